Source: an optimization exercise on an open RTL-to-GDS flow (aim: small area). Production flows keep margins and buffers that such runs may drop.
Where RTL was checked, it was by simulation tests only, not by an equivalence proof against the original.
Order is by start time. A run may have started before the one above it ended, and the first run may already hold edits.
The series may have gaps, and a smaller design here may also do less where the tests do not look.
Function not checked in runs 3 to 5: the RTL went through the layout flow alone.

<file path="flow/run.sh">
#!/bin/bash
# synth_recipe.tcl (not shown) runs the flow's synth.tcl, then flattens the netlist and writes it again
# the make line also repeats each setting of config.mk as NAME=value (left out here)
make -C /OpenROAD-flow-scripts/flow DESIGN_CONFIG=/design/flow/config.mk WORK_HOME=/design/flow/orfs CLKGATE_MAP_FILE= SYNTH_SCRIPT=/design/flow/synth_recipe.tcl finish
</file>
<file path="flow/design.v">
module can2matrix (
  input  wire        clk,
  input  wire        rst,           
  input  wire        host_we,
  input  wire [7:0]  host_addr,
  input  wire [7:0]  host_wdata,
  output reg  [7:0]  host_rdata,
  output wire        tx_valid,
  output wire        tx_bus,        
  output wire [10:0] tx_id,
  output wire [3:0]  tx_dlc,
  output wire [63:0] tx_data,       
  input  wire        tx_ready
);
  localparam [10:0] ID_M_IGN   = 11'h010, ID_M_WHEEL = 11'h020,
                    ID_M_ODO   = 11'h030, ID_M_RPM   = 11'h040,
                    ID_L_START = 11'h050, ID_L_ACK   = 11'h051;
  localparam [10:0] ID_S_IGN  = 11'h200, ID_S_WHEEL = 11'h210, ID_S_GEAR = 11'h220,
                    ID_S_DIM  = 11'h230, ID_S_ODO   = 11'h240, ID_S_LANG = 11'h250,
                    ID_S_CFG  = 11'h260;
  localparam [10:0] ID_L_OPEN = 11'h300, ID_L_PRE = 11'h301,
                    ID_L_DATA = 11'h302, ID_L_CLOSE = 11'h303;
  localparam [7:0]  S_KEYIN = 8'h01, S_ACC = 8'h02, S_IGN_ON = 8'h04, S_START = 8'h08;
  localparam [7:0]  S_GEAR_REV = 8'h02, S_GEAR_DRIVE = 8'h01;
  localparam [7:0]  LANG_DEFAULT = 8'h02;
  localparam [7:0]  DIM_LOWER = 8'h40, DIM_UPPER = 8'h60;
  localparam [7:0]  START_ACK_B0 = 8'hC1, PRE_ACK_B0 = 8'hC3, ACK_MARK = 8'hB0;
  localparam [3:0]  CLOSE_NIB = 4'hA;
  localparam [3:0]  MK_MORE = 4'd2, MK_LAST = 4'd1;
  localparam [7:0]  CLOSE_DATA = 8'hA8;
  localparam [15:0] WAIT_LIMIT = 16'd3;
  localparam        BUF_CAP = 64;
  localparam [2:0]  L_IDLE = 3'd0, L_START = 3'd1, L_PRE = 3'd2, L_INFO = 3'd3,
                    L_WAIT = 3'd4, L_STOP = 3'd5;
  localparam E_BAD_CMD = 0, E_BUSY = 1, E_BAD_FRAME = 2, E_DECODE_SHORT = 3,
             E_BAD_TARGET = 4, E_BUF_OVF = 5, E_BUF_BUSY = 6, E_BUF_EMPTY = 7,
             E_LINK_TIMEOUT = 8;
  localparam FW = 80;
  reg [7:0]  ignition, gearbox, temperature;
  reg [15:0] speed, rpm;
  reg [10:0] wheel_pulse, wheel_delta;
  reg [23:0] odometer;
  reg [15:0] dim_avg;
  reg        night_mode;
  reg [7:0]  tick_cnt;
  reg [2:0]  lstate;
  reg [3:0]  seq;
  reg [15:0] wait_cnt;
  reg [7:0]  buf_mem [0:BUF_CAP-1];
  reg [15:0] buf_len;
  reg [15:0] cursor;
  reg [3:0]  chunk_len;
  reg        chunk_last;
  reg [63:0] chunk_data;
  reg [7:0]  cmd_stage1, cmd_stage2, cmd_stage3;
  reg [10:0] rx_id;
  reg [3:0]  rx_dlc;
  reg [63:0] rx_data;
  reg [FW-1:0] txq [0:6];
  reg [2:0]  tx_head;
  reg [2:0]  tx_count;
  reg [15:0] err;
  integer i;
  function [FW-1:0] mk_frame;
    input        bus;
    input [10:0] id;
    input [3:0]  dlc;
    input [63:0] data;
    mk_frame = {bus, id, dlc, data};
  endfunction
  wire [7:0] rx_b0 = rx_data[7:0];
  wire [7:0] rx_b1 = rx_data[15:8];
  wire [7:0] rx_b2 = rx_data[23:16];
  wire [7:0] rx_b3 = rx_data[31:24];
  wire [7:0] rx_b4 = rx_data[39:32];
  wire [2:0] rx_b5 = rx_data[42:40];    
  wire [7:0] rx_b6 = rx_data[55:48];
  wire [FW-1:0] f_ign   = mk_frame(1'b1, ID_S_IGN,   4'd2, {56'd0, ignition});
  wire [FW-1:0] f_wheel = mk_frame(1'b1, ID_S_WHEEL, 4'd8,
                                   {16'd0, 5'd0, wheel_delta, rpm, speed});
  wire [FW-1:0] f_gear  = mk_frame(1'b1, ID_S_GEAR,  4'd7, {40'd0, gearbox, 16'd0});
  wire [FW-1:0] f_dim   = mk_frame(1'b1, ID_S_DIM,   4'd3,
                                   {48'd0, 7'd0, night_mode, dim_avg[15:8]});
  wire [FW-1:0] f_odo   = mk_frame(1'b1, ID_S_ODO,   4'd7, {32'd0, temperature, odometer});
  wire [FW-1:0] f_lang  = mk_frame(1'b1, ID_S_LANG,  4'd4,
                                   {56'd0, LANG_DEFAULT[3:0], 3'b000, 1'b1});
  wire [FW-1:0] f_cfg   = mk_frame(1'b1, ID_S_CFG,   4'd8, 64'h0000_0000_0000_0001);
  wire [FW-1:0] f_open  = mk_frame(1'b0, ID_L_OPEN, 4'd3, 64'h0000_0000_0003_0201);
  wire [FW-1:0] f_pre   = mk_frame(1'b0, ID_L_PRE,  4'd6, 64'h0000_1514_1312_1110);
  wire [FW-1:0] f_cls   = mk_frame(1'b0, ID_L_CLOSE, 4'd1, {56'd0, CLOSE_DATA});
  wire [FW-1:0] f_cack  = mk_frame(1'b0, ID_L_DATA, 4'd1,
                                   {56'd0, ACK_MARK[7:4], rx_b0[3:0] + 4'd1});
  reg [63:0] chunk_bytes;
  always @* begin
    for (i = 0; i < 8; i = i + 1)
      chunk_bytes[8*i +: 8] = buf_mem[{cursor[5:3], i[2:0]}];
  end
  wire [15:0] cursor_plus8 = cursor + 16'd8;
  wire        nc_last   = (cursor_plus8 >= buf_len);
  wire [3:0]  nc_len    = nc_last ? ((buf_len[2:0] == 3'd0) ? 4'd8 : {1'b0, buf_len[2:0]})
                                  : 4'd8;
  wire [15:0] nc_cursor = nc_last ? 16'd0 : cursor_plus8;
  reg [63:0] chunk_payload;
  always @* begin
    chunk_payload = 64'd0;
    chunk_payload[7:0] = {(nc_last ? MK_LAST : MK_MORE), seq};
    for (i = 1; i < 8; i = i + 1)
      if (i < nc_len) chunk_payload[8*i +: 8] = chunk_bytes[8*i +: 8];
  end
  wire [FW-1:0] f_chunk = mk_frame(1'b0, ID_L_DATA, nc_len, chunk_payload);
  wire [31:0] cmd_word = {cmd_stage3, cmd_stage2, cmd_stage1, host_wdata};
  wire        trigger  = host_we && (host_addr == 8'h00);
  wire        q_busy   = (tx_count != 3'd0);
  wire op_nop    = (cmd_word == 32'h0000_0000);
  wire op_mframe = (cmd_word == 32'h0000_0001);
  wire op_sframe = (cmd_word == 32'h0000_0002);
  wire op_tick   = (cmd_word == 32'h0000_0003);
  wire op_dim    = (cmd_word[15:0] == 16'h0004);
  wire op_enc    = (cmd_word[15:0] == 16'h0005) && (cmd_word[31:27] == 5'd0);
  wire op_lstep  = ((cmd_word & 32'hFFFF_FCFF) == 32'h0000_0006);
  wire op_lreset = (cmd_word == 32'h0000_0007);
  wire op_bclr   = (cmd_word == 32'h0000_0008);
  wire op_bapp   = (cmd_word[15:0] == 16'h0009) && (cmd_word[31:24] == 8'd0);
  wire op_chunk  = (cmd_word == 32'h0000_000A);
  wire op_eclr   = (cmd_word[15:0] == 16'h000B);
  wire op_sreset = (cmd_word == 32'h0000_000C);
  wire op_legal  = op_nop | op_mframe | op_sframe | op_tick | op_dim | op_enc | op_lstep |
                   op_lreset | op_bclr | op_bapp | op_chunk | op_eclr | op_sreset;
  wire [15:0] arg     = cmd_word[31:16];
  wire        f_req   = cmd_word[8];
  wire        f_frame = cmd_word[9];
  wire rx_bad     = (rx_dlc > 4'd8);
  wire streaming  = (lstate == L_INFO) || (lstate == L_WAIT);
  wire rx_has     = (rx_dlc != 4'd0);
  wire is_start_ack = rx_has && (rx_id == ID_L_START) && (rx_b0 == START_ACK_B0);
  wire is_pre_ack   = rx_has && (rx_id == ID_L_ACK) && (rx_b0 == PRE_ACK_B0);
  wire is_chunk_ack = rx_has && (rx_id == ID_L_ACK) && (rx_b0 == (ACK_MARK | {4'd0, seq}));
  wire is_close     = rx_has && (rx_id == ID_L_ACK) && (rx_b0[7:4] == CLOSE_NIB);
  reg [7:0]  n_ignition, n_gearbox, n_temperature;
  reg [15:0] n_speed, n_rpm;
  reg [10:0] n_wheel_pulse, n_wheel_delta;
  reg [23:0] n_odometer;
  reg [15:0] n_dim_avg;
  reg        n_night_mode;
  reg [7:0]  n_tick_cnt;
  reg [2:0]  n_lstate;
  reg [3:0]  n_seq;
  reg [15:0] n_wait_cnt;
  reg [15:0] n_buf_len, n_cursor;
  reg [3:0]  n_chunk_len;
  reg        n_chunk_last;
  reg [63:0] n_chunk_data;
  reg [15:0] n_err;
  reg        buf_we;
  reg        do_sreset;
  reg [2:0]  push_n;
  reg [FW-1:0] push0, push1, push2, push3, push4, push5, push6;
  reg        ls_req, ls_frame, ls_run;
  reg [15:0] dim_next;
  reg [7:0]  tick_inc;
  reg [15:0] wait_inc;
  always @* begin
    n_ignition = ignition; n_gearbox = gearbox; n_temperature = temperature;
    n_speed = speed; n_rpm = rpm; n_wheel_pulse = wheel_pulse; n_wheel_delta = wheel_delta;
    n_odometer = odometer; n_dim_avg = dim_avg; n_night_mode = night_mode;
    n_tick_cnt = tick_cnt; n_lstate = lstate; n_seq = seq; n_wait_cnt = wait_cnt;
    n_buf_len = buf_len; n_cursor = cursor;
    n_chunk_len = chunk_len; n_chunk_last = chunk_last; n_chunk_data = chunk_data;
    n_err = err;
    buf_we = 1'b0; do_sreset = 1'b0;
    push_n = 3'd0;
    push0 = {FW{1'b0}}; push1 = {FW{1'b0}}; push2 = {FW{1'b0}}; push3 = {FW{1'b0}};
    push4 = {FW{1'b0}}; push5 = {FW{1'b0}}; push6 = {FW{1'b0}};
    ls_req = 1'b0; ls_frame = 1'b0; ls_run = 1'b0;
    dim_next = 16'd0; tick_inc = 8'd0; wait_inc = 16'd0;
    if (trigger) begin
      if (q_busy && !op_sreset) begin
        n_err[E_BUSY] = 1'b1;
      end else if (!op_legal) begin
        n_err[E_BAD_CMD] = 1'b1;
      end else if (op_sreset) begin
        do_sreset = 1'b1;
      end else if (op_mframe) begin
        if (rx_bad) n_err[E_BAD_FRAME] = 1'b1;
        else if (rx_id == ID_M_IGN) begin
          if (rx_dlc < 4'd1) n_err[E_DECODE_SHORT] = 1'b1;
          else if (rx_b0[1]) n_ignition = S_KEYIN | S_IGN_ON;
          else if (rx_b0[2]) n_ignition = S_KEYIN | S_START;
          else if (rx_b0[0]) n_ignition = S_KEYIN | S_ACC;
          else               n_ignition = 8'h00;
        end else if (rx_id == ID_M_WHEEL) begin
          if (rx_dlc < 4'd7) n_err[E_DECODE_SHORT] = 1'b1;
          else begin
            n_gearbox     = rx_b0[1] ? S_GEAR_REV : S_GEAR_DRIVE;
            n_speed       = {rx_b3, rx_b2} << 1;
            n_wheel_pulse = {rx_b5, rx_b4};
            n_wheel_delta = {rx_b5, rx_b4} - wheel_pulse;
            n_temperature = rx_b6;
          end
        end else if (rx_id == ID_M_ODO) begin
          if (rx_dlc < 4'd3) n_err[E_DECODE_SHORT] = 1'b1;
          else n_odometer = {rx_b2, rx_b1, rx_b0} << 1;
        end else if (rx_id == ID_M_RPM) begin
          if (rx_dlc < 4'd2) n_err[E_DECODE_SHORT] = 1'b1;
          else n_rpm = {rx_b1, rx_b0} >> 2;
        end else if (rx_id == ID_L_START || rx_id == ID_L_ACK) begin
          ls_run = 1'b1; ls_req = 1'b0; ls_frame = 1'b1;
        end
      end else if (op_sframe) begin
        if (rx_bad) n_err[E_BAD_FRAME] = 1'b1;
      end else if (op_tick) begin
        tick_inc = (tick_cnt == 8'd39) ? 8'd0 : tick_cnt + 8'd1;
        n_tick_cnt = tick_inc;
        if (tick_inc % 8'd2 == 8'd0) begin
          push0 = f_ign; push1 = f_wheel; push2 = f_odo; push_n = 3'd3;
        end
        if (tick_inc % 8'd10 == 8'd0) begin
          push3 = f_dim; push4 = f_gear; push_n = 3'd5;
        end
        if (tick_inc % 8'd20 == 8'd0) begin
          push5 = f_lang; push_n = 3'd6;
        end
        if (tick_inc == 8'd0) begin
          push6 = f_cfg; push_n = 3'd7;
        end
        if (lstate == L_START || lstate == L_PRE || lstate == L_WAIT) begin
          wait_inc = wait_cnt + 16'd1;
          n_wait_cnt = wait_inc;
          if (wait_inc >= WAIT_LIMIT) begin
            n_lstate = L_IDLE; n_seq = 4'd0; n_wait_cnt = 16'd0; n_cursor = 16'd0;
            n_err[E_LINK_TIMEOUT] = 1'b1;
          end
        end
      end else if (op_dim) begin
        dim_next = {4'd0, arg[15:4]} + dim_avg - {4'd0, dim_avg[15:4]};
        n_dim_avg = dim_next;
        if (!night_mode && dim_next[15:8] < DIM_LOWER) n_night_mode = 1'b1;
        else if (night_mode && dim_next[15:8] > DIM_UPPER) n_night_mode = 1'b0;
      end else if (op_enc) begin
        push_n = 3'd1;
        case (arg[10:0])
          ID_S_IGN:   push0 = f_ign;
          ID_S_WHEEL: push0 = f_wheel;
          ID_S_GEAR:  push0 = f_gear;
          ID_S_DIM:   push0 = f_dim;
          ID_S_ODO:   push0 = f_odo;
          ID_S_LANG:  push0 = f_lang;
          ID_S_CFG:   push0 = f_cfg;
          default: begin
            push_n = 3'd0;
            n_err[E_BAD_TARGET] = 1'b1;
          end
        endcase
      end else if (op_lstep) begin
        if (f_frame && rx_bad) n_err[E_BAD_FRAME] = 1'b1;
        else begin
          ls_run = 1'b1; ls_req = f_req; ls_frame = f_frame;
        end
      end else if (op_lreset) begin
        n_lstate = L_IDLE; n_seq = 4'd0; n_wait_cnt = 16'd0; n_cursor = 16'd0;
      end else if (op_bclr) begin
        if (streaming) n_err[E_BUF_BUSY] = 1'b1;
        else begin
          n_buf_len = 16'd0; n_cursor = 16'd0;
        end
      end else if (op_bapp) begin
        if (streaming) n_err[E_BUF_BUSY] = 1'b1;
        else if (buf_len == BUF_CAP) n_err[E_BUF_OVF] = 1'b1;
        else begin
          buf_we = 1'b1;
          n_buf_len = buf_len + 16'd1;
        end
      end else if (op_chunk) begin
        if (streaming) n_err[E_BUF_BUSY] = 1'b1;
        else if (buf_len == 16'd0) n_err[E_BUF_EMPTY] = 1'b1;
        else begin
          n_chunk_data = chunk_bytes;
          n_chunk_len  = nc_len;
          n_chunk_last = nc_last;
          n_cursor     = nc_cursor;
        end
      end else if (op_eclr) begin
        n_err = err & ~arg;
      end
      if (ls_run) begin
        case (lstate)
          L_IDLE: if (ls_req) begin
            push0 = f_open; push_n = 3'd1;
            n_lstate = L_START; n_wait_cnt = 16'd0;
          end
          L_START: if (ls_frame && is_start_ack) begin
            push0 = f_pre; push_n = 3'd1;
            n_lstate = L_PRE; n_wait_cnt = 16'd0;
          end
          L_PRE: if (ls_frame && is_pre_ack) begin
            n_lstate = L_INFO; n_wait_cnt = 16'd0;
          end
          L_INFO: begin
            if (ls_frame && is_close) begin
              push0 = f_cack; push_n = 3'd1;
              n_lstate = L_STOP; n_wait_cnt = 16'd0;
            end else if (buf_len == 16'd0) begin
              n_err[E_BUF_EMPTY] = 1'b1;
            end else begin
              push0 = f_chunk; push_n = 3'd1;
              n_seq = seq + 4'd1;
              n_cursor = nc_cursor;
              if (!nc_last) begin
                n_lstate = L_WAIT; n_wait_cnt = 16'd0;
              end
            end
          end
          L_WAIT: if (ls_frame && is_chunk_ack) begin
            n_lstate = L_INFO; n_wait_cnt = 16'd0;
          end
          L_STOP: begin
            n_seq = 4'd0;
            push0 = f_cls; push_n = 3'd1;
            n_lstate = L_IDLE; n_wait_cnt = 16'd0;
          end
          default: ;
        endcase
      end
    end
  end
  wire pop = tx_valid && tx_ready;
  always @(posedge clk) begin
    if (rst || do_sreset) begin
      ignition <= 8'd0; gearbox <= 8'd0; temperature <= 8'd0;
      speed <= 16'd0; rpm <= 16'd0; wheel_pulse <= 11'd0; wheel_delta <= 11'd0;
      odometer <= 24'd0; dim_avg <= 16'h8000; night_mode <= 1'b0;
      tick_cnt <= 8'd0; lstate <= L_IDLE; seq <= 4'd0; wait_cnt <= 16'd0;
      for (i = 0; i < BUF_CAP; i = i + 1) buf_mem[i] <= 8'd0;
      buf_len <= 16'd0; cursor <= 16'd0;
      chunk_len <= 4'd0; chunk_last <= 1'b0; chunk_data <= 64'd0;
      cmd_stage1 <= 8'd0; cmd_stage2 <= 8'd0; cmd_stage3 <= 8'd0;
      rx_id <= 11'd0; rx_dlc <= 4'd0; rx_data <= 64'd0;
      for (i = 0; i < 7; i = i + 1) txq[i] <= {FW{1'b0}};
      tx_head <= 3'd0; tx_count <= 3'd0;
      err <= 16'd0;
    end else begin
      ignition <= n_ignition; gearbox <= n_gearbox; temperature <= n_temperature;
      speed <= n_speed; rpm <= n_rpm; wheel_pulse <= n_wheel_pulse;
      wheel_delta <= n_wheel_delta; odometer <= n_odometer;
      dim_avg <= n_dim_avg; night_mode <= n_night_mode;
      tick_cnt <= n_tick_cnt; lstate <= n_lstate; seq <= n_seq; wait_cnt <= n_wait_cnt;
      buf_len <= n_buf_len; cursor <= n_cursor;
      chunk_len <= n_chunk_len; chunk_last <= n_chunk_last; chunk_data <= n_chunk_data;
      err <= n_err;
      if (buf_we) buf_mem[buf_len[5:0]] <= arg[7:0];
      if (host_we) begin
        case (host_addr)
          8'h00: begin cmd_stage1 <= 8'd0; cmd_stage2 <= 8'd0; cmd_stage3 <= 8'd0; end
          8'h01: cmd_stage1 <= host_wdata;
          8'h02: cmd_stage2 <= host_wdata;
          8'h03: cmd_stage3 <= host_wdata;
          8'h24: rx_id[7:0] <= host_wdata;
          8'h25: rx_id[10:8] <= host_wdata[2:0];
          8'h26: rx_dlc <= host_wdata[3:0];
          8'h28: rx_data[7:0]   <= host_wdata;
          8'h29: rx_data[15:8]  <= host_wdata;
          8'h2A: rx_data[23:16] <= host_wdata;
          8'h2B: rx_data[31:24] <= host_wdata;
          8'h2C: rx_data[39:32] <= host_wdata;
          8'h2D: rx_data[47:40] <= host_wdata;
          8'h2E: rx_data[55:48] <= host_wdata;
          8'h2F: rx_data[63:56] <= host_wdata;
          default: ;
        endcase
      end
      if (push_n != 3'd0) begin
        txq[0] <= push0; txq[1] <= push1; txq[2] <= push2; txq[3] <= push3;
        txq[4] <= push4; txq[5] <= push5; txq[6] <= push6;
        tx_head <= 3'd0;
        tx_count <= push_n;
      end else if (pop) begin
        tx_head <= tx_head + 3'd1;
        tx_count <= tx_count - 3'd1;
      end
    end
  end
  wire [FW-1:0] head = txq[tx_head];
  assign tx_valid = q_busy;
  assign tx_bus   = head[79];
  assign tx_id    = head[78:68];
  assign tx_dlc   = head[67:64];
  assign tx_data  = head[63:0];
  always @* begin
    case (host_addr)
      8'h04: host_rdata = {5'd0, 1'b1, night_mode, q_busy};
      8'h05: host_rdata = {seq, 1'b0, lstate};
      8'h06: host_rdata = err[7:0];
      8'h07: host_rdata = err[15:8];
      8'h08: host_rdata = tick_cnt;
      8'h09: host_rdata = ignition;
      8'h0A: host_rdata = gearbox;
      8'h0B: host_rdata = temperature;
      8'h0C: host_rdata = speed[7:0];
      8'h0D: host_rdata = speed[15:8];
      8'h0E: host_rdata = rpm[7:0];
      8'h0F: host_rdata = rpm[15:8];
      8'h10: host_rdata = wheel_pulse[7:0];
      8'h11: host_rdata = {5'd0, wheel_pulse[10:8]};
      8'h12: host_rdata = wheel_delta[7:0];
      8'h13: host_rdata = {5'd0, wheel_delta[10:8]};
      8'h14: host_rdata = odometer[7:0];
      8'h15: host_rdata = odometer[15:8];
      8'h16: host_rdata = odometer[23:16];
      8'h17: host_rdata = dim_avg[15:8];
      8'h18: host_rdata = dim_avg[7:0];
      8'h19: host_rdata = dim_avg[15:8];
      8'h1A: host_rdata = LANG_DEFAULT;
      8'h1C: host_rdata = buf_len[7:0];
      8'h1D: host_rdata = buf_len[15:8];
      8'h1E: host_rdata = cursor[7:0];
      8'h1F: host_rdata = cursor[15:8];
      8'h20: host_rdata = wait_cnt[7:0];
      8'h21: host_rdata = wait_cnt[15:8];
      8'h22: host_rdata = {5'd0, tx_count};
      8'h24: host_rdata = rx_id[7:0];
      8'h25: host_rdata = {5'd0, rx_id[10:8]};
      8'h26: host_rdata = {4'd0, rx_dlc};
      8'h28: host_rdata = rx_data[7:0];
      8'h29: host_rdata = rx_data[15:8];
      8'h2A: host_rdata = rx_data[23:16];
      8'h2B: host_rdata = rx_data[31:24];
      8'h2C: host_rdata = rx_data[39:32];
      8'h2D: host_rdata = rx_data[47:40];
      8'h2E: host_rdata = rx_data[55:48];
      8'h2F: host_rdata = rx_data[63:56];
      8'h30: host_rdata = {4'd0, chunk_len};
      8'h31: host_rdata = {7'd0, chunk_last};
      8'h38: host_rdata = chunk_data[7:0];
      8'h39: host_rdata = chunk_data[15:8];
      8'h3A: host_rdata = chunk_data[23:16];
      8'h3B: host_rdata = chunk_data[31:24];
      8'h3C: host_rdata = chunk_data[39:32];
      8'h3D: host_rdata = chunk_data[47:40];
      8'h3E: host_rdata = chunk_data[55:48];
      8'h3F: host_rdata = chunk_data[63:56];
      default: host_rdata = 8'h00;
    endcase
  end
endmodule
</file>
<file path="flow/config.mk">
export PLATFORM = sky130hd
export DESIGN_NAME = can2matrix
export DESIGN_NICKNAME = can2matrix
export VERILOG_FILES = /design/flow/design.v
export SDC_FILE = /design/flow/constraint.sdc
export NUM_CORES = 4
export LEC_CHECK = 0
export CAP_MARGIN = 20
export CORE_MARGIN = 2
export CORE_UTILIZATION = 40
export SLEW_MARGIN = 20
</file>
<file path="flow/constraint.sdc">
create_clock -name core_clock -period 10.0 [get_ports {clk}]
set_input_delay 2.0000 -clock core_clock [delete_from_list [all_inputs] [get_ports {clk}]]
set_output_delay 2.0000 -clock core_clock [all_outputs]
set_load 0.01 [all_outputs]
</file>
==> results of run 1 <==
## cells in the mapped netlist (17+ instances only)
master,count,share of area [%]
o22ai_1,19,0.23
a211oi_1,78,1.1
nand2_1,515,3.8
clkbuf_1,350,2.6
xnor2_1,48,0.82
nand3_1,206,2.0
mux2i_1,81,1.6
a31oi_1,19,0.23
nand4_1,53,0.65
and3_1,33,0.40
nor2b_1,26,0.32
mux4_2,129,5.7
a22oi_1,96,1.4
o21ai_0,188,1.8
edfxtp_1,512,30
a21oi_1,336,3.3
buf_1,34,0.25
a222oi_1,40,0.78
or3_1,28,0.34
o211ai_1,18,0.26
nand2b_1,17,0.21
dfxtp_1,527,21
a21o_1,21,0.31
nor4_1,30,0.37
and2_1,311,3.8
a22o_1,157,2.7
nor2_1,375,2.8
nor3_1,319,3.1
a221oi_1,47,0.80
ha_1,63,1.5
inv_1,141,1.0
## per-stage QoR
step	utilization, %	hold WS [ns]	cells
2_1_floorplan	-	0.4071	5108
3_3_place_gp	42.47	0.4223	6613
3_5_place_dp	42.48	0.4347	6613
4_1_cts	45.60	0.4461	6826
5_1_grt	45.64	0.4693	6830
6_report	45.65	0.4446	6833
## per-layer routing
| metal | share of wire [%] | vias up | wire [µm] |
|---|---|---|---|
| met5 | 0.043 | - | 95 |
| li1 | - | 18810 | - |
| met4 | 5.8 | 14 | 12860 |
| met1 | 43 | 21560 | 94340 |
| met3 | 9.3 | 419 | 20690 |
| met2 | 42 | 2304 | 93670 |
## sequential cells by signal, summed over array words and instances (netlist names), 14 cells and up, named ones only
signal      flops
speed          15
txq           162
buf_len        16
odometer       23
rx_data        64
cursor         16
buf_mem       512
dim_avg        16
chunk_data     64
err            16
rpm            14
wait_cnt       16
## worst max path at each step
stage | startpoint | end | cells past startpoint
CTS | host_addr[4] | host_rdata[3] | 8
detailed placement | host_addr[4] | host_rdata[3] | 8
floorplan | host_addr[1] | host_rdata[1] | 9
finish | host_addr[5] | host_rdata[2] | 8
global route | host_addr[1] | host_rdata[4] | 10
global placement | host_addr[0] | host_rdata[0] | 10
## area by class of cell
cell class              instances  area share (%)
inverters                     144          0.9310
multi-input cells            3511           40.01
repair buffers                260           3.929
diodes                          4         0.01724
clock buffers                 160           5.508
well taps                    1662           3.582
flip-flops and latches       1039           44.68
clock inverters                53           1.347
## cells by family (layout without fill, tap and decap cells)
logic type                 Yosys count  count (layout)  share of synthesized area, %
xor gates and xnor gates            62              62                         1.061
adders and majority gates           77              77                         2.068
muxes                              223             223                         7.548
and+or+nand+nor                   1993            1993                         19.12
other                                1               8                      0.007328
DFF                               1039            1039                         50.66
AOI/OAI and AO/OA                 1152            1152                         15.24
buffers and inverters              558             617                         4.288
## worst register-to-register path: stages, from the launching register on
cell	delay, ns
dfxtp_1	0.76
ha_1	0.51
nand3_1	0.44
o21ai_0	0.67
nand2_1	0.20
inv_1	0.15
ha_1	0.33
inv_1	0.20
or3_1	0.38
mux4_2	0.49
a32oi_1	0.34
or3b_1	0.40
o2bb2ai_2	0.33
o211ai_1	0.19
a21oi_1	0.25
ha_1	0.23
a41oi_1	0.06
a211o_1	0.37
or3_1	0.69
o31ai_1	0.31
==> results_dict.tcl, run 1 <==
set metrics [dict create \
    run_status "timing/DRC/antenna clean" \
    crit_arrival_ns 6.01 \
    grt_overflow 0 \
    io_buffers 104 \
    rr_endpoint "txq[3][77]" \
    first_pass_iters 7 \
    hold_path.class "register to register" \
    postCtsSetupBuffers 0 \
    start_kind "input port" \
    wirelength_um 221700 \
    detail_route.vias_per_cell 6.309 \
    worstHoldStart "txq[0][44]" \
    initial_core_util_pct 40.23 \
    cts_resized 0 \
    vias 43110 \
    cp.required_ns 8.00 \
    final_common_cell "dfxtp_1" \
    busiest_layer "met2" \
    crit_type "input port to primary output" \
    final_area_mm2 0.05806 \
    htree_levels 3 \
    grt_pass1_wl_um 310000 \
    clock_latency_ns 0.76 \
    fmax_mhz 124.9 \
    ys_seq_area_share_pct 50.66 \
    gp_congestion 1.033 \
    dpl.hpwl_um 162100 \
    die_h_um 361.7 \
    crit_fanout 16 \
    endpoint_kind "primary output" \
    cts-root-buf "clkbuf_16" \
    ant_nets 0 \
    seqCellArea_mm2 0.02594 \
    use_met3_pct 6.346 \
    finalMaxSlewViolations 0 \
    cp_top_family "simple AND/OR/NAND/NOR gates" \
    fp.coreArea_mm2 0.1272 \
    hold_depth 2 \
    die_width_um 361.7 \
    place_area_mm2 0.05403 \
    synthCells 5105 \
    dieArea_mm2 0.1308 \
    ys_ff_latch 1039 \
    ys_types 107 \
    dp_slack_ns 2.129 \
    ctsHoldBuffers 0 \
    slew_headroom_pct 19.42 \
    io_pins 109 \
    grt_util_met1_pct 46.93 \
    cts.clk_slew.worst_paths_ns 0.06 \
    fp-row-count 131 \
    crit_chain "clkdlybuf4s50_1 -> nand2b_1 -> nor2_1 -> a22o_1 -> a221oi_1 -> nand4_1 -> or4_1 -> clkdlybuf4s50_1" \
    fillers 11940 \
    avgSynthCellArea_um2 10.02 \
    drive_above_1_share_pct 10.95 \
    worst_slack_ns 1.992 \
    hold_end "txq[0][44]" \
    synth_area_mm2 0.05118 \
    hold_viol 0 \
    timing.rr.start "tick_cnt[0]" \
    tns_ns 0 \
    final_cell_mix "dfxtp_1 (520), nand2_1 (515), edfxtp_1 (512), nor2_1 (368), a21oi_1 (334)" \
    slowest_stage "nand2b_1" \
    numCtsBuffers 113 \
    r2r_setup_slack_ns 2.62 \
    ctsLongestPathBuffers 3 \
    grt_pass1_vias 39720 \
    drc 0 \
    multiInputGateArea_mm2 0.02323 \
    cts.sinks 1039 \
    grt_usage_pct 33.23 \
    tightest_slew_ns 1.204 \
    min_period_over_period_pct 80.08 \
    reg2reg_depth 19 \
    synth_flop_cell "dfxtp_1" \
    cp_num_buf_inv 2 \
    drtIter0Drc 6404 \
    synth_warnings 2 \
    antenna_found_initial 17 \
    finalCriticalPeriod_ns 8.008 \
    finalNetCount 5165 \
    wire_per_inst_um 32.44 \
    use_met2_pct 48.41 \
    synth_edf_count 512 \
    setup_violations 0 \
    fin_worst_skew_ns 0.05034 \
    slowest_delay_ns 0.81 \
    grt_setup_unrepaired "false" \
    maxCapViolCount 0 \
    async_flop_share_pct 0 \
    area_growth_pct 13.45 \
    path_common_cell "clkdlybuf4s50_1" \
    grt_max_degree 153 \
    cts_tree "built" \
]
Power of run 1 is not shown: the default activity estimate is doubtful for this run.
==> run 2, diff against run 1 <==
==> flow/design.v (replaced) <==
module can2matrix (
  input  wire        clk,
  input  wire        rst,           
  input  wire        host_we,
  input  wire [7:0]  host_addr,
  input  wire [7:0]  host_wdata,
  output reg  [7:0]  host_rdata,
  output wire        tx_valid,
  output wire        tx_bus,
  output wire [10:0] tx_id,
  output wire [3:0]  tx_dlc,
  output wire [63:0] tx_data,
  input  wire        tx_ready
);
  localparam [2:0] L_IDLE = 3'd0, L_START = 3'd1, L_PRE = 3'd2, L_INFO = 3'd3,
                   L_WAIT = 3'd4, L_STOP = 3'd5;
  localparam [3:0] K_IGN = 4'd0, K_WHEEL = 4'd1, K_GEAR = 4'd2, K_DIM = 4'd3,
                   K_ODO = 4'd4, K_LANG = 4'd5, K_CFG = 4'd6,
                   K_OPEN = 4'd8, K_PRE = 4'd9, K_CACK = 4'd10, K_CLOSE = 4'd11,
                   K_CHUNK = 4'd14;
  reg [1:0]  ign;           
  reg [1:0]  gear;
  reg [7:0]  temperature;
  reg [15:1] speed;
  reg [13:0] rpm;
  reg [10:0] wheel_pulse, wheel_delta;
  reg [23:1] odometer;
  reg [15:0] dim_avg;
  reg        night_mode;
  reg [5:0]  tick_cnt;
  reg [2:0]  lstate;
  reg [3:0]  seq;
  reg [1:0]  wait_cnt;
  reg [6:0]  buf_len;
  reg [2:0]  cursor;        
  reg [3:0]  chunk_len;
  reg        chunk_last;
  reg [63:0] chunk_data;
  reg        s1_b0, s1_b1, s1_hi;
  reg [7:0]  cmd_stage2, cmd_stage3;
  reg [10:0] rx_id;
  reg [3:0]  rx_dlc;
  reg [63:0] rx_data;
  reg [8:0]  err;
  reg [2:0]  q_cnt;
  reg [3:0]  q_kind;
  reg [3:0]  q_par;         
  reg [511:0] buf_mem;
  wire [7:0] rx_b0 = rx_data[7:0];
  wire        q_busy = (q_cnt != 3'd0);
  wire [2:0]  rd_row = q_busy ? q_par[2:0] : cursor;
  wire [63:0] row_bytes = buf_mem[rd_row*64 +: 64];
  wire [3:0]  row_p1    = {1'b0, cursor} + 4'd1;
  wire        nc_last   = ({row_p1, 3'b000} >= buf_len);
  wire [3:0]  nc_len    = (nc_last && buf_len[2:0] != 3'd0) ? {1'b0, buf_len[2:0]} : 4'd8;
  wire [2:0]  nc_cursor = nc_last ? 3'd0 : row_p1[2:0];
  wire [7:0] w0      = host_wdata;
  wire       trigger = host_we && (host_addr == 8'h00);
  wire       s1z     = !(s1_b0 | s1_b1 | s1_hi);
  wire       s2z     = (cmd_stage2 == 8'd0);
  wire       s3z     = (cmd_stage3 == 8'd0);
  wire       hiz     = s1z & s2z & s3z;
  wire op_nop    = hiz && w0 == 8'h00;
  wire op_mframe = hiz && w0 == 8'h01;
  wire op_sframe = hiz && w0 == 8'h02;
  wire op_tick   = hiz && w0 == 8'h03;
  wire op_dim    = s1z && w0 == 8'h04;
  wire op_enc    = s1z && w0 == 8'h05 && cmd_stage3[7:3] == 5'd0;
  wire op_lstep  = !s1_hi && s2z && s3z && w0 == 8'h06;
  wire op_lreset = hiz && w0 == 8'h07;
  wire op_bclr   = hiz && w0 == 8'h08;
  wire op_bapp   = s1z && s3z && w0 == 8'h09;
  wire op_chunk  = hiz && w0 == 8'h0A;
  wire op_eclr   = s1z && w0 == 8'h0B;
  wire op_sreset = hiz && w0 == 8'h0C;
  wire op_legal  = op_nop | op_mframe | op_sframe | op_tick | op_dim | op_enc | op_lstep |
                   op_lreset | op_bclr | op_bapp | op_chunk | op_eclr | op_sreset;
  wire rx_bad    = rx_dlc[3] && (rx_dlc[2:0] != 3'd0);
  wire streaming = (lstate == L_INFO) || (lstate == L_WAIT);
  wire rx_has       = (rx_dlc != 4'd0);
  wire is_start_ack = rx_has && (rx_id == 11'h050) && (rx_b0 == 8'hC1);
  wire is_pre_ack   = rx_has && (rx_id == 11'h051) && (rx_b0 == 8'hC3);
  wire is_chunk_ack = rx_has && (rx_id == 11'h051) && (rx_b0 == {4'hB, seq});
  wire is_close     = rx_has && (rx_id == 11'h051) && (rx_b0[7:4] == 4'hA);
  reg [1:0]  n_ign, n_gear;
  reg [7:0]  n_temperature;
  reg [15:1] n_speed;
  reg [13:0] n_rpm;
  reg [10:0] n_wheel_pulse, n_wheel_delta;
  reg [23:1] n_odometer;
  reg [15:0] n_dim_avg;
  reg        n_night_mode;
  reg [5:0]  n_tick_cnt;
  reg [2:0]  n_lstate;
  reg [3:0]  n_seq;
  reg [1:0]  n_wait_cnt;
  reg [6:0]  n_buf_len;
  reg [2:0]  n_cursor;
  reg [3:0]  n_chunk_len;
  reg        n_chunk_last;
  reg        chunk_we;
  reg [8:0]  n_err;
  reg        buf_we;
  reg        do_sreset;
  reg [2:0]  push_n;
  reg [3:0]  push_kind;
  reg        ls_req, ls_frame, ls_run;
  reg [15:0] dim_next;
  reg [5:0]  tick_inc;
  reg [1:0]  wait_inc;
  always @* begin
    n_ign = ign; n_gear = gear; n_temperature = temperature;
    n_speed = speed; n_rpm = rpm; n_wheel_pulse = wheel_pulse; n_wheel_delta = wheel_delta;
    n_odometer = odometer; n_dim_avg = dim_avg; n_night_mode = night_mode;
    n_tick_cnt = tick_cnt; n_lstate = lstate; n_seq = seq; n_wait_cnt = wait_cnt;
    n_buf_len = buf_len; n_cursor = cursor;
    n_chunk_len = chunk_len; n_chunk_last = chunk_last; chunk_we = 1'b0;
    n_err = err;
    buf_we = 1'b0; do_sreset = 1'b0;
    push_n = 3'd0; push_kind = K_IGN;
    ls_req = 1'b0; ls_frame = 1'b0; ls_run = 1'b0;
    dim_next = 16'd0; tick_inc = 6'd0; wait_inc = 2'd0;
    if (trigger) begin
      if (q_busy && !op_sreset) begin
        n_err[1] = 1'b1;
      end else if (!op_legal) begin
        n_err[0] = 1'b1;
      end else if (op_sreset) begin
        do_sreset = 1'b1;
      end else if (op_mframe) begin
        if (rx_bad) n_err[2] = 1'b1;
        else if (rx_id == 11'h010) begin
          if (rx_dlc < 4'd1) n_err[3] = 1'b1;
          else if (rx_b0[1]) n_ign = 2'd2;
          else if (rx_b0[2]) n_ign = 2'd3;
          else if (rx_b0[0]) n_ign = 2'd1;
          else               n_ign = 2'd0;
        end else if (rx_id == 11'h020) begin
          if (rx_dlc < 4'd7) n_err[3] = 1'b1;
          else begin
            n_gear        = rx_b0[1] ? 2'd2 : 2'd1;
            n_speed       = rx_data[30:16];
            n_wheel_pulse = rx_data[42:32];
            n_wheel_delta = rx_data[42:32] - wheel_pulse;
            n_temperature = rx_data[55:48];
          end
        end else if (rx_id == 11'h030) begin
          if (rx_dlc < 4'd3) n_err[3] = 1'b1;
          else n_odometer = rx_data[22:0];
        end else if (rx_id == 11'h040) begin
          if (rx_dlc < 4'd2) n_err[3] = 1'b1;
          else n_rpm = rx_data[15:2];
        end else if (rx_id == 11'h050 || rx_id == 11'h051) begin
          ls_run = 1'b1; ls_req = 1'b0; ls_frame = 1'b1;
        end
      end else if (op_sframe) begin
        if (rx_bad) n_err[2] = 1'b1;
      end else if (op_tick) begin
        tick_inc = (tick_cnt == 6'd39) ? 6'd0 : tick_cnt + 6'd1;
        n_tick_cnt = tick_inc;
        push_kind = K_IGN;
        if (tick_inc[0] == 1'b0) push_n = 3'd3;
        if (tick_inc == 6'd0 || tick_inc == 6'd10 || tick_inc == 6'd20 || tick_inc == 6'd30)
          push_n = 3'd5;
        if (tick_inc == 6'd0 || tick_inc == 6'd20) push_n = 3'd6;
        if (tick_inc == 6'd0) push_n = 3'd7;
        if (lstate == L_START || lstate == L_PRE || lstate == L_WAIT) begin
          wait_inc = wait_cnt + 2'd1;
          n_wait_cnt = wait_inc;
          if (wait_inc == 2'd3) begin
            n_lstate = L_IDLE; n_seq = 4'd0; n_wait_cnt = 2'd0; n_cursor = 3'd0;
            n_err[8] = 1'b1;
          end
        end
      end else if (op_dim) begin
        dim_next = {4'd0, cmd_stage3, cmd_stage2[7:4]} + dim_avg - {4'd0, dim_avg[15:4]};
        n_dim_avg = dim_next;
        if (!night_mode && dim_next[15:8] < 8'h40) n_night_mode = 1'b1;
        else if (night_mode && dim_next[15:8] > 8'h60) n_night_mode = 1'b0;
      end else if (op_enc) begin
        if (cmd_stage3[2:0] == 3'd2 && cmd_stage2[3:0] == 4'd0 && cmd_stage2[7] == 1'b0 &&
            cmd_stage2[6:4] != 3'd7) begin
          push_n = 3'd1;
          push_kind = {1'b0, cmd_stage2[6:4]};
        end else begin
          n_err[4] = 1'b1;
        end
      end else if (op_lstep) begin
        if (s1_b1 && rx_bad) n_err[2] = 1'b1;
        else begin
          ls_run = 1'b1; ls_req = s1_b0; ls_frame = s1_b1;
        end
      end else if (op_lreset) begin
        n_lstate = L_IDLE; n_seq = 4'd0; n_wait_cnt = 2'd0; n_cursor = 3'd0;
      end else if (op_bclr) begin
        if (streaming) n_err[6] = 1'b1;
        else begin
          n_buf_len = 7'd0; n_cursor = 3'd0;
        end
      end else if (op_bapp) begin
        if (streaming) n_err[6] = 1'b1;
        else if (buf_len[6]) n_err[5] = 1'b1;
        else begin
          buf_we = 1'b1;
          n_buf_len = buf_len + 7'd1;
        end
      end else if (op_chunk) begin
        if (streaming) n_err[6] = 1'b1;
        else if (buf_len == 7'd0) n_err[7] = 1'b1;
        else begin
          chunk_we     = 1'b1;
          n_chunk_len  = nc_len;
          n_chunk_last = nc_last;
          n_cursor     = nc_cursor;
        end
      end else if (op_eclr) begin
        n_err = err & ~{cmd_stage3[0], cmd_stage2};
      end
      if (ls_run) begin
        case (lstate)
          L_IDLE: if (ls_req) begin
            push_kind = K_OPEN; push_n = 3'd1;
            n_lstate = L_START; n_wait_cnt = 2'd0;
          end
          L_START: if (ls_frame && is_start_ack) begin
            push_kind = K_PRE; push_n = 3'd1;
            n_lstate = L_PRE; n_wait_cnt = 2'd0;
          end
          L_PRE: if (ls_frame && is_pre_ack) begin
            n_lstate = L_INFO; n_wait_cnt = 2'd0;
          end
          L_INFO: begin
            if (ls_frame && is_close) begin
              push_kind = K_CACK; push_n = 3'd1;
              n_lstate = L_STOP; n_wait_cnt = 2'd0;
            end else if (buf_len == 7'd0) begin
              n_err[7] = 1'b1;
            end else begin
              push_kind = K_CHUNK; push_n = 3'd1;
              n_seq = seq + 4'd1;
              n_cursor = nc_cursor;
              if (!nc_last) begin
                n_lstate = L_WAIT; n_wait_cnt = 2'd0;
              end
            end
          end
          L_WAIT: if (ls_frame && is_chunk_ack) begin
            n_lstate = L_INFO; n_wait_cnt = 2'd0;
          end
          L_STOP: begin
            n_seq = 4'd0;
            push_kind = K_CLOSE; push_n = 3'd1;
            n_lstate = L_IDLE; n_wait_cnt = 2'd0;
          end
          default: ;
        endcase
      end
    end
  end
  wire       wr_all = rst | do_sreset;      
  wire       pop    = q_busy && tx_ready;
  wire [7:0] wdz    = host_wdata & {8{!(rst | trigger)}};
  reg [3:0] kind_next;
  always @* begin
    case (q_kind[2:0])
      3'd0: kind_next = K_WHEEL;
      3'd1: kind_next = K_ODO;
      3'd4: kind_next = K_DIM;
      3'd3: kind_next = K_GEAR;
      3'd2: kind_next = K_LANG;
      default: kind_next = K_CFG;
    endcase
  end
  always @(posedge clk) begin
    if (wr_all) begin
      ign <= 2'd0; gear <= 2'd0; temperature <= 8'd0;
      speed <= 15'd0; rpm <= 14'd0; wheel_pulse <= 11'd0; wheel_delta <= 11'd0;
      odometer <= 23'd0; dim_avg <= 16'h8000; night_mode <= 1'b0;
      tick_cnt <= 6'd0; lstate <= L_IDLE; seq <= 4'd0; wait_cnt <= 2'd0;
      buf_len <= 7'd0; cursor <= 3'd0;
      chunk_len <= 4'd0; chunk_last <= 1'b0;
      err <= 9'd0;
      q_cnt <= 3'd0;
    end else begin
      ign <= n_ign; gear <= n_gear; temperature <= n_temperature;
      speed <= n_speed; rpm <= n_rpm; wheel_pulse <= n_wheel_pulse;
      wheel_delta <= n_wheel_delta; odometer <= n_odometer;
      dim_avg <= n_dim_avg; night_mode <= n_night_mode;
      tick_cnt <= n_tick_cnt; lstate <= n_lstate; seq <= n_seq; wait_cnt <= n_wait_cnt;
      buf_len <= n_buf_len; cursor <= n_cursor;
      chunk_len <= n_chunk_len; chunk_last <= n_chunk_last;
      err <= n_err;
      if (push_n != 3'd0) begin
        q_cnt <= push_n;
      end else if (pop) begin
        q_cnt <= q_cnt - 3'd1;
      end
    end
  end
  always @(posedge clk) begin
    if (push_n != 3'd0) begin
      q_kind <= push_kind;
      q_par  <= (push_kind == K_CACK) ? rx_b0[3:0] + 4'd1 : {1'b0, cursor};
    end else if (pop) begin
      q_kind <= kind_next;
    end
  end
  always @(posedge clk)
    if (wr_all | chunk_we) chunk_data <= row_bytes & {64{!wr_all}};
  wire we_s = host_we | rst;
  always @(posedge clk) begin
    if (we_s && (rst || host_addr == 8'h00 || host_addr == 8'h01)) begin
      s1_b0 <= wdz[0]; s1_b1 <= wdz[1]; s1_hi <= |wdz[7:2];
    end
    if (we_s && (rst || host_addr == 8'h00 || host_addr == 8'h02)) cmd_stage2 <= wdz;
    if (we_s && (rst || host_addr == 8'h00 || host_addr == 8'h03)) cmd_stage3 <= wdz;
    if (wr_all || (host_we && host_addr == 8'h24)) rx_id[7:0]  <= wdz;
    if (wr_all || (host_we && host_addr == 8'h25)) rx_id[10:8] <= wdz[2:0];
    if (wr_all || (host_we && host_addr == 8'h26)) rx_dlc      <= wdz[3:0];
  end
  genvar g, h;
  generate
    for (g = 0; g < 8; g = g + 1) begin : g_rx
      always @(posedge clk)
        if (wr_all || (host_we && host_addr == 8'h28 + g)) rx_data[8*g +: 8] <= wdz;
    end
  endgenerate
  wire [7:0] bw_data = cmd_stage2 & {8{!wr_all}};
  generate
    for (g = 0; g < 8; g = g + 1) begin : g_row
      wire row_en = wr_all | (buf_we && buf_len[5:3] == g);
      for (h = 0; h < 8; h = h + 1) begin : g_col
        wire col_en = wr_all | (buf_len[2:0] == h);
        always @(posedge clk)
          if (row_en & col_en) buf_mem[64*g + 8*h +: 8] <= bw_data;
      end
    end
  endgenerate
  wire       k_slave = !q_kind[3];
  wire       q_last  = (lstate != L_WAIT);    
  wire [3:0] q_len   = (q_last && buf_len[2:0] != 3'd0) ? {1'b0, buf_len[2:0]} : 4'd8;
  wire [3:0] seq_m1  = seq - 4'd1;
  reg [3:0]  h_dlc;
  reg [63:0] h_data;
  always @* begin
    h_data = 64'd0;
    case (q_kind)
      K_IGN:   begin h_dlc = 4'd2; h_data[7:0] = {4'd0, ign == 2'd3, ign == 2'd2, ign == 2'd1, ign != 2'd0}; end
      K_WHEEL: begin h_dlc = 4'd8; h_data[47:0] = {5'd0, wheel_delta, 2'd0, rpm, speed, 1'b0}; end
      K_GEAR:  begin h_dlc = 4'd7; h_data[23:16] = {6'd0, gear}; end
      K_DIM:   begin h_dlc = 4'd3; h_data[15:0] = {7'd0, night_mode, dim_avg[15:8]}; end
      K_ODO:   begin h_dlc = 4'd7; h_data[31:0] = {temperature, odometer, 1'b0}; end
      K_LANG:  begin h_dlc = 4'd4; h_data[7:0] = 8'h21; end
      K_CFG:   begin h_dlc = 4'd8; h_data[7:0] = 8'h01; end
      K_OPEN:  begin h_dlc = 4'd3; h_data[23:0] = 24'h030201; end
      K_PRE:   begin h_dlc = 4'd6; h_data[47:0] = 48'h151413121110; end
      K_CACK:  begin h_dlc = 4'd1; h_data[7:0] = {4'hB, q_par}; end
      K_CLOSE: begin h_dlc = 4'd1; h_data[7:0] = 8'hA8; end
      default: begin
        h_dlc = q_len;
        h_data[7:0] = {2'b00, !q_last, q_last, seq_m1};
        h_data[15:8]  = (q_len > 4'd1) ? row_bytes[15:8]  : 8'd0;
        h_data[23:16] = (q_len > 4'd2) ? row_bytes[23:16] : 8'd0;
        h_data[31:24] = (q_len > 4'd3) ? row_bytes[31:24] : 8'd0;
        h_data[39:32] = (q_len > 4'd4) ? row_bytes[39:32] : 8'd0;
        h_data[47:40] = (q_len > 4'd5) ? row_bytes[47:40] : 8'd0;
        h_data[55:48] = (q_len > 4'd6) ? row_bytes[55:48] : 8'd0;
        h_data[63:56] = (q_len > 4'd7) ? row_bytes[63:56] : 8'd0;
      end
    endcase
  end
  assign tx_valid = q_busy;
  assign tx_bus   = k_slave;
  assign tx_id    = {2'b01, q_kind[3], 1'b0, k_slave ? q_kind[2:0] : 3'd0,
                     2'b00, k_slave ? 2'b00 : q_kind[1:0]};
  assign tx_dlc   = h_dlc;
  assign tx_data  = h_data;
  always @* begin
    case (host_addr)
      8'h04: host_rdata = {5'd0, 1'b1, night_mode, q_busy};
      8'h05: host_rdata = {seq, 1'b0, lstate};
      8'h06: host_rdata = err[7:0];
      8'h07: host_rdata = {7'd0, err[8]};
      8'h08: host_rdata = {2'd0, tick_cnt};
      8'h09: host_rdata = {4'd0, ign == 2'd3, ign == 2'd2, ign == 2'd1, ign != 2'd0};
      8'h0A: host_rdata = {6'd0, gear};
      8'h0B: host_rdata = temperature;
      8'h0C: host_rdata = {speed[7:1], 1'b0};
      8'h0D: host_rdata = speed[15:8];
      8'h0E: host_rdata = rpm[7:0];
      8'h0F: host_rdata = {2'd0, rpm[13:8]};
      8'h10: host_rdata = wheel_pulse[7:0];
      8'h11: host_rdata = {5'd0, wheel_pulse[10:8]};
      8'h12: host_rdata = wheel_delta[7:0];
      8'h13: host_rdata = {5'd0, wheel_delta[10:8]};
      8'h14: host_rdata = {odometer[7:1], 1'b0};
      8'h15: host_rdata = odometer[15:8];
      8'h16: host_rdata = odometer[23:16];
      8'h17: host_rdata = dim_avg[15:8];
      8'h18: host_rdata = dim_avg[7:0];
      8'h19: host_rdata = dim_avg[15:8];
      8'h1A: host_rdata = 8'h02;
      8'h1C: host_rdata = {1'b0, buf_len};
      8'h1E: host_rdata = {2'd0, cursor, 3'd0};
      8'h20: host_rdata = {6'd0, wait_cnt};
      8'h22: host_rdata = {5'd0, q_cnt};
      8'h24: host_rdata = rx_id[7:0];
      8'h25: host_rdata = {5'd0, rx_id[10:8]};
      8'h26: host_rdata = {4'd0, rx_dlc};
      8'h28: host_rdata = rx_data[7:0];
      8'h29: host_rdata = rx_data[15:8];
      8'h2A: host_rdata = rx_data[23:16];
      8'h2B: host_rdata = rx_data[31:24];
      8'h2C: host_rdata = rx_data[39:32];
      8'h2D: host_rdata = rx_data[47:40];
      8'h2E: host_rdata = rx_data[55:48];
      8'h2F: host_rdata = rx_data[63:56];
      8'h30: host_rdata = {4'd0, chunk_len};
      8'h31: host_rdata = {7'd0, chunk_last};
      8'h38: host_rdata = chunk_data[7:0];
      8'h39: host_rdata = chunk_data[15:8];
      8'h3A: host_rdata = chunk_data[23:16];
      8'h3B: host_rdata = chunk_data[31:24];
      8'h3C: host_rdata = chunk_data[39:32];
      8'h3D: host_rdata = chunk_data[47:40];
      8'h3E: host_rdata = chunk_data[55:48];
      8'h3F: host_rdata = chunk_data[63:56];
      default: host_rdata = 8'h00;
    endcase
  end
endmodule
==> results_dict.tcl, run 2 <==
set metrics [dict create \
    drc 0 \
    fin_util_pct 46.71 \
    cts_resized 0 \
    final_cell_mix "edfxtp_1 (682), nand2_1 (295), nor2_1 (231), a21oi_1 (170), o21ai_0 (151)" \
    die_h_um 314.6 \
    hold_viol 0 \
    async_flop_share_pct 0 \
    antenna_found_initial 8 \
    start_kind "input port" \
    reg2reg_depth 9 \
    synth_area_mm2 0.03859 \
    endpoint_kind "primary output" \
    clock_latency_ns 0.66 \
    area_growth_pct 15.34 \
    top_register "buf_mem" \
    synth_warnings 1 \
    slew_headroom_pct 18.30 \
    place_area_mm2 0.04171 \
    synth_flop_cell "edfxtp_1" \
    run_status "timing/DRC/antenna clean" \
    wl_met3_um 13780 \
    tns_ns 0 \
    io_buffers 103 \
    numCtsBuffers 88 \
    synthCells 3031 \
    ctsLongestPathBuffers 3 \
    wirelength_um 144700 \
    hold_depth 2 \
    ant_nets 0 \
    postCtsSetupBuffers 0 \
    grt_pass1_wl_um 203000 \
    finalCriticalPeriod_ns 8.159 \
    wl_met2_um 64190 \
    grt_max_degree 135 \
    drt-met1-wl_um 59510 \
    largest_reg_flops 512 \
    fp.coreArea_mm2 0.09529 \
    ys_seq_area_share_pct 60.58 \
    synthTopCellsByCount "edfxtp_1 (682), nand2_1 (296), nor2_1 (236), a21oi_1 (171), o21ai_0 (159)" \
    finalNetCount 3257 \
    first_pass_iters 7 \
    cts.clk_slew.worst_paths_ns 0.06 \
    gp_congestion 1.049 \
    crit_type "input port to primary output" \
    io_pins 109 \
    synth.area.top_cells "edfxtp_1 (53%), dfxtp_1 (7.5%), mux4_2 (7.5%), nand2_1 (2.9%), mux2i_1 (2.4%)" \
    tightest_slew_ns 1.225 \
    initial_core_util_pct 40.50 \
    cts.sinks 827 \
    reg_top3 "buf_mem (512), chunk_data (64), rx_data (64)" \
    setup_violations 0 \
    r2r_setup_slack_ns 4.29 \
    fp-row-count 113 \
    dieArea_mm2 0.09899 \
    fmax_mhz 122.6 \
    stdcell_count 4518 \
    crit_fanout 24 \
    final_area_mm2 0.04452 \
    synth_edf_count 682 \
    synth_top_area_share_pct 53.06 \
    final_common_cell "edfxtp_1" \
    htree_levels 3 \
    cts-root-buf "clkbuf_16" \
    drtIter0Drc 4277 \
    grt_overflow 0 \
    min_period_over_period_pct 81.59 \
    avgSynthCellArea_um2 12.73 \
    fin_worst_skew_ns 0.03231 \
    grt_setup_unrepaired "false" \
    hold_path.class "register to register" \
    grt_usage_pct 28.88 \
    ys_types 105 \
    post-synth-top-area-cell "edfxtp_1" \
    dp_cells 4354 \
    maxCapViolCount 0 \
    wire_per_inst_um 32.04 \
    yosysMostFrequentCell "edfxtp_1" \
    ys_ff_latch 827 \
    drive_above_1_share_pct 14.30 \
    top_layer "met5" \
    crit_arrival_ns 6.16 \
    path_common_cell "clkdlybuf4s50_1" \
    dpl.hpwl_um 104100 \
    ctsHoldBuffers 0 \
    slowest_delay_ns 0.89 \
    grt_pass1_vias 26610 \
    cp.required_ns 8.00 \
    crit_chain "clkdlybuf4s50_1 -> nor2b_1 -> nand3_1 -> nor2_1 -> a22oi_1 -> nand4_1 -> nor3_1 -> o211ai_1 -> clkdlybuf4s50_1" \
    vias 28300 \
    die_width_um 314.6 \
    detail_route.vias_per_cell 6.264 \
    slowest_stage "clkdlybuf4s50_1" \
    finalMaxSlewViolations 0 \
    cts_tree "built" \
    fillers 8593 \
]
run 2: layer usage:
metal  up-vias  GRT usage, %
li1      12060             -
met1     14260         40.82
met2      1688         43.95
met3       286         4.816
met4         6         12.65
met5         -             0
run 2: kinds of logic (layout without fill, tap and decap cells):
group           count (synthesis)  in the layout  share of synthesized area (%)
buf+inv                       281            499                          2.879
mux                           227            227                          10.06
fa+ha+maj                      58             58                          2.133
other cells                     2              6                        0.01946
xor+xnor                       28             28                         0.6354
flops                         827            827                          60.58
simple gates                  917            917                          11.63
compound gates                691            691                          12.07
run 2: metrics by stage:
step                      hold slack, ns  setup slack (ns)
final                             0.4613             1.841
after global routing              0.4878             1.788
after CTS                         0.4581             2.078
after detailed placement          0.4507             2.108
after global placement            0.4377             2.116
after floorplan                   0.4313             4.202
run 2: worst paths after layout:
path             startpoint             end
max            host_addr[0]   host_rdata[4]
min          wheel_pulse[8]  wheel_pulse[8]
max reg2reg   cmd_stage3[5]    buf_mem[431]
min reg2reg  wheel_pulse[8]  wheel_pulse[8]
run 2: final cells by class:
class                   count  area [µm²]  area share, %
clock buffers             112        2355          5.290
clock inverters            51       432.9         0.9725
flip-flops and latches    827       23380          52.53
repair buffers            228        2007          4.508
inverters                 108       405.4         0.9107
multi-input cells        1926       14350          32.23
diodes                      1       2.502       0.005621
well taps                1265        1583          3.555
run 2: critical path, delay by kind of cell:
family,cells,cell delay (ns)
AND/OR/NAND/NOR,5,2.22
buffers and inverters,2,1.52
AO/OA/AOI/OAI,2,0.39
Power of run 2 is not shown: the default activity estimate is doubtful for this run.
==> run 3, diff against run 2 <==
--- a/flow/design.v
+++ b/flow/design.v
@@ -48,7 +48,14 @@
   reg [511:0] buf_mem;
   wire [7:0] rx_b0 = rx_data[7:0];
+  wire       wr_all;                        
   wire        q_busy = (q_cnt != 3'd0);
   wire [2:0]  rd_row = q_busy ? q_par[2:0] : cursor;
-  wire [63:0] row_bytes = buf_mem[rd_row*64 +: 64];
+  reg  [63:0] row_bytes;
+  integer r;
+  always @* begin
+    row_bytes = 64'd0;
+    for (r = 0; r < 8; r = r + 1)
+      row_bytes = row_bytes | (buf_mem[64*r +: 64] & {64{rd_row == r}});
+  end
   wire [3:0]  row_p1    = {1'b0, cursor} + 4'd1;
   wire        nc_last   = ({row_p1, 3'b000} >= buf_len);
@@ -258,5 +265,5 @@
     end
   end
-  wire       wr_all = rst | do_sreset;      
+  assign     wr_all = rst | do_sreset;
   wire       pop    = q_busy && tx_ready;
   wire [7:0] wdz    = host_wdata & {8{!(rst | trigger)}};
@@ -306,6 +313,11 @@
     end
   end
-  always @(posedge clk)
-    if (wr_all | chunk_we) chunk_data <= row_bytes & {64{!wr_all}};
+  reg chunk_vld;
+  always @(posedge clk) begin
+    if (wr_all) chunk_vld <= 1'b0;
+    else if (chunk_we) chunk_vld <= 1'b1;
+    if (chunk_we) chunk_data <= row_bytes;
+  end
+  wire [63:0] chunk_rd = chunk_data & {64{chunk_vld}};
   wire we_s = host_we | rst;
   always @(posedge clk) begin
@@ -418,12 +430,12 @@
       8'h30: host_rdata = {4'd0, chunk_len};
       8'h31: host_rdata = {7'd0, chunk_last};
-      8'h38: host_rdata = chunk_data[7:0];
-      8'h39: host_rdata = chunk_data[15:8];
-      8'h3A: host_rdata = chunk_data[23:16];
-      8'h3B: host_rdata = chunk_data[31:24];
-      8'h3C: host_rdata = chunk_data[39:32];
-      8'h3D: host_rdata = chunk_data[47:40];
-      8'h3E: host_rdata = chunk_data[55:48];
-      8'h3F: host_rdata = chunk_data[63:56];
+      8'h38: host_rdata = chunk_rd[7:0];
+      8'h39: host_rdata = chunk_rd[15:8];
+      8'h3A: host_rdata = chunk_rd[23:16];
+      8'h3B: host_rdata = chunk_rd[31:24];
+      8'h3C: host_rdata = chunk_rd[39:32];
+      8'h3D: host_rdata = chunk_rd[47:40];
+      8'h3E: host_rdata = chunk_rd[55:48];
+      8'h3F: host_rdata = chunk_rd[63:56];
       default: host_rdata = 8'h00;
     endcase
--- a/flow/config.mk
+++ b/flow/config.mk
@@ -8,4 +8,6 @@
 export CAP_MARGIN = 20
 export CORE_MARGIN = 2
-export CORE_UTILIZATION = 40
+export CORE_UTILIZATION = 60
+export CTS_BUF_LIST = sky130_fd_sc_hd__clkbuf_4
+export CTS_CLUSTER_SIZE = 30
 export SLEW_MARGIN = 20
==> results_dict.tcl, run 3 <==
set metrics [dict create \
    tns_ns 0 \
    cp_top_family "compound AO/OA/AOI/OAI gates" \
    tightest_slew_ns 1.337 \
    finalNetCount 3399 \
    synthMuxAreaShare_pct 0.9085 \
    multiInputGateArea_mm2 0.01276 \
    die_h_um 252.5 \
    synth_comb_area_leader "compound AO/OA/AOI/OAI gates" \
    first_pass_iters 7 \
    finalMaxSlewViolations 0 \
    slowest_delay_ns 1.13 \
    crit_fanout 42 \
    wire_per_inst_um 36.58 \
    synth_warnings 1 \
    area_growth_pct 12.29 \
    ctsHoldBuffers 0 \
    largest_reg_flops 512 \
    setup_violations 0 \
    run_status "timing/DRC/antenna clean" \
    top_register "buf_mem" \
    crit_arrival_ns 6.91 \
    synth-simple-area-share_pct 13.12 \
    cts.clk_slew.worst_paths_ns 0.07 \
    grt_overflow 0 \
    gp_congestion 1.027 \
    path_common_cell "inv_1" \
    slew_headroom_pct 10.10 \
    crit_type "register to primary output" \
    synthTopCellsByCount "edfxtp_1 (682), nand2_1 (323), nor2_1 (278), a22oi_1 (266), a21oi_1 (194)" \
    seqCellArea_mm2 0.02340 \
    hold_viol 0 \
    io_buffers 103 \
    crit_chain "inv_1 -> ha_1 -> nor2b_1 -> inv_1 -> o21ai_2 -> nor2_4 -> buf_4 -> a22o_1 -> a221oi_1 -> o221ai_1 -> a21o_1 -> clkdlybuf4s50_1" \
    use_met3_pct 15.72 \
    yosysMostFrequentCell "edfxtp_1" \
    grt_usage_pct 48.76 \
    synthAdderAreaFrac_pct 2.256 \
    grt_setup_unrepaired "false" \
    fin_util_pct 67.79 \
    min_period_over_period_pct 89.13 \
    final_common_cell "edfxtp_1" \
    grt_max_degree 75 \
    synth_compound_area_share_pct 16.90 \
    cp_num_buf_inv 4 \
    cp.required_ns 8.00 \
    slowest_stage "o21ai_2" \
    fp.coreArea_mm2 0.06137 \
    synth_top_area_share_pct 55.28 \
    ys_types 97 \
    dieArea_mm2 0.06375 \
    ctsLongestPathBuffers 3 \
    post-synth-top-area-cell "edfxtp_1" \
    initial_core_util_pct 60.37 \
    fmax_mhz 112.2 \
    hold_path.class "register to register" \
    drc 0 \
    synth_xor_area_share_pct 0.6619 \
    wirelength_um 156400 \
    grt_util_met1_pct 60.32 \
    numCtsBuffers 197 \
    reg_top3 "buf_mem (512), chunk_data (64), rx_data (64)" \
    die_width_um 252.5 \
    synth_area_mm2 0.03705 \
    postCtsSetupBuffers 0 \
    start_kind "register" \
    detail_route.vias_per_cell 7.478 \
    io_pins 109 \
    vias 31970 \
    synth_edf_count 682 \
    cts_tree "built" \
    dpl.hpwl_um 103200 \
    drtIter0Drc 5984 \
    maxCapViolCount 0 \
    async_flop_share_pct 0 \
    finalCriticalPeriod_ns 8.913 \
    fin_worst_skew_ns 0.1127 \
    synth_flop_cell "edfxtp_1" \
    avgSynthCellArea_um2 11.87 \
    cts_resized 0 \
    ant_nets 0 \
    grt_pass1_wl_um 218800 \
    use_met2_pct 73.53 \
    dp_slack_ns 2.067 \
    synthCells 3122 \
    cts.sinks 828 \
    htree_levels 4 \
    endpoint_kind "primary output" \
    fp-row-count 91 \
    clock_latency_ns 1.13 \
    fillers 3977 \
    worst_slack_ns 1.087 \
    synth.area.top_cells "edfxtp_1 (55%), dfxtp_1 (7.9%), a22oi_1 (5.4%), nand2_1 (3.3%), nor2_1 (2.8%)" \
    antenna_found_initial 10 \
    busiest_layer "met2" \
    ys_ff_latch 828 \
    drive_above_1_share_pct 12.95 \
    cts-root-buf "clkbuf_4" \
    ys_seq_area_share_pct 63.17 \
    grt_pass1_vias 30280 \
    final_cell_mix "edfxtp_1 (682), nand2_1 (323), clkbuf_4 (286), a22oi_1 (266), nor2_1 (261)" \
]
run 3: worst paths after layout:
check | from | slack [ns] | cells past startpoint | to
max reg2reg | q_cnt[0] | 4.56 | 10 | chunk_data[19]
max | q_cnt[0] | 1.09 | 12 | tx_data[19]
min | wheel_pulse[9] | 0.47 | 2 | wheel_pulse[9]
min reg2reg | wheel_pulse[9] | 0.47 | 2 | wheel_pulse[9]
run 3: final cells by class:
class                      instances  share of cell area (%)
clock inverter                    69                  0.9835
tap                              790                   2.376
clock buffer                     286                   5.161
multi-input combinational       2023                   30.66
sequential                       828                   56.25
antenna                            9                 0.05414
timing repair buffer             161                   3.525
inverter                         109                  0.9835
run 3: worst register-to-register path, cell delays in order, from the launching register on:
cell	delay (ns)
dfxtp_1	0.34
inv_1	0.10
ha_1	0.17
nor2b_1	0.61
inv_1	0.74
o21ai_2	1.15
nor2_4	0.32
buf_4	0.44
a22o_1	0.33
a221oi_1	0.33
o221ai_1	0.52
run 3: cells by family after synthesis:
kind of cell             Yosys count
AND/OR/NAND/NOR                 1020
AO/OA/AOI/OAI                    878
flip-flops                       828
buffers and inverters            274
adder cells (fa/ha/maj)           59
multiplexers                      33
XOR/XNOR                          28
other                              2
run 3: per-stage QoR:
stage          hold slack (ns)  area, µm²  cells
4_1_cts                 0.4671      41570   4265
5_1_grt                 0.4879      41590   4271
3_5_place_dp            0.4541      39010   3910
6_report                0.4670      41600   4275
2_1_floorplan           0.4285      37060   3125
3_3_place_gp            0.4378      39000   3910
run 3: metal layers:
metal,vias to the layer above,wire (µm)
met1,15030,51150
met4,6,13530
met3,868,23240
met5,-,78
met2,3470,68390
li1,12590,-
Power of run 3 is not shown: the default activity estimate is doubtful for this run.
==> run 4, diff against run 3 <==
--- a/flow/design.v
+++ b/flow/design.v
@@ -33,5 +33,5 @@
   reg [1:0]  wait_cnt;
   reg [6:0]  buf_len;
-  reg [2:0]  cursor;        
+  reg [7:0]  cursor;        
   reg [3:0]  chunk_len;
   reg        chunk_last;
@@ -50,5 +50,9 @@
   wire       wr_all;                        
   wire        q_busy = (q_cnt != 3'd0);
-  wire [2:0]  rd_row = q_busy ? q_par[2:0] : cursor;
+  wire [6:0]  bl_m1   = buf_len - 7'd1;
+  wire [7:0]  last_oh = 8'd1 << bl_m1[5:3];
+  wire        q_last  = (lstate != L_WAIT);
+  wire [7:0]  rd_sel  = !q_busy ? cursor :
+                        q_last  ? last_oh : {cursor[0], cursor[7:1]};
   reg  [63:0] row_bytes;
   integer r;
@@ -56,10 +60,14 @@
     row_bytes = 64'd0;
     for (r = 0; r < 8; r = r + 1)
-      row_bytes = row_bytes | (buf_mem[64*r +: 64] & {64{rd_row == r}});
+      row_bytes = row_bytes | (buf_mem[64*r +: 64] & {64{rd_sel[r]}});
+  end
+  reg         nc_last;
+  always @* begin
+    nc_last = 1'b0;
+    for (r = 0; r < 8; r = r + 1)
+      if (cursor[r] && buf_len <= 8*(r+1)) nc_last = 1'b1;
   end
-  wire [3:0]  row_p1    = {1'b0, cursor} + 4'd1;
-  wire        nc_last   = ({row_p1, 3'b000} >= buf_len);
   wire [3:0]  nc_len    = (nc_last && buf_len[2:0] != 3'd0) ? {1'b0, buf_len[2:0]} : 4'd8;
-  wire [2:0]  nc_cursor = nc_last ? 3'd0 : row_p1[2:0];
+  wire [7:0]  nc_cursor = nc_last ? 8'd1 : {cursor[6:0], cursor[7]};
   wire [7:0] w0      = host_wdata;
   wire       trigger = host_we && (host_addr == 8'h00);
@@ -90,11 +98,15 @@
   wire is_chunk_ack = rx_has && (rx_id == 11'h051) && (rx_b0 == {4'hB, seq});
   wire is_close     = rx_has && (rx_id == 11'h051) && (rx_b0[7:4] == 4'hA);
+  wire [10:0] wd_diff;
+  rc_add #(11) u_wd (.a(rx_data[42:32]), .b(~wheel_pulse), .cin(1'b1), .s(wd_diff));
+  wire [15:0] dm_x = dim_avg;
+  wire [15:0] dm_y = {4'd0, cmd_stage3, cmd_stage2[7:4]};
+  wire [15:0] dm_z = {4'hF, ~dim_avg[15:4]};
+  wire [15:0] dm_s = dm_x ^ dm_y ^ dm_z;
+  wire [15:0] dm_c = (dm_x & dm_y) | (dm_x & dm_z) | (dm_y & dm_z);
+  wire [15:0] dim_sum;
+  rc_add #(16) u_dim (.a(dm_s), .b({dm_c[14:0], 1'b1}), .cin(1'b0), .s(dim_sum));
   reg [1:0]  n_ign, n_gear;
-  reg [7:0]  n_temperature;
-  reg [15:1] n_speed;
-  reg [13:0] n_rpm;
-  reg [10:0] n_wheel_pulse, n_wheel_delta;
-  reg [23:1] n_odometer;
-  reg [15:0] n_dim_avg;
+  reg        ld_wheel, ld_odo, ld_rpm, ld_dim;
   reg        n_night_mode;
   reg [5:0]  n_tick_cnt;
@@ -103,5 +115,5 @@
   reg [1:0]  n_wait_cnt;
   reg [6:0]  n_buf_len;
-  reg [2:0]  n_cursor;
+  reg [7:0]  n_cursor;
   reg [3:0]  n_chunk_len;
   reg        n_chunk_last;
@@ -117,7 +129,6 @@
   reg [1:0]  wait_inc;
   always @* begin
-    n_ign = ign; n_gear = gear; n_temperature = temperature;
-    n_speed = speed; n_rpm = rpm; n_wheel_pulse = wheel_pulse; n_wheel_delta = wheel_delta;
-    n_odometer = odometer; n_dim_avg = dim_avg; n_night_mode = night_mode;
+    n_ign = ign; n_gear = gear; n_night_mode = night_mode;
+    ld_wheel = 1'b0; ld_odo = 1'b0; ld_rpm = 1'b0; ld_dim = 1'b0;
     n_tick_cnt = tick_cnt; n_lstate = lstate; n_seq = seq; n_wait_cnt = wait_cnt;
     n_buf_len = buf_len; n_cursor = cursor;
@@ -147,15 +158,12 @@
           else begin
             n_gear        = rx_b0[1] ? 2'd2 : 2'd1;
-            n_speed       = rx_data[30:16];
-            n_wheel_pulse = rx_data[42:32];
-            n_wheel_delta = rx_data[42:32] - wheel_pulse;
-            n_temperature = rx_data[55:48];
+            ld_wheel      = 1'b1;
           end
         end else if (rx_id == 11'h030) begin
           if (rx_dlc < 4'd3) n_err[3] = 1'b1;
-          else n_odometer = rx_data[22:0];
+          else ld_odo = 1'b1;
         end else if (rx_id == 11'h040) begin
           if (rx_dlc < 4'd2) n_err[3] = 1'b1;
-          else n_rpm = rx_data[15:2];
+          else ld_rpm = 1'b1;
         end else if (rx_id == 11'h050 || rx_id == 11'h051) begin
           ls_run = 1'b1; ls_req = 1'b0; ls_frame = 1'b1;
@@ -176,11 +184,11 @@
           n_wait_cnt = wait_inc;
           if (wait_inc == 2'd3) begin
-            n_lstate = L_IDLE; n_seq = 4'd0; n_wait_cnt = 2'd0; n_cursor = 3'd0;
+            n_lstate = L_IDLE; n_seq = 4'd0; n_wait_cnt = 2'd0; n_cursor = 8'd1;
             n_err[8] = 1'b1;
           end
         end
       end else if (op_dim) begin
-        dim_next = {4'd0, cmd_stage3, cmd_stage2[7:4]} + dim_avg - {4'd0, dim_avg[15:4]};
-        n_dim_avg = dim_next;
+        dim_next = dim_sum;
+        ld_dim = 1'b1;
         if (!night_mode && dim_next[15:8] < 8'h40) n_night_mode = 1'b1;
         else if (night_mode && dim_next[15:8] > 8'h60) n_night_mode = 1'b0;
@@ -199,9 +207,9 @@
         end
       end else if (op_lreset) begin
-        n_lstate = L_IDLE; n_seq = 4'd0; n_wait_cnt = 2'd0; n_cursor = 3'd0;
+        n_lstate = L_IDLE; n_seq = 4'd0; n_wait_cnt = 2'd0; n_cursor = 8'd1;
       end else if (op_bclr) begin
         if (streaming) n_err[6] = 1'b1;
         else begin
-          n_buf_len = 7'd0; n_cursor = 3'd0;
+          n_buf_len = 7'd0; n_cursor = 8'd1;
         end
       end else if (op_bapp) begin
@@ -281,17 +289,12 @@
   always @(posedge clk) begin
     if (wr_all) begin
-      ign <= 2'd0; gear <= 2'd0; temperature <= 8'd0;
-      speed <= 15'd0; rpm <= 14'd0; wheel_pulse <= 11'd0; wheel_delta <= 11'd0;
-      odometer <= 23'd0; dim_avg <= 16'h8000; night_mode <= 1'b0;
+      ign <= 2'd0; gear <= 2'd0; night_mode <= 1'b0;
       tick_cnt <= 6'd0; lstate <= L_IDLE; seq <= 4'd0; wait_cnt <= 2'd0;
-      buf_len <= 7'd0; cursor <= 3'd0;
+      buf_len <= 7'd0; cursor <= 8'd1;
       chunk_len <= 4'd0; chunk_last <= 1'b0;
       err <= 9'd0;
       q_cnt <= 3'd0;
     end else begin
-      ign <= n_ign; gear <= n_gear; temperature <= n_temperature;
-      speed <= n_speed; rpm <= n_rpm; wheel_pulse <= n_wheel_pulse;
-      wheel_delta <= n_wheel_delta; odometer <= n_odometer;
-      dim_avg <= n_dim_avg; night_mode <= n_night_mode;
+      ign <= n_ign; gear <= n_gear; night_mode <= n_night_mode;
       tick_cnt <= n_tick_cnt; lstate <= n_lstate; seq <= n_seq; wait_cnt <= n_wait_cnt;
       buf_len <= n_buf_len; cursor <= n_cursor;
@@ -305,8 +308,20 @@
     end
   end
+  wire [63:0] rxz = rx_data & {64{!wr_all}};
+  always @(posedge clk) begin
+    if (wr_all | ld_wheel) begin
+      speed       <= rxz[30:16];
+      wheel_pulse <= rxz[42:32];
+      wheel_delta <= wd_diff & {11{!wr_all}};
+      temperature <= rxz[55:48];
+    end
+    if (wr_all | ld_odo) odometer <= rxz[22:0];
+    if (wr_all | ld_rpm) rpm <= rxz[15:2];
+    if (wr_all | ld_dim) dim_avg <= {dim_sum[15] | wr_all, dim_sum[14:0] & {15{!wr_all}}};
+  end
   always @(posedge clk) begin
     if (push_n != 3'd0) begin
       q_kind <= push_kind;
-      q_par  <= (push_kind == K_CACK) ? rx_b0[3:0] + 4'd1 : {1'b0, cursor};
+      q_par  <= rx_b0[3:0] + 4'd1;
     end else if (pop) begin
       q_kind <= kind_next;
@@ -350,5 +365,4 @@
   endgenerate
   wire       k_slave = !q_kind[3];
-  wire       q_last  = (lstate != L_WAIT);    
   wire [3:0] q_len   = (q_last && buf_len[2:0] != 3'd0) ? {1'b0, buf_len[2:0]} : 4'd8;
   wire [3:0] seq_m1  = seq - 4'd1;
@@ -414,5 +428,5 @@
       8'h1A: host_rdata = 8'h02;
       8'h1C: host_rdata = {1'b0, buf_len};
-      8'h1E: host_rdata = {2'd0, cursor, 3'd0};
+      8'h1E: host_rdata = {2'd0, |(cursor & 8'hF0), |(cursor & 8'hCC), |(cursor & 8'hAA), 3'd0};
       8'h20: host_rdata = {6'd0, wait_cnt};
       8'h22: host_rdata = {5'd0, q_cnt};
@@ -442,2 +456,18 @@
   end
 endmodule
+module rc_add #(parameter W = 8) (
+  input  wire [W-1:0] a,
+  input  wire [W-1:0] b,
+  input  wire         cin,
+  output wire [W-1:0] s
+);
+  wire [W:0] c;
+  assign c[0] = cin;
+  genvar i;
+  generate
+    for (i = 0; i < W; i = i + 1) begin : g_bit
+      assign s[i]   = a[i] ^ b[i] ^ c[i];
+      assign c[i+1] = (a[i] & b[i]) | (c[i] & (a[i] ^ b[i]));
+    end
+  endgenerate
+endmodule
==> flow/flow/run.sh (new file) <==
#!/bin/bash
# Own flow: the standard layout, with two changes to how it is made:
#  - ports are buffered with the smallest buffer (sky130_fd_sc_hd__buf_1);
#  - clock tree synthesis uses clkbuf_8 buffers and no dummy loads.
# Each step's full output goes to its own log file here.
set -euo pipefail
export BUFFER_PORTS_ARGS="-buffer_cell sky130_fd_sc_hd__buf_1"
export CTS_ARGS="-sink_clustering_enable -repair_clock_nets -dont_use_dummy_load -buf_list sky130_fd_sc_hd__clkbuf_8 -sink_clustering_size 20 -sink_clustering_max_diameter 60"
for step in synth floorplan place cts route finish; do
  bash standard.sh "$step" > "flow_${step}.log" 2>&1
done
==> flow/standard.sh (new file) <==
#!/bin/bash
# synth_recipe.tcl (not shown) runs the flow's synth.tcl, then flattens the netlist and writes it again
# the make line also repeats each setting of config.mk as NAME=value (left out here)
make -C /OpenROAD-flow-scripts/flow DESIGN_CONFIG=/design/flow/config.mk WORK_HOME=/design/flow/orfs CLKGATE_MAP_FILE= SYNTH_SCRIPT=/design/flow/synth_recipe.tcl "${@:-finish}"
--- a/flow/config.mk
+++ b/flow/config.mk
@@ -8,6 +8,4 @@
 export CAP_MARGIN = 20
 export CORE_MARGIN = 2
-export CORE_UTILIZATION = 60
-export CTS_BUF_LIST = sky130_fd_sc_hd__clkbuf_4
-export CTS_CLUSTER_SIZE = 30
+export CORE_UTILIZATION = 50
 export SLEW_MARGIN = 20
removed: flow/run.sh
==> results_dict.tcl, run 4 <==
set metrics [dict create \
    postCtsSetupBuffers 0 \
    ctsHoldBuffers 0 \
    synth_edf_count 780 \
    wire_per_inst_um 34.80 \
    die_width_um 273.5 \
    cts.sinks 833 \
    cts-root-buf "clkbuf_8" \
    grt_setup_unrepaired "false" \
    min_period_over_period_pct 79.15 \
    tightest_slew_ns 1.282 \
    async_flop_share_pct 0 \
    final_common_cell "edfxtp_1" \
    post-synth-top-area-cell "edfxtp_1" \
    synth_xor_area_share_pct 0.5547 \
    grt_max_degree 71 \
    final_area_mm2 0.03889 \
    synthAdderAreaFrac_pct 2.481 \
    fillers 6081 \
    synth_top_area_share_pct 64.50 \
    cts_tree "built" \
    drive_above_1_share_pct 6.498 \
    ant_nets 0 \
    finalNetCount 2966 \
    antenna_found_initial 1 \
    yosysMostFrequentCell "edfxtp_1" \
    drc 0 \
    setup_violations 0 \
    fp-row-count 98 \
    slew_headroom_pct 13.99 \
    grt_usage_pct 35.47 \
    synth_warnings 1 \
    largest_reg_flops 512 \
    hold_path.class "register to register" \
    synthTopCellsByCount "edfxtp_1 (780), nand2_1 (292), a22oi_1 (248), nor2_1 (233), clkbuf_1 (133)" \
    finalMaxSlewViolations 0 \
    numCtsBuffers 61 \
    hold_viol 0 \
    avgSynthCellArea_um2 12.94 \
    hold_slack_ns 0.4647 \
    dp_slack_ns 2.790 \
    synth_flop_cell "edfxtp_1" \
    worst_slack_ns 2.085 \
    ys_seq_area_share_pct 67.42 \
    use_met3_pct 5.947 \
    crit_arrival_ns 5.92 \
    finalCriticalPeriod_ns 7.915 \
    ys_ff_latch 833 \
    ys_types 81 \
    start_kind "register" \
    detail_route.vias_per_cell 6.867 \
    synthCells 2806 \
    grt_pass1_vias 24550 \
    dpl.hpwl_um 94270 \
    maxCapViolCount 0 \
    drtIter0Drc 4330 \
    ctsLongestPathBuffers 3 \
    wirelength_um 133800 \
    io_pins 109 \
    grt_util_met1_pct 49.34 \
    use_met2_pct 55.49 \
    io_buffers 103 \
    fin_worst_skew_ns 0.08508 \
    cts.clk_slew.worst_paths_ns 0.08 \
    top_register "buf_mem" \
    place_area_mm2 0.03803 \
    synth_comb_area_leader "compound AO/OA/AOI/OAI gates" \
    fmax_mhz 126.3 \
    htree_levels 2 \
    busiest_layer "met2" \
    cts_resized 0 \
    fp.coreArea_mm2 0.07173 \
    synth-simple-area-share_pct 12.54 \
    cp.required_ns 8.00 \
    final_cell_mix "edfxtp_1 (780), nand2_1 (291), a22oi_1 (248), nor2_1 (227), buf_1 (103)" \
    endpoint_kind "primary output" \
    gp_congestion 1.007 \
    synth_area_mm2 0.03632 \
    grt_overflow 0 \
    vias 26400 \
    dieArea_mm2 0.07481 \
    initial_core_util_pct 50.63 \
    synth_compound_area_share_pct 14.28 \
    synthMuxAreaShare_pct 0.1723 \
    clock_latency_ns 0.74 \
    synth.area.top_cells "edfxtp_1 (64%), a22oi_1 (5.1%), nand2_1 (3.0%), dfxtp_1 (2.9%), nor2_1 (2.4%)" \
    crit_type "register to primary output" \
    grt_pass1_wl_um 187300 \
    run_status "timing/DRC/antenna clean" \
    die_h_um 273.5 \
    first_pass_iters 8 \
    area_growth_pct 7.080 \
    reg_top3 "buf_mem (512), chunk_data (64), rx_data (64)" \
    crit_fanout 35 \
    tns_ns 0 \
]
## run 4: cell types whose count changed after synthesis, moves of 27 or more
| cell | previous run | this run |
|---|---|---|
| nand2_1 | 323 | 292 |
| a22o_1 | 68 | 29 |
| a211oi_1 | 20 | 55 |
| mux2i_1 | 31 | 4 |
| edfxtp_1 | 682 | 780 |
| a21oi_1 | 194 | 103 |
| and2_1 | 17 | 90 |
| dfxtp_1 | 146 | 53 |
| ha_1 | 46 | 16 |
| nor2_1 | 278 | 233 |
## run 4: metrics by stage
stage,cells,utilization (%)
after floorplan,2809,-
after global routing,3844,54.21
after detailed placement,3782,53.02
after CTS,3843,54.19
final,3844,54.21
after global placement,3779,52.97
## run 4: layout make-up
type	instances	area [µm²]	area share, %
Antenna cell	1	2.502	0.006435
Inverter	92	345.3	0.8880
Tap cell	950	1189	3.057
Clock buffer	61	839.6	2.159
Multi-Input combinational cell	1739	11150	28.68
Timing Repair Buffer	168	875.8	2.252
Sequential cell	833	24480	62.96
## run 4: cells by family (layout without fill, tap and decap cells)
kind of cell               Yosys count  after routing
and+or+nand+nor                    939            939
buffers and inverters              237            321
xor gates and xnor gates            23             23
adders and majority gates           51             51
DFF                                833            833
muxes                                6              6
AOI/OAI and AO/OA                  715            715
other                                2              6
## run 4: layer usage
layer,vias up,wire length (µm)
li1,11020,-
met1,13340,52740
met2,1736,61170
met3,299,13060
met4,0,6801
met5,-,0
## run 4: path summary, 6_finish.rpt
kind | start | to | slack (ns) | cells past startpoint
max | q_cnt[0] | tx_data[44] | 2.08 | 13
min | chunk_len[0] | chunk_len[0] | 0.46 | 2
max reg2reg | dim_avg[5] | night_mode | 2.62 | 23
min reg2reg | chunk_len[0] | chunk_len[0] | 0.46 | 2
## run 4: critical path, cell delays in order (launching register included)
cell and delay (ns):
dfxtp_1 0.33, inv_1 0.12, ha_1 0.15, nor2b_1 0.77, clkinv_1 0.87, nor2_1 0.43
nor2_4 0.07, buf_4 0.28, buf_4 0.34, a22oi_1 0.25, nand2_1 0.10, a211oi_1 1.04
o32ai_1 0.24, buf_1 0.19
Power of run 4 is not shown: the default activity estimate is doubtful for this run.
==> run 5, diff against run 4 <==
==> flow/flow/run.sh (replaced) <==
#!/bin/bash
# Own flow: the standard layout, with two changes to how it is made:
#  - ports are buffered with the smallest buffer (sky130_fd_sc_hd__buf_1);
#  - clock tree synthesis uses clkbuf_4 buffers in clusters of up to 10 sinks and no dummy loads.
# Each step's full output goes to its own log file here.
set -euo pipefail
export BUFFER_PORTS_ARGS="-buffer_cell sky130_fd_sc_hd__buf_1"
export CTS_ARGS="-sink_clustering_enable -repair_clock_nets -dont_use_dummy_load -buf_list sky130_fd_sc_hd__clkbuf_4 -sink_clustering_size 10 -sink_clustering_max_diameter 40"
for step in synth floorplan place cts route finish; do
  bash standard.sh "$step" > "flow_${step}.log" 2>&1
done
==> results_dict.tcl, run 5 <==
set metrics [dict create \
    final_common_cell "edfxtp_1" \
    dieArea_mm2 0.07481 \
    fmax_mhz 121.3 \
    run_status "timing/DRC/antenna clean" \
    dp_cells 3782 \
    reg2reg_depth 23 \
    ant_nets 0 \
    ctsLongestPathBuffers 3 \
    top_register "buf_mem" \
    cts_resized 0 \
    clock_latency_ns 1.00 \
    cts-root-buf "clkbuf_4" \
    avgSynthCellArea_um2 12.94 \
    vias 26730 \
    synth_flop_cell "edfxtp_1" \
    min_period_over_period_pct 82.44 \
    synth_area_mm2 0.03632 \
    setup_violations 0 \
    fin_worst_skew_ns 0.1179 \
    fillers 6129 \
    io_buffers 103 \
    io_pins 109 \
    cts.sinks 833 \
    wire_per_inst_um 34.33 \
    crit_chain "inv_1 -> ha_1 -> nor2b_1 -> clkinv_1 -> nor2_1 -> nor2_4 -> buf_4 -> buf_4 -> a22oi_1 -> nand2_1 -> a211oi_1 -> o21ai_0 -> buf_1" \
    worstHoldStart "chunk_len[0]" \
    detail_route.vias_per_cell 6.821 \
    postCtsSetupBuffers 0 \
    path_common_cell "buf_4" \
    grt_setup_unrepaired "false" \
    endpoint_kind "primary output" \
    post-synth-top-area-cell "edfxtp_1" \
    hold_slack_ns 0.4606 \
    startpoint "q_cnt[0]" \
    slew_headroom_pct 17.65 \
    cts.clk_slew.worst_paths_ns 0.07 \
    dpl.hpwl_um 94270 \
    synthTopCellsByCount "edfxtp_1 (780), nand2_1 (292), a22oi_1 (248), nor2_1 (233), clkbuf_1 (133)" \
    fp-row-count 98 \
    synth.area.top_cells "edfxtp_1 (64%), a22oi_1 (5.1%), nand2_1 (3.0%), dfxtp_1 (2.9%), nor2_1 (2.4%)" \
    cp.required_ns 8.00 \
    largest_reg_flops 512 \
    grt_usage_pct 35.98 \
    drtIter0Drc 4284 \
    crit_type "register to primary output" \
    fp.coreArea_mm2 0.07173 \
    drc 0 \
    grt_max_degree 71 \
    area_growth_pct 7.511 \
    hold_depth 2 \
    die_width_um 273.5 \
    rr_endpoint "night_mode" \
    reg_top3 "buf_mem (512), chunk_data (64), rx_data (64)" \
    grt_overflow 0 \
    tightest_slew_ns 1.229 \
    finalCriticalPeriod_ns 8.244 \
    timing.rr.start "dim_avg[5]" \
    synth_edf_count 780 \
    grt_pass1_wl_um 189000 \
    async_flop_share_pct 0 \
    initial_core_util_pct 50.63 \
    finalNetCount 3035 \
    ctsHoldBuffers 0 \
    r2r_setup_slack_ns 2.68 \
    ys_ff_latch 833 \
    cts_tree "built" \
    htree_levels 4 \
    maxCapViolCount 0 \
    slowest_stage "a211oi_1" \
    antenna_found_initial 4 \
    ys_seq_area_share_pct 67.42 \
    drive_above_1_share_pct 8.710 \
    yosysMostFrequentCell "edfxtp_1" \
    hold_path.class "register to register" \
    numCtsBuffers 130 \
    crit_fanout 35 \
    synth_warnings 1 \
    finalMaxSlewViolations 0 \
    slowest_delay_ns 0.96 \
    crit_arrival_ns 6.24 \
    stdcell_count 3919 \
    gp_congestion 1.007 \
    wirelength_um 134500 \
    ys_types 81 \
    final_cell_mix "edfxtp_1 (780), nand2_1 (291), a22oi_1 (248), nor2_1 (227), clkbuf_4 (130)" \
    first_pass_iters 6 \
    start_kind "register" \
    hold_viol 0 \
    tns_ns 0 \
    synth_top_area_share_pct 64.50 \
    synthCells 2806 \
    grt_pass1_vias 25200 \
    die_h_um 273.5 \
    hold_end "chunk_len[0]" \
]
-- run 5: layout make-up --
type | instances | area [µm²] | area share [%]
diodes | 7 | 17.52 | 0.04486
flip-flops and latches | 833 | 24480 | 62.71
inverters | 92 | 345.3 | 0.8845
multi-input cells | 1739 | 11160 | 28.58
clock buffers | 130 | 975.9 | 2.500
repair buffers | 168 | 875.8 | 2.243
well taps | 950 | 1189 | 3.044
-- run 5: logic make-up after synthesis --
| family | count (synthesis) | synth area share [%] |
|---|---|---|
| other | 2 | 0.02068 |
| DFF | 833 | 67.42 |
| adders and majority gates | 51 | 2.481 |
| buffers and inverters | 237 | 2.536 |
| and+or+nand+nor | 939 | 12.54 |
| AOI/OAI and AO/OA | 715 | 14.28 |
| xor gates and xnor gates | 23 | 0.5547 |
| muxes | 6 | 0.1723 |
-- run 5: layer usage --
metal | up-vias | GRT usage, % | wire length [µm]
met5 | - | 0 | 0
met4 | 0 | 17.69 | 7322
met3 | 325 | 7.535 | 14230
met2 | 1824 | 55.10 | 60820
met1 | 13370 | 49.14 | 52160
li1 | 11210 | - | -
-- run 5: critical path, delay by kind of cell, from the launching register on --
kind,cells,cell delay [ns]
buf+inv,5,1.84
compound gates,3,1.52
simple gates,4,1.39
flops,1,0.32
fa+ha+maj,1,0.15
-- run 5: through the flow --
| step | util (%) | worst slack [ns] | instance area (µm²) |
|---|---|---|---|
| 4_1_cts | 54.38 | 1.985 | 39010 |
| 3_5_place_dp | 53.02 | 2.790 | 38030 |
| 2_1_floorplan | - | 3.203 | 36330 |
| 3_3_place_gp | 52.97 | 2.704 | 38000 |
| 6_report | 54.43 | 1.756 | 39040 |
| 5_1_grt | 54.43 | 1.651 | 39040 |
-- run 5: how the worst max path moves through the flow --
stage	end	cells after the start
floorplan	night_mode	23
global placement	night_mode	23
detailed placement	night_mode	23
CTS	tx_data[9]	13
global route	tx_data[17]	13
finish	tx_data[17]	13
Power of run 5 is not shown: the default activity estimate is doubtful for this run.
==> run 6, diff against run 5 <==
--- a/flow/design.v
+++ b/flow/design.v
@@ -33,5 +33,5 @@
   reg [1:0]  wait_cnt;
   reg [6:0]  buf_len;
-  reg [7:0]  cursor;        
+  reg [7:0]  rrow;
   reg [3:0]  chunk_len;
   reg        chunk_last;
@@ -50,9 +50,8 @@
   wire       wr_all;                        
   wire        q_busy = (q_cnt != 3'd0);
-  wire [6:0]  bl_m1   = buf_len - 7'd1;
-  wire [7:0]  last_oh = 8'd1 << bl_m1[5:3];
   wire        q_last  = (lstate != L_WAIT);
-  wire [7:0]  rd_sel  = !q_busy ? cursor :
-                        q_last  ? last_oh : {cursor[0], cursor[7:1]};
+  wire        chunk_q = q_busy && (q_kind == K_CHUNK);
+  wire [7:0]  cursor  = !chunk_q ? rrow : q_last ? 8'd1 : {rrow[6:0], rrow[7]};
+  wire [7:0]  rd_sel  = rrow;
   reg  [63:0] row_bytes;
   integer r;
@@ -66,8 +65,8 @@
     nc_last = 1'b0;
     for (r = 0; r < 8; r = r + 1)
-      if (cursor[r] && buf_len <= 8*(r+1)) nc_last = 1'b1;
+      if (rrow[r] && buf_len <= 8*(r+1)) nc_last = 1'b1;
   end
   wire [3:0]  nc_len    = (nc_last && buf_len[2:0] != 3'd0) ? {1'b0, buf_len[2:0]} : 4'd8;
-  wire [7:0]  nc_cursor = nc_last ? 8'd1 : {cursor[6:0], cursor[7]};
+  wire [7:0]  nc_cursor = nc_last ? 8'd1 : {rrow[6:0], rrow[7]};
   wire [7:0] w0      = host_wdata;
   wire       trigger = host_we && (host_addr == 8'h00);
@@ -132,5 +131,5 @@
     ld_wheel = 1'b0; ld_odo = 1'b0; ld_rpm = 1'b0; ld_dim = 1'b0;
     n_tick_cnt = tick_cnt; n_lstate = lstate; n_seq = seq; n_wait_cnt = wait_cnt;
-    n_buf_len = buf_len; n_cursor = cursor;
+    n_buf_len = buf_len; n_cursor = rrow;
     n_chunk_len = chunk_len; n_chunk_last = chunk_last; chunk_we = 1'b0;
     n_err = err;
@@ -253,6 +252,5 @@
             end else begin
               push_kind = K_CHUNK; push_n = 3'd1;
-              n_seq = seq + 4'd1;
-              n_cursor = nc_cursor;
+              n_seq = seq + 4'd1;    
               if (!nc_last) begin
                 n_lstate = L_WAIT; n_wait_cnt = 2'd0;
@@ -291,5 +289,5 @@
       ign <= 2'd0; gear <= 2'd0; night_mode <= 1'b0;
       tick_cnt <= 6'd0; lstate <= L_IDLE; seq <= 4'd0; wait_cnt <= 2'd0;
-      buf_len <= 7'd0; cursor <= 8'd1;
+      buf_len <= 7'd0; rrow <= 8'd1;
       chunk_len <= 4'd0; chunk_last <= 1'b0;
       err <= 9'd0;
@@ -298,5 +296,5 @@
       ign <= n_ign; gear <= n_gear; night_mode <= n_night_mode;
       tick_cnt <= n_tick_cnt; lstate <= n_lstate; seq <= n_seq; wait_cnt <= n_wait_cnt;
-      buf_len <= n_buf_len; cursor <= n_cursor;
+      buf_len <= n_buf_len; rrow <= (chunk_q && pop) ? cursor : n_cursor;
       chunk_len <= n_chunk_len; chunk_last <= n_chunk_last;
       err <= n_err;
==> results_dict.tcl, run 6 <==
set metrics [dict create \
    run_status "timing/DRC/antenna clean" \
    async_flop_share_pct 0 \
    crit_chain "inv_1 -> fa_1 -> fa_1 -> fa_1 -> fa_1 -> fa_1 -> fa_1 -> fa_1 -> fa_1 -> fa_1 -> fa_1 -> fa_1 -> fa_1 -> fa_1 -> fa_1 -> inv_1 -> fa_1 -> xnor2_1 -> xnor2_1 -> nand2_1 -> or2_0 -> a21oi_1" \
    cp.required_ns 10.81 \
    synth_edf_count 780 \
    detail_route.vias_per_cell 7.059 \
    startpoint "dim_avg[4]" \
    critPathCapture "night_mode" \
    synth_warnings 1 \
    start_kind "register" \
    synthAdderAreaFrac_pct 2.540 \
    finalCriticalPeriod_ns 7.279 \
    final_common_cell "edfxtp_1" \
    yosysMostFrequentCell "edfxtp_1" \
    ctsHoldBuffers 0 \
    numCtsBuffers 119 \
    cts_tree "built" \
    dpl.hpwl_um 95880 \
    die_h_um 272.9 \
    die_width_um 272.9 \
    cts-root-buf "clkbuf_4" \
    drive_above_1_share_pct 8.840 \
    finalNetCount 2866 \
    gp_congestion 1.027 \
    clock_latency_ns 0.98 \
    io_pins 109 \
    grt_usage_pct 36.66 \
    wirelength_um 137800 \
    cts.sinks 833 \
    reg2reg_depth 22 \
    initial_core_util_pct 50.59 \
    endpoint_kind "register" \
    maxCapViolCount 0 \
    ant_nets 0 \
    cts_resized 0 \
    io_buffers 103 \
    synthMuxAreaShare_pct 0.5951 \
    setup_violations 0 \
    fmax_mhz 137.4 \
    drc 0 \
    synth_xor_area_share_pct 0.4359 \
    seqCellArea_mm2 0.02449 \
    grt_max_degree 65 \
    wire_per_inst_um 36.76 \
    path_depth 22 \
    cp_top_family "adder cells" \
    crit_fanout 3 \
    grt_pass1_wl_um 190900 \
    timing.rr.start "dim_avg[4]" \
    area_growth_pct 6.743 \
    ctsLongestPathBuffers 3 \
    synth_area_mm2 0.03616 \
    synth.area.top_cells "edfxtp_1 (65%), a22oi_1 (6.8%), dfxtp_1 (2.9%), nor2_1 (2.1%), fa_1 (1.9%)" \
    crit_type "register to register" \
    largest_reg_flops 512 \
    dieArea_mm2 0.07449 \
    fp-row-count 98 \
    crit_arrival_ns 8.09 \
    htree_levels 3 \
    path_common_cell "fa_1" \
    ys_ff_latch 833 \
    ys_seq_area_share_pct 67.70 \
    synthTopCellsByCount "edfxtp_1 (780), a22oi_1 (328), nor2_1 (204), nand2_1 (138), clkbuf_1 (122)" \
    synth_compound_area_share_pct 14.65 \
    slowest_stage "fa_1" \
    fin_worst_skew_ns 0.1319 \
    finalMaxSlewViolations 0 \
    synth-simple-area-share_pct 11.75 \
    vias 26460 \
    synthCells 2663 \
    dp_slack_ns 2.758 \
    antenna_found_initial 8 \
    worst_slack_ns 2.721 \
    slowest_delay_ns 0.52 \
    avgSynthCellArea_um2 13.58 \
    hold_slack_ns 0.4943 \
    multiInputGateArea_mm2 0.01100 \
    top_register "buf_mem" \
    grt_pass1_vias 24580 \
    reg_top3 "buf_mem (512), chunk_data (64), rx_data (64)" \
    grt_overflow 0 \
    drtIter0Drc 4525 \
    final_cell_mix "edfxtp_1 (780), a22oi_1 (328), nor2_1 (200), nand2_1 (137), clkbuf_4 (119)" \
    first_pass_iters 6 \
    cp_num_buf_inv 2 \
    cts.clk_slew.worst_paths_ns 0.09 \
    hold_path.class "register to register" \
    tightest_slew_ns 1.213 \
    synth_top_area_share_pct 64.77 \
    postCtsSetupBuffers 0 \
    rr_endpoint "night_mode" \
    synth_comb_area_leader "compound AO/OA/AOI/OAI gates" \
    synth_flop_cell "edfxtp_1" \
    tns_ns 0 \
    fillers 6009 \
    fp.coreArea_mm2 0.07149 \
    min_period_over_period_pct 72.79 \
    grt_setup_unrepaired "false" \
    slew_headroom_pct 18.90 \
    ys_types 97 \
    r2r_setup_slack_ns 2.72 \
    post-synth-top-area-cell "edfxtp_1" \
    hold_viol 0 \
]
-- run 6: cell count changes after synthesis, moves of 13 or more --
cell / previous run / this run
a22oi_1: 248 / 328
and3_1: 15 / 28
a22o_1: 29 / 48
nor2_1: 233 / 204
mux2i_1: 4 / 17
nand4_1: 69 / 105
nand2_1: 292 / 138
a222oi_1: 29 / 8
o21ai_0: 81 / 50
inv_1: 90 / 59
a21oi_1: 103 / 87
a211oi_1: 55 / 7
-- run 6: worst min-delay path by stage --
stage / slack (ns) / to / startpoint / cells past startpoint
after floorplan: 0.43 / chunk_len[1] / chunk_len[1] / 2
after global placement: 0.47 / chunk_len[2] / chunk_len[2] / 2
after detailed placement: 0.48 / chunk_len[0] / chunk_len[0] / 2
after CTS: 0.50 / chunk_len[0] / chunk_len[0] / 2
after global routing: 0.51 / chunk_len[2] / chunk_len[2] / 2
final: 0.49 / chunk_len[0] / chunk_len[0] / 2
-- run 6: area by class of cell --
class                      instances  area share [%]
sequential                       833           63.45
multi-input combinational       1623           28.49
tap                              950           3.079
clock buffer                     119           2.314
timing repair buffer             156           2.026
inverter                          63          0.6126
antenna                            4         0.02593
-- run 6: metal layers --
| layer | routed length, µm | vias to the layer above | GRT usage, % |
|---|---|---|---|
| met5 | 0 | - | 0 |
| met4 | 4501 | 0 | 10.43 |
| met3 | 17060 | 254 | 9.085 |
| met2 | 59530 | 1925 | 53.37 |
| met1 | 56700 | 13440 | 54.80 |
| li1 | - | 10840 | - |
-- run 6: kinds of logic (layout without fill, tap and decap cells) --
family,Yosys count,after routing
other cells,2,9
flops,833,833
fa+ha+maj,53,53
compound gates,719,719
simple gates,807,807
mux,21,21
xor+xnor,18,18
buf+inv,210,338
-- run 6: metrics by stage --
stage	util [%]	cells	cell area [µm²]
2_1_floorplan	-	2666	36170
3_3_place_gp	52.70	3623	37670
3_5_place_dp	52.72	3624	37690
4_1_cts	53.97	3743	38580
5_1_grt	54.00	3747	38600
6_report	54.00	3748	38600
-- run 6: worst register-to-register path: cells and delay by family, from the launching register on --
kind | cells | cell delay [ns]
AO/OA/AOI/OAI | 1 | 0.16
XOR/XNOR | 2 | 0.30
adder cells (fa/ha/maj) | 15 | 5.80
buffers and inverters | 2 | 0.18
flip-flops | 1 | 0.49
AND/OR/NAND/NOR | 2 | 0.27
Power of run 6 is not shown: the default activity estimate is doubtful for this run.
==> run 7, diff against run 6 <==
==> flow/flow/run.sh (replaced) <==
#!/bin/bash
# Own flow: the standard layout, with these changes to how it is made:
#  - ports are buffered with the smallest buffer (sky130_fd_sc_hd__buf_1);
#  - clock tree synthesis uses clkbuf_4 buffers in clusters of up to 10 sinks and no dummy loads;
#  - after global routing, ORFS's power recovery (RECOVER_POWER) downsizes gates
#    on paths with positive slack.
# Each step's full output goes to its own log file here.
set -euo pipefail
export BUFFER_PORTS_ARGS="-buffer_cell sky130_fd_sc_hd__buf_1"
export RECOVER_POWER=100
export CTS_ARGS="-sink_clustering_enable -repair_clock_nets -dont_use_dummy_load -buf_list sky130_fd_sc_hd__clkbuf_4 -sink_clustering_size 10 -sink_clustering_max_diameter 40"
for step in synth floorplan place cts route finish; do
  bash standard.sh "$step" > "flow_${step}.log" 2>&1
done
==> results_dict.tcl, run 7 <==
set metrics [dict create \
    ys_types 97 \
    antenna_found_initial 8 \
    slowest_stage "clkbuf_1" \
    grt_pass1_wl_um 190900 \
    async_flop_share_pct 0 \
    endpoint_kind "register" \
    fillers 6047 \
    fp.coreArea_mm2 0.07149 \
    wire_per_inst_um 36.68 \
    synth_edf_count 780 \
    drc 0 \
    avgSynthCellArea_um2 13.58 \
    crit_chain "clkbuf_1 -> nor4_1 -> and3_1 -> clkbuf_1 -> a21oi_1 -> clkbuf_1 -> and2_2 -> clkbuf_1" \
    crit_fanout 64 \
    crit_arrival_ns 8.81 \
    io_pins 109 \
    cts_tree "built" \
    initial_core_util_pct 50.59 \
    vias 26550 \
    dpl.hpwl_um 95880 \
    cp_num_buf_inv 4 \
    first_pass_iters 6 \
    synthTopCellsByCount "edfxtp_1 (780), a22oi_1 (328), nor2_1 (204), nand2_1 (138), clkbuf_1 (122)" \
    cts.sinks 833 \
    cts_resized 0 \
    dieArea_mm2 0.07449 \
    synth_warnings 1 \
    post-synth-top-area-cell "edfxtp_1" \
    finalNetCount 2866 \
    area_growth_pct 6.186 \
    so.violations "max-capacitance violations, max-slew violations" \
    fp-row-count 98 \
    run_status "failed layout checks" \
    crit_type "input port to register" \
    start_kind "input port" \
    synth_area_mm2 0.03616 \
    ant_nets 0 \
    synth_top_area_share_pct 64.77 \
    grt_max_degree 65 \
    grt_usage_pct 36.66 \
    synth_flop_cell "edfxtp_1" \
    min_period_over_period_pct 85.16 \
    path_common_cell "clkbuf_1" \
    cts-root-buf "clkbuf_4" \
    htree_levels 3 \
    yosysMostFrequentCell "edfxtp_1" \
    reg_top3 "buf_mem (512), chunk_data (64), rx_data (64)" \
    synth.area.top_cells "edfxtp_1 (65%), a22oi_1 (6.8%), dfxtp_1 (2.9%), nor2_1 (2.1%), fa_1 (1.9%)" \
    final_cell_mix "edfxtp_1 (780), a22oi_1 (328), nor2_1 (203), nand2_1 (137), clkbuf_4 (119)" \
    fin_util_pct 53.72 \
    drtIter0Drc 4516 \
    fmax_mhz 117.4 \
    drive_above_1_share_pct 7.301 \
    ys_seq_area_share_pct 67.70 \
    top_register "buf_mem" \
    clock_latency_ns 0.97 \
    hold_path.class "register to register" \
    cp_top_family "buffers and inverters" \
    ys_ff_latch 833 \
    slowest_delay_ns 2.12 \
    synthCells 2663 \
    io_buffers 103 \
    ctsLongestPathBuffers 3 \
    tns_ns 0 \
    finalMaxSlewViolations 678 \
    largest_reg_flops 512 \
    final_common_cell "edfxtp_1" \
    die_h_um 272.9 \
    detail_route.vias_per_cell 7.087 \
    gp_congestion 1.027 \
    finalCriticalPeriod_ns 8.516 \
    slew_headroom_pct -117.1 \
    ctsHoldBuffers 0 \
    wirelength_um 137400 \
    hold_viol 0 \
    grt_overflow 0 \
    die_width_um 272.9 \
    cts.clk_slew.worst_paths_ns 0.09 \
    grt_pass1_vias 24580 \
    numCtsBuffers 119 \
    fin_worst_skew_ns 0.1240 \
    postCtsSetupBuffers 0 \
    grt_setup_unrepaired "false" \
    setup_violations 0 \
    cp.required_ns 10.29 \
    tightest_slew_ns 3.257 \
    maxCapViolCount 23 \
]
==> run 7: cell counts after synthesis <==
No cell type changed its count.
==> run 7: through the flow <==
step / hold slack (ns) / setup slack [ns] / cell area [µm²] / cells
2_1_floorplan: 0.4316 / 3.130 / 36170 / 2666
5_1_grt: 0.5129 / 1.235 / 38400 / 3747
4_1_cts: 0.4967 / 2.759 / 38580 / 3743
3_3_place_gp: 0.4694 / 2.829 / 37670 / 3623
3_5_place_dp: 0.4791 / 2.758 / 37690 / 3624
6_report: 0.4979 / 1.484 / 38400 / 3747
==> run 7: cell type report <==
type	instances	area [µm²]	area share (%)
multi-input cells	1623	10880	28.32
diodes	3	7.507	0.01955
flip-flops and latches	833	24490	63.78
inverters	63	236.5	0.6158
clock buffers	119	893.4	2.326
repair buffers	156	706.9	1.841
well taps	950	1189	3.095
==> run 7: tightest hold or removal path: cells and delay by family, from the launching register on <==
kind / cells / cell delay [ns]
AND/OR/NAND/NOR: 1 / 0.06
flip-flops: 1 / 0.34
AO/OA/AOI/OAI: 1 / 0.05
==> run 7: path summary, 6_finish.rpt <==
kind                      from            to  slack (ns)  cells past startpoint
hold reg to reg   chunk_len[0]  chunk_len[0]        0.50                      2
setup / recovery  host_addr[1]  buf_mem[283]        1.48                      8
hold / removal    chunk_len[0]  chunk_len[0]        0.50                      2
setup reg to reg    dim_avg[4]    night_mode        2.73                     22
==> run 7: logic make-up (layout without fill, tap and decap cells) <==
group	count (synthesis)	after routing	share of synthesized area (%)
multiplexers	21	21	0.5951
buffers and inverters	210	338	2.308
XOR/XNOR	18	18	0.4359
AND/OR/NAND/NOR	807	807	11.75
flip-flops	833	833	67.70
other	2	8	0.02077
AO/OA/AOI/OAI	719	719	14.65
adder cells (fa/ha/maj)	53	53	2.540
==> run 7: per-layer routing <==
layer / global-route usage, % / share of wire (%)
met1: 54.80 / 40
met2: 53.37 / 43
met3: 9.085 / 13
met4: 10.43 / 3.2
met5: 0 / 0
Power of run 7 is not shown: the default activity estimate is doubtful for this run.
==> run 8, diff against run 7 <==
==> flow/flow/run.sh (replaced) <==
#!/bin/bash
# Own flow: the standard layout, with these changes to how it is made:
#  - synthesis is the standard flow's synthesis script unchanged (same passes, registers,
#    flattening and renaming) except that Yosys's abc call maps the
#    combinational logic with an area-oriented ABC script (flow/area.abc)
#    instead of ORFS's delay-oriented one;
#  - ports are buffered with the smallest buffer (sky130_fd_sc_hd__buf_1);
#  - clock tree synthesis uses clkbuf_4 buffers in clusters of up to 10 sinks
#    and no dummy loads.
# Each step's full output goes to its own log file here.
set -euo pipefail
here=$(pwd)
export MY_ABC_SCRIPT="$here/flow/area.abc"
export BUFFER_PORTS_ARGS="-buffer_cell sky130_fd_sc_hd__buf_1"
export CTS_ARGS="-sink_clustering_enable -repair_clock_nets -dont_use_dummy_load -buf_list sky130_fd_sc_hd__clkbuf_4 -sink_clustering_size 10 -sink_clustering_max_diameter 40"

# synthesis script: synth_recipe.tcl with abc's -script argument replaced
{
  cat <<'EOT'
proc abc {args} {
  set i [lsearch -exact $args -script]
  if {$i >= 0} { set args [lreplace $args [expr {$i + 1}] [expr {$i + 1}] $::env(MY_ABC_SCRIPT)] }
  yosys abc {*}$args
}
EOT
  cat synth_recipe.tcl
} > synth_area.tcl
sed "s|SYNTH_SCRIPT=[^ ]*synth_recipe\.tcl|SYNTH_SCRIPT=$here/synth_area.tcl|" standard.sh > synth_area.sh
grep -q "SYNTH_SCRIPT=$here/synth_area.tcl" synth_area.sh
bash synth_area.sh synth > flow_synth.log 2>&1

for step in floorplan place cts route finish; do
  bash standard.sh "$step" > "flow_${step}.log" 2>&1
done
==> flow/flow/area.abc (new file) <==
strash
&get -n
&fraig -x
&put
scorr
dc2
strash
dch -f
amap -m -F 4 -A 8
topo
==> results_dict.tcl, run 8 <==
set metrics [dict create \
    async_flop_share_pct 0 \
    grt_pass1_vias 23520 \
    hold_viol 0 \
    synth_flop_cell "edfxtp_1" \
    dieArea_mm2 0.07122 \
    slew_headroom_pct 19.77 \
    drc 0 \
    cts_tree "built" \
    run_status "timing/DRC/antenna clean" \
    crit_type "register to register" \
    die_width_um 266.9 \
    largest_reg_flops 512 \
    fp.coreArea_mm2 0.06847 \
    synth.area.top_cells "edfxtp_1 (68%), a222oi_1 (4.8%), nor2_1 (3.1%), dfxtp_1 (3.1%), a22oi_1 (2.5%)" \
    synth_warnings 1 \
    fin_worst_skew_ns 0.1118 \
    synthAdderAreaFrac_pct 2.571 \
    path_common_cell "fa_1" \
    cts_resized 0 \
    setup_violations 0 \
    hold_path.class "register to register" \
    antenna_found_initial 13 \
    ctsHoldBuffers 0 \
    drtIter0Drc 4600 \
    final_common_cell "edfxtp_1" \
    detail_route.vias_per_cell 6.959 \
    post-synth-top-area-cell "edfxtp_1" \
    grt_usage_pct 35.06 \
    area_growth_pct 8.630 \
    cp.required_ns 10.75 \
    clock_latency_ns 0.96 \
    htree_levels 3 \
    tns_ns 0 \
    initial_core_util_pct 50.46 \
    synth_area_mm2 0.03455 \
    finalNetCount 2810 \
    dpl.hpwl_um 88930 \
    synthMuxAreaShare_pct 0 \
    grt_pass1_wl_um 174900 \
    tightest_slew_ns 1.202 \
    crit_fanout 3 \
    avgSynthCellArea_um2 14.06 \
    synth_xor_area_share_pct 0 \
    finalCriticalPeriod_ns 7.771 \
    numCtsBuffers 119 \
    slowest_delay_ns 0.50 \
    vias 25240 \
    ys_seq_area_share_pct 70.87 \
    synthTopCellsByCount "edfxtp_1 (780), nor2_1 (287), clkinv_1 (216), a222oi_1 (164), a22oi_1 (115)" \
    ys_types 57 \
    reg_top3 "buf_mem (512), chunk_data (64), rx_data (64)" \
    postCtsSetupBuffers 0 \
    maxCapViolCount 0 \
    final_area_mm2 0.03753 \
    gp_congestion 1.077 \
    synthCells 2458 \
    drive_above_1_share_pct 7.816 \
    synth_compound_area_share_pct 13.98 \
    fmax_mhz 128.7 \
    top_register "buf_mem" \
    ys_ff_latch 833 \
    cts.sinks 833 \
    start_kind "register" \
    first_pass_iters 9 \
    cts.clk_slew.worst_paths_ns 0.06 \
    ctsLongestPathBuffers 3 \
    place_area_mm2 0.03661 \
    die_h_um 266.9 \
    grt_max_degree 68 \
    fillers 5765 \
    yosysMostFrequentCell "edfxtp_1" \
    synth_top_area_share_pct 67.79 \
    min_period_over_period_pct 77.71 \
    crit_arrival_ns 8.52 \
    fp-row-count 96 \
    ant_nets 0 \
    io_buffers 103 \
    slowest_stage "fa_1" \
    cts-root-buf "clkbuf_4" \
    finalMaxSlewViolations 0 \
    grt_overflow 0 \
    synth-simple-area-share_pct 10.09 \
    dp_slack_ns 2.344 \
    endpoint_kind "register" \
    wire_per_inst_um 34.51 \
    worst_slack_ns 2.229 \
    wirelength_um 125200 \
    io_pins 109 \
    synth_comb_area_leader "compound AO/OA/AOI/OAI gates" \
    grt_setup_unrepaired "false" \
    synth_edf_count 780 \
    final_cell_mix "edfxtp_1 (780), nor2_1 (276), clkinv_1 (214), a222oi_1 (164), clkbuf_4 (119)" \
]
## run 8: cell types whose count changed after synthesis, moves of 83 or more
cell / previous run / this run
a22oi_1: 328 / 115
a222oi_1: 8 / 164
nor2_1: 204 / 287
clkinv_1: 2 / 216
clkbuf_1: 122 / 0
and2_1: 88 / 0
## run 8: worst max-delay path, delay by kind of cell, from the launching register on
family	cells	cell delay, ns
adder cells (fa/ha/maj)	15	5.94
flip-flops	1	0.45
AND/OR/NAND/NOR	4	0.37
buffers and inverters	2	0.20
AO/OA/AOI/OAI	4	0.68
## run 8: layout make-up
type / instances / area [µm²] / share of cell area [%]
Inverter: 216 / 813.3 / 2.167
Antenna cell: 7 / 17.52 / 0.04667
Multi-Input combinational cell: 1406 / 9365 / 24.95
Sequential cell: 833 / 24490 / 65.26
Timing Repair Buffer: 164 / 844.6 / 2.250
Clock buffer: 119 / 893.4 / 2.380
Tap cell: 882 / 1104 / 2.940
## run 8: final timing paths
| check | from | depth (start not counted) | slack, ns | to |
|---|---|---|---|---|
| setup / recovery | dim_avg[5] | 25 | 2.23 | night_mode |
| hold / removal | wait_cnt[1] | 2 | 0.51 | wait_cnt[1] |
| setup reg to reg | dim_avg[5] | 25 | 2.23 | night_mode |
| hold reg to reg | wait_cnt[1] | 2 | 0.51 | wait_cnt[1] |
## run 8: through the flow
step | hold slack, ns | util [%] | std cells
finish | 0.5083 | 54.82 | 3627
floorplan | 0.4489 | - | 2461
global placement | 0.4763 | 53.46 | 3501
global route | 0.5266 | 54.80 | 3623
detailed placement | 0.4899 | 53.48 | 3501
CTS | 0.5074 | 54.78 | 3620
## run 8: kinds of logic after synthesis
group                    Yosys count
other                              2
buffers and inverters            222
AND/OR/NAND/NOR                  743
AO/OA/AOI/OAI                    608
flip-flops                       833
adder cells (fa/ha/maj)           50
## run 8: per-layer routing
layer	GRT usage, %	share of wire, %	up-vias
met2	51.08	43	1752
met3	9.300	13	267
met4	12.09	3.8	10
met5	0	0.052	-
met1	51.07	40	12700
li1	-	-	10510
Power of run 8 is not shown: the default activity estimate is doubtful for this run.
==> run 9, diff against run 8 <==
--- a/flow/design.v
+++ b/flow/design.v
@@ -33,5 +33,5 @@
   reg [1:0]  wait_cnt;
   reg [6:0]  buf_len;
-  reg [7:0]  rrow;
+  reg [2:0]  cursor;        
   reg [3:0]  chunk_len;
   reg        chunk_last;
@@ -50,8 +50,5 @@
   wire       wr_all;                        
   wire        q_busy = (q_cnt != 3'd0);
-  wire        q_last  = (lstate != L_WAIT);
-  wire        chunk_q = q_busy && (q_kind == K_CHUNK);
-  wire [7:0]  cursor  = !chunk_q ? rrow : q_last ? 8'd1 : {rrow[6:0], rrow[7]};
-  wire [7:0]  rd_sel  = rrow;
+  wire [2:0]  rd_row = q_busy ? q_par[2:0] : cursor;
   reg  [63:0] row_bytes;
   integer r;
@@ -59,14 +56,10 @@
     row_bytes = 64'd0;
     for (r = 0; r < 8; r = r + 1)
-      row_bytes = row_bytes | (buf_mem[64*r +: 64] & {64{rd_sel[r]}});
-  end
-  reg         nc_last;
-  always @* begin
-    nc_last = 1'b0;
-    for (r = 0; r < 8; r = r + 1)
-      if (rrow[r] && buf_len <= 8*(r+1)) nc_last = 1'b1;
+      row_bytes = row_bytes | (buf_mem[64*r +: 64] & {64{rd_row == r}});
   end
+  wire [3:0]  row_p1    = {1'b0, cursor} + 4'd1;
+  wire        nc_last   = ({row_p1, 3'b000} >= buf_len);
   wire [3:0]  nc_len    = (nc_last && buf_len[2:0] != 3'd0) ? {1'b0, buf_len[2:0]} : 4'd8;
-  wire [7:0]  nc_cursor = nc_last ? 8'd1 : {rrow[6:0], rrow[7]};
+  wire [2:0]  nc_cursor = nc_last ? 3'd0 : row_p1[2:0];
   wire [7:0] w0      = host_wdata;
   wire       trigger = host_we && (host_addr == 8'h00);
@@ -107,5 +100,10 @@
   rc_add #(16) u_dim (.a(dm_s), .b({dm_c[14:0], 1'b1}), .cin(1'b0), .s(dim_sum));
   reg [1:0]  n_ign, n_gear;
-  reg        ld_wheel, ld_odo, ld_rpm, ld_dim;
+  reg [7:0]  n_temperature;
+  reg [15:1] n_speed;
+  reg [13:0] n_rpm;
+  reg [10:0] n_wheel_pulse, n_wheel_delta;
+  reg [23:1] n_odometer;
+  reg [15:0] n_dim_avg;
   reg        n_night_mode;
   reg [5:0]  n_tick_cnt;
@@ -114,5 +112,5 @@
   reg [1:0]  n_wait_cnt;
   reg [6:0]  n_buf_len;
-  reg [7:0]  n_cursor;
+  reg [2:0]  n_cursor;
   reg [3:0]  n_chunk_len;
   reg        n_chunk_last;
@@ -128,8 +126,9 @@
   reg [1:0]  wait_inc;
   always @* begin
-    n_ign = ign; n_gear = gear; n_night_mode = night_mode;
-    ld_wheel = 1'b0; ld_odo = 1'b0; ld_rpm = 1'b0; ld_dim = 1'b0;
+    n_ign = ign; n_gear = gear; n_temperature = temperature;
+    n_speed = speed; n_rpm = rpm; n_wheel_pulse = wheel_pulse; n_wheel_delta = wheel_delta;
+    n_odometer = odometer; n_dim_avg = dim_avg; n_night_mode = night_mode;
     n_tick_cnt = tick_cnt; n_lstate = lstate; n_seq = seq; n_wait_cnt = wait_cnt;
-    n_buf_len = buf_len; n_cursor = rrow;
+    n_buf_len = buf_len; n_cursor = cursor;
     n_chunk_len = chunk_len; n_chunk_last = chunk_last; chunk_we = 1'b0;
     n_err = err;
@@ -157,12 +156,15 @@
           else begin
             n_gear        = rx_b0[1] ? 2'd2 : 2'd1;
-            ld_wheel      = 1'b1;
+            n_speed       = rx_data[30:16];
+            n_wheel_pulse = rx_data[42:32];
+            n_wheel_delta = wd_diff;
+            n_temperature = rx_data[55:48];
           end
         end else if (rx_id == 11'h030) begin
           if (rx_dlc < 4'd3) n_err[3] = 1'b1;
-          else ld_odo = 1'b1;
+          else n_odometer = rx_data[22:0];
         end else if (rx_id == 11'h040) begin
           if (rx_dlc < 4'd2) n_err[3] = 1'b1;
-          else ld_rpm = 1'b1;
+          else n_rpm = rx_data[15:2];
         end else if (rx_id == 11'h050 || rx_id == 11'h051) begin
           ls_run = 1'b1; ls_req = 1'b0; ls_frame = 1'b1;
@@ -183,5 +185,5 @@
           n_wait_cnt = wait_inc;
           if (wait_inc == 2'd3) begin
-            n_lstate = L_IDLE; n_seq = 4'd0; n_wait_cnt = 2'd0; n_cursor = 8'd1;
+            n_lstate = L_IDLE; n_seq = 4'd0; n_wait_cnt = 2'd0; n_cursor = 3'd0;
             n_err[8] = 1'b1;
           end
@@ -189,5 +191,5 @@
       end else if (op_dim) begin
         dim_next = dim_sum;
-        ld_dim = 1'b1;
+        n_dim_avg = dim_next;
         if (!night_mode && dim_next[15:8] < 8'h40) n_night_mode = 1'b1;
         else if (night_mode && dim_next[15:8] > 8'h60) n_night_mode = 1'b0;
@@ -206,9 +208,9 @@
         end
       end else if (op_lreset) begin
-        n_lstate = L_IDLE; n_seq = 4'd0; n_wait_cnt = 2'd0; n_cursor = 8'd1;
+        n_lstate = L_IDLE; n_seq = 4'd0; n_wait_cnt = 2'd0; n_cursor = 3'd0;
       end else if (op_bclr) begin
         if (streaming) n_err[6] = 1'b1;
         else begin
-          n_buf_len = 7'd0; n_cursor = 8'd1;
+          n_buf_len = 7'd0; n_cursor = 3'd0;
         end
       end else if (op_bapp) begin
@@ -252,5 +254,6 @@
             end else begin
               push_kind = K_CHUNK; push_n = 3'd1;
-              n_seq = seq + 4'd1;    
+              n_seq = seq + 4'd1;
+              n_cursor = nc_cursor;
               if (!nc_last) begin
                 n_lstate = L_WAIT; n_wait_cnt = 2'd0;
@@ -287,14 +290,19 @@
   always @(posedge clk) begin
     if (wr_all) begin
-      ign <= 2'd0; gear <= 2'd0; night_mode <= 1'b0;
+      ign <= 2'd0; gear <= 2'd0; temperature <= 8'd0;
+      speed <= 15'd0; rpm <= 14'd0; wheel_pulse <= 11'd0; wheel_delta <= 11'd0;
+      odometer <= 23'd0; dim_avg <= 16'h8000; night_mode <= 1'b0;
       tick_cnt <= 6'd0; lstate <= L_IDLE; seq <= 4'd0; wait_cnt <= 2'd0;
-      buf_len <= 7'd0; rrow <= 8'd1;
+      buf_len <= 7'd0; cursor <= 3'd0;
       chunk_len <= 4'd0; chunk_last <= 1'b0;
       err <= 9'd0;
       q_cnt <= 3'd0;
     end else begin
-      ign <= n_ign; gear <= n_gear; night_mode <= n_night_mode;
+      ign <= n_ign; gear <= n_gear; temperature <= n_temperature;
+      speed <= n_speed; rpm <= n_rpm; wheel_pulse <= n_wheel_pulse;
+      wheel_delta <= n_wheel_delta; odometer <= n_odometer;
+      dim_avg <= n_dim_avg; night_mode <= n_night_mode;
       tick_cnt <= n_tick_cnt; lstate <= n_lstate; seq <= n_seq; wait_cnt <= n_wait_cnt;
-      buf_len <= n_buf_len; rrow <= (chunk_q && pop) ? cursor : n_cursor;
+      buf_len <= n_buf_len; cursor <= n_cursor;
       chunk_len <= n_chunk_len; chunk_last <= n_chunk_last;
       err <= n_err;
@@ -306,20 +314,8 @@
     end
   end
-  wire [63:0] rxz = rx_data & {64{!wr_all}};
-  always @(posedge clk) begin
-    if (wr_all | ld_wheel) begin
-      speed       <= rxz[30:16];
-      wheel_pulse <= rxz[42:32];
-      wheel_delta <= wd_diff & {11{!wr_all}};
-      temperature <= rxz[55:48];
-    end
-    if (wr_all | ld_odo) odometer <= rxz[22:0];
-    if (wr_all | ld_rpm) rpm <= rxz[15:2];
-    if (wr_all | ld_dim) dim_avg <= {dim_sum[15] | wr_all, dim_sum[14:0] & {15{!wr_all}}};
-  end
   always @(posedge clk) begin
     if (push_n != 3'd0) begin
       q_kind <= push_kind;
-      q_par  <= rx_b0[3:0] + 4'd1;
+      q_par  <= (push_kind == K_CACK) ? rx_b0[3:0] + 4'd1 : {1'b0, cursor};
     end else if (pop) begin
       q_kind <= kind_next;
@@ -363,4 +359,5 @@
   endgenerate
   wire       k_slave = !q_kind[3];
+  wire       q_last  = (lstate != L_WAIT);    
   wire [3:0] q_len   = (q_last && buf_len[2:0] != 3'd0) ? {1'b0, buf_len[2:0]} : 4'd8;
   wire [3:0] seq_m1  = seq - 4'd1;
@@ -426,5 +423,5 @@
       8'h1A: host_rdata = 8'h02;
       8'h1C: host_rdata = {1'b0, buf_len};
-      8'h1E: host_rdata = {2'd0, |(cursor & 8'hF0), |(cursor & 8'hCC), |(cursor & 8'hAA), 3'd0};
+      8'h1E: host_rdata = {2'd0, cursor, 3'd0};
       8'h20: host_rdata = {6'd0, wait_cnt};
       8'h22: host_rdata = {5'd0, q_cnt};
==> results_dict.tcl, run 9 <==
set metrics [dict create \
    hold_path.class "register to register" \
    cp_num_buf_inv 5 \
    grt_max_degree 69 \
    drtIter0Drc 4154 \
    synthTopCellsByCount "edfxtp_1 (682), nor2_1 (377), clkinv_1 (221), nand2_1 (159), dfxtp_1 (146)" \
    initial_core_util_pct 50.68 \
    min_period_over_period_pct 81.86 \
    area_growth_pct 8.942 \
    grt_overflow 0 \
    yosysMostFrequentCell "edfxtp_1" \
    detail_route.vias_per_cell 6.997 \
    clock_latency_ns 1.00 \
    hold_slack_ns 0.5291 \
    run_status "timing/DRC/antenna clean" \
    largest_reg_flops 512 \
    finalCriticalPeriod_ns 8.186 \
    finalMaxSlewViolations 0 \
    fp-row-count 95 \
    gp_congestion 1.086 \
    antenna_found_initial 8 \
    die_h_um 265.4 \
    grt_pass1_wl_um 185600 \
    drive_above_1_share_pct 7.464 \
    cts_tree "built" \
    cp.required_ns 8.00 \
    final_cell_mix "edfxtp_1 (682), nor2_1 (353), clkinv_1 (220), nand2_1 (159), dfxtp_1 (146)" \
    ctsLongestPathBuffers 3 \
    top_register "buf_mem" \
    slowest_delay_ns 0.83 \
    vias 26420 \
    ant_nets 0 \
    hold_viol 0 \
    start_kind "register" \
    cts-root-buf "clkbuf_4" \
    synth_flop_cell "edfxtp_1" \
    dp_slack_ns 2.738 \
    synth_warnings 1 \
    tightest_slew_ns 1.316 \
    die_width_um 265.4 \
    setup_violations 0 \
    io_buffers 103 \
    postCtsSetupBuffers 0 \
    slew_headroom_pct 12.14 \
    finalNetCount 2971 \
    avgSynthCellArea_um2 13.07 \
    ys_types 53 \
    synth.area.top_cells "edfxtp_1 (60%), dfxtp_1 (8.6%), nor2_1 (4.1%), a222oi_1 (3.9%), a22oi_1 (3.2%)" \
    fin_worst_skew_ns 0.1405 \
    final_common_cell "edfxtp_1" \
    cts.sinks 828 \
    reg_top3 "buf_mem (512), chunk_data (64), rx_data (64)" \
    first_pass_iters 10 \
    cts.clk_slew.worst_paths_ns 0.09 \
    slowest_stage "o22ai_1" \
    ys_seq_area_share_pct 68.52 \
    wire_per_inst_um 35.13 \
    worst_slack_ns 1.814 \
    io_pins 109 \
    dpl.hpwl_um 93350 \
    cp_top_family "buffers and inverters" \
    synth_area_mm2 0.03415 \
    fmax_mhz 122.2 \
    drc 0 \
    synth_top_area_share_pct 59.96 \
    grt_setup_unrepaired "false" \
    synthCells 2614 \
    path_common_cell "clkinv_1" \
    post-synth-top-area-cell "edfxtp_1" \
    grt_usage_pct 37.38 \
    numCtsBuffers 116 \
    crit_fanout 40 \
    htree_levels 3 \
    fp.coreArea_mm2 0.06740 \
    crit_arrival_ns 6.19 \
    endpoint_kind "primary output" \
    maxCapViolCount 0 \
    grt_pass1_vias 25070 \
    cts_resized 0 \
    synth_edf_count 682 \
    crit_type "register to primary output" \
    dieArea_mm2 0.07042 \
    ys_ff_latch 828 \
    async_flop_share_pct 0 \
    ctsHoldBuffers 0 \
    tns_ns 0 \
    crit_chain "clkinv_1 -> ha_1 -> nand2_1 -> clkinv_1 -> o22ai_1 -> clkinv_1 -> nor2_4 -> buf_4 -> a22oi_1 -> nand4_1 -> a22oi_1 -> o21ai_0 -> buf_1" \
    wirelength_um 132600 \
]
run 9: cell types whose count changed after synthesis, moves of 10 or more:
cell	previous run	this run
a222oi_1	164	132
o22ai_1	19	101
nand4_1	51	71
edfxtp_1	780	682
nor2_1	287	377
nor3_1	66	54
a22oi_1	115	144
nor2b_1	80	23
nand3_1	79	39
nand2_1	113	159
a221oi_1	26	41
a211oi_1	9	19
dfxtp_1	53	146
run 9: per-layer routing:
metal,up-vias,track usage (%),routed length [µm]
li1,10990,-,-
met1,13070,48.59,48520
met2,1908,57.04,59190
met3,449,7.804,14310
met4,0,24.97,10580
met5,-,0,0
run 9: worst min-delay path: stages (launching register included):
cell and delay, ns:
dfxtp_1 0.33, clkinv_1 0.08, a221oi_1 0.07
run 9: final timing paths:
check,startpoint,end,slack [ns],cells past startpoint
max,q_cnt[0],tx_data[15],1.81,13
min,wheel_delta[0],wheel_delta[0],0.53,2
max reg2reg,dim_avg[4],night_mode,2.79,26
min reg2reg,wheel_delta[0],wheel_delta[0],0.53,2
run 9: area by class of cell:
type | count | area, µm²
clock buffer | 116 | 870.8
tap | 873 | 1092
fill | 5713 | 30190
inverter | 221 | 834.6
timing repair buffer | 167 | 867.1
antenna | 8 | 20.02
sequential | 828 | 23400
multi-input combinational | 1562 | 10120
run 9: per-stage QoR:
step | utilization, % | cells | instance area [µm²]
floorplan | - | 2617 | 34170
finish | 55.21 | 3775 | 37210
global placement | 53.84 | 3650 | 36290
global route | 55.19 | 3770 | 37200
detailed placement | 53.87 | 3650 | 36300
CTS | 55.16 | 3766 | 37180
run 9: logic make-up (layout without fill, tap and decap cells):
kind of cell	count (synthesis)	after routing	share of synthesized area, %
flops	828	828	68.52
simple gates	808	808	10.63
compound gates	694	694	15.48
buf+inv	227	504	2.561
fa+ha+maj	55	55	2.784
other cells	2	13	0.02199
Power of run 9 is not shown: the default activity estimate is doubtful for this run.

re-timing with driven ports:
The flow's constraints put no driver on any port. The routed layouts listed below were extracted and timed again, unchanged, in two steps. Step 1 (the two cells are an assumption about what drives the block):
set clk [get_ports {clk}]
set_driving_cell -lib_cell sky130_fd_sc_hd__clkbuf_16 $clk
set_driving_cell -lib_cell sky130_fd_sc_hd__buf_2 [delete_from_list [all_inputs] $clk]
Step 2, shift: input delay + t, output delay - t, t = (earliest + latest rising clock arrival at the registers) / 2. This alone moves slack from input paths to output paths. Slacks: ideal ports / drivers / drivers and shift; pairs: ideal ports / drivers.
| run | shift t [ns] | setup slack, ns | worst hold slack (ns) | worst data-port slew with drivers (ns) |
|---|---|---|---|---|
| run 1 | 0.818 | 1.992 / 1.965 / 1.965 | 0.445 / 0.445 / 0.445 | 0.12 |
| run 2 | 0.712 | 1.841 / 1.778 / 1.810 | 0.461 / 0.461 / 0.461 | 0.05 |
| run 3 | 1.135 | 1.087 / 1.023 / 1.862 | 0.467 / 0.467 / 0.467 | 0.04 |
| run 4 | 0.770 | 2.085 / 2.024 / 2.618 | 0.465 / 0.465 / 0.465 | 0.07 |
| run 5 | 1.014 | 1.756 / 1.698 / 2.675 | 0.461 / 0.461 / 0.461 | 0.07 |
| run 6 | 0.973 | 2.721 / 2.719 / 2.719 | 0.494 / 0.494 / 0.494 | 0.11 |
| run 7 | 0.966 | 1.484 / 1.516 / 0.550 | 0.498 / 0.498 / 0.498 | 0.11 |
| run 8 | 0.963 | 2.229 / 2.229 / 2.229 | 0.508 / 0.508 / 0.508 | 0.05 |
| run 9 | 0.988 | 1.814 / 1.746 / 2.567 | 0.529 / 0.529 / 0.529 | 0.04 |
The setup slack of run 7, which loses most, moves by +0.032 ns with the drivers and by -0.934 ns with both steps.
